This design comes from an exercise in tuning for small area on the open sky130 flow, not from production work.
Only simulation tests tie the RTL to the original design; equivalence was not proved.
Order is by start time. A run may have started before the one above it ended, and the first run may already hold edits.
Not every run is shown, and edits may drop behaviour that the tests do not exercise.
No activity file was given, so power comes from the tool's default toggle rates.

**flow/design.v**
```verilog
module synth_ctrl_drv #(
    parameter HOLD_US = 10
) (
    input  wire       clk,
    input  wire       rst,
    input  wire       us_tick,
    input  wire       start,
    input  wire [4:0] addr,
    input  wire [7:0] data,
    output wire       busy,
    output reg  [7:0] bus,
    output reg        ale,
    output reg        cs_n
);
    localparam D_IDLE  = 3'd0;
    localparam D_LOW   = 3'd1;
    localparam D_LATCH = 3'd2;
    localparam D_ALE   = 3'd3;
    localparam D_DATA  = 3'd4;
    localparam D_CS    = 3'd5;
    reg [2:0] state;
    reg [4:0] a_q;
    reg [7:0] d_q;
    reg [3:0] cnt;
    assign busy = (state != D_IDLE);
    always @(posedge clk) begin
        if (rst) begin
            state <= D_IDLE;
            a_q   <= 5'd0;
            d_q   <= 8'd0;
            cnt   <= 4'd0;
            bus   <= 8'd0;
            ale   <= 1'b0;
            cs_n  <= 1'b1;
        end else begin
            case (state)
                D_IDLE: begin
                    if (start) begin
                        a_q   <= addr;
                        d_q   <= data;
                        bus   <= {4'd0, addr[3:0]};
                        state <= D_LOW;
                    end
                end
                D_LOW: begin
                    bus   <= {3'd0, a_q};
                    state <= D_LATCH;
                end
                D_LATCH: begin
                    ale   <= 1'b1;
                    cnt   <= 4'd0;
                    state <= D_ALE;
                end
                D_ALE: begin
                    if (cnt == HOLD_US) begin
                        ale   <= 1'b0;
                        state <= D_DATA;
                    end else if (us_tick) begin
                        cnt <= cnt + 4'd1;
                    end
                end
                D_DATA: begin
                    bus   <= d_q;
                    cnt   <= 4'd0;
                    state <= D_CS;
                end
                D_CS: begin
                    if (cs_n) begin
                        cs_n <= 1'b0;
                    end else if (cnt == HOLD_US) begin
                        cs_n  <= 1'b1;
                        state <= D_IDLE;
                    end else if (us_tick) begin
                        cnt <= cnt + 4'd1;
                    end
                end
                default: state <= D_IDLE;
            endcase
        end
    end
endmodule
module synth_ctrl (
    input  wire        clk,
    input  wire        rst,           
    input  wire        tick,          
    input  wire        us_tick,       
    output reg  [3:0]  sel,
    output wire        adc_req,
    input  wire        adc_valid,
    input  wire [9:0]  adc_data,
    output wire [7:0]  bus,
    output wire        ale,
    output wire        cs_n,
    output reg         nv_rd,
    output reg         nv_we,
    output reg         nv_word,
    output reg  [7:0]  nv_addr,
    output reg  [15:0] nv_wdata,
    input  wire        nv_rvalid,
    input  wire [15:0] nv_rdata,
    output reg  [7:0]  led,
    output reg         led_sync,
    output reg         led_valid
);
    localparam SETTLE_US   = 500;
    localparam OFF_MAX     = 613;
    localparam OFF_DEFAULT = 306;
    localparam [7:0] WF_NONE  = 8'h00;
    localparam [7:0] WF_TRI   = 8'h10;
    localparam [7:0] WF_SAW   = 8'h20;
    localparam [7:0] WF_PULSE = 8'h40;
    localparam [7:0] WF_NOISE = 8'h80;
    localparam [1:0] O3_NONE = 2'd0;
    localparam [1:0] O3_SYNC = 2'd1;
    localparam [1:0] O3_RING = 2'd2;
    localparam [4:0] A_F1LO = 5'h00, A_F1HI = 5'h01;
    localparam [4:0] A_PWLO = 5'h02, A_PWHI = 5'h03;
    localparam [4:0] A_CTRL = 5'h04, A_SUS  = 5'h06;
    localparam [4:0] A_F2LO = 5'h07, A_F2HI = 5'h08;
    localparam [4:0] A_F3LO = 5'h0E, A_F3HI = 5'h0F;
    localparam [4:0] A_FCLO = 5'h15, A_FCHI = 5'h16;
    localparam [4:0] A_RES  = 5'h17, A_MODE = 5'h18;
    localparam [7:0] SUS_FULL = 8'hF0;
    localparam [7:0] SUS_OFF  = 8'h00;
    localparam [3:0] RES_LOW  = 4'h7;
    localparam [3:0] MODE_LOW = 4'hF;
    localparam [7:0] NV_SETTINGS = 8'h00;
    localparam [7:0] NV_TUNING   = 8'h02;
    localparam F = 0, W = 1, R = 2;
    localparam [4:0] P_IDLE   = 5'd0;
    localparam [4:0] P_SCAN   = 5'd1;
    localparam [4:0] P_DEB    = 5'd2;
    localparam [4:0] P_TTOG   = 5'd3;
    localparam [4:0] P_TADJ   = 5'd4;
    localparam [4:0] P_MUTE   = 5'd5;
    localparam [4:0] P_FILT   = 5'd6;
    localparam [4:0] P_WDEF   = 5'd7;
    localparam [4:0] P_WNEXT  = 5'd8;
    localparam [4:0] P_WPOT   = 5'd9;
    localparam [4:0] P_O3NEXT = 5'd10;
    localparam [4:0] P_O3CV   = 5'd11;
    localparam [4:0] P_CTRL   = 5'd12;
    localparam [4:0] P_FMODE  = 5'd13;
    localparam [4:0] P_FREQ   = 5'd14;
    localparam [4:0] P_PW     = 5'd15;
    localparam [4:0] P_FC     = 5'd16;
    localparam [4:0] P_RES    = 5'd17;
    localparam [4:0] P_SAVE   = 5'd18;
    localparam [4:0] P_LED    = 5'd19;
    localparam [4:0] P_LOAD   = 5'd31;
    localparam [1:0] S_SEL    = 2'd0;
    localparam [1:0] S_SETTLE = 2'd1;
    localparam [1:0] S_REQ    = 2'd2;
    localparam [1:0] S_WAIT   = 2'd3;
    localparam [1:0] L_RDB    = 2'd0;
    localparam [1:0] L_WAITB  = 2'd1;
    localparam [1:0] L_RDW    = 2'd2;
    localparam [1:0] L_WAITW  = 2'd3;
    reg [4:0]  phase;
    reg [1:0]  sub;
    reg [3:0]  ch;
    reg [9:0]  wait_cnt;
    reg [2:0]  wi;
    reg [9:0]  x [0:10];
    reg [7:0]  waveform;
    reg [11:0] pulse_width;
    reg [10:0] filter_cutoff;
    reg [3:0]  resonance;
    reg [1:0]  filter_type;
    reg [1:0]  o3_mode;
    reg        gate_off;
    reg [9:0]  freq_ch [1:3];
    reg [9:0]  tuning_offset;
    reg        tuning_mode;
    reg [2:0]  switch_mask;
    reg [2:0]  ignore_mask;
    reg        ctrl_dirty;
    reg        ctrl_resync;
    reg        filter_dirty;
    reg        caches_valid;
    reg        offset_changed;
    reg        pending;
    reg        drv_start;
    reg [4:0]  drv_addr;
    reg [7:0]  drv_data;
    wire       drv_busy;
    synth_ctrl_drv u_drv (
        .clk     (clk),
        .rst     (rst),
        .us_tick (us_tick),
        .start   (drv_start),
        .addr    (drv_addr),
        .data    (drv_data),
        .busy    (drv_busy),
        .bus     (bus),
        .ale     (ale),
        .cs_n    (cs_n)
    );
    assign adc_req = (phase == P_SCAN) && (sub == S_REQ);
    wire [2:0] fresh = switch_mask & ~ignore_mask;
    wire [7:0] wfe       = (o3_mode == O3_RING) ? WF_TRI : waveform;
    wire [7:0] ctrl_byte = wfe | {5'd0, (o3_mode == O3_RING), (o3_mode == O3_SYNC), ~gate_off};
    reg  [3:0] fmode_hi;
    always @(*) begin
        case (filter_type)
            2'd0:    fmode_hi = 4'h1;
            2'd1:    fmode_hi = 4'h2;
            2'd2:    fmode_hi = 4'h4;
            default: fmode_hi = 4'h5;
        endcase
    end
    wire [1:0]  fk      = wi[2:1];
    wire [9:0]  f_raw   = x[5 + fk];
    wire [9:0]  f_cache = freq_ch[1 + fk];
    wire [10:0] f_idx   = {1'b0, f_raw} + {1'b0, tuning_offset};
    wire [15:0] f_val   = f_idx * 16'd40 + 16'd16;      
    wire        f_need  = !caches_valid || (f_raw != f_cache) || offset_changed;
    reg  [4:0]  f_alo, f_ahi;
    always @(*) begin
        case (fk)
            2'd0:    begin f_alo = A_F1LO; f_ahi = A_F1HI; end
            2'd1:    begin f_alo = A_F2LO; f_ahi = A_F2HI; end
            default: begin f_alo = A_F3LO; f_ahi = A_F3HI; end
        endcase
    end
    wire [11:0] pw_raw = {x[8], 2'b00};
    wire [11:0] pw_val = (pw_raw < 12'd160) ? 12'd160 : pw_raw;
    wire [10:0] fc_val = {x[9], 1'b0};
    wire [3:0]  res_val = x[10][9:6];
    reg  [7:0] pot_wf;
    always @(*) begin
        if (x[3] > 10'd767)      pot_wf = WF_PULSE;
        else if (x[3] > 10'd511) pot_wf = WF_SAW;
        else if (x[3] > 10'd255) pot_wf = WF_TRI;
        else                     pot_wf = WF_NOISE;
    end
    wire [8:0] wf_shift = {waveform, 1'b0};
    wire [7:0] wf_next  = (wf_shift > 9'h080) ? WF_TRI : wf_shift[7:0];
    wire [1:0] o3_next = (o3_mode == O3_RING) ? O3_NONE : o3_mode + 2'd1;
    reg  [2:0] fled;
    always @(*) begin
        case (filter_type)
            2'd0:    fled = 3'b001;
            2'd1:    fled = 3'b010;
            2'd2:    fled = 3'b100;
            default: fled = 3'b101;
        endcase
    end
    wire [3:0] ld_nib  = nv_rdata[7:4];
    wire       ld_wfok = (ld_nib == 4'h1) || (ld_nib == 4'h2) || (ld_nib == 4'h4) || (ld_nib == 4'h8);
    wire [15:0] ld_word = nv_rdata;
    wire [9:0] ld_off  = ld_word[15]             ? 10'd0 :
                         (ld_word > OFF_MAX)     ? OFF_MAX[9:0] :
                                                   ld_word[9:0];
    integer i;
    always @(posedge clk) begin
        if (rst) begin
            phase          <= P_LOAD;
            sub            <= L_RDB;
            ch             <= 4'd0;
            wait_cnt       <= 10'd0;
            wi             <= 3'd0;
            for (i = 0; i <= 10; i = i + 1)
                x[i] <= 10'd0;
            waveform       <= WF_NONE;
            pulse_width    <= 12'd160;
            filter_cutoff  <= 11'd0;
            resonance      <= 4'd0;
            filter_type    <= 2'd0;
            o3_mode        <= O3_NONE;
            gate_off       <= 1'b0;
            freq_ch[1]     <= 10'd0;
            freq_ch[2]     <= 10'd0;
            freq_ch[3]     <= 10'd0;
            tuning_offset  <= OFF_DEFAULT[9:0];
            tuning_mode    <= 1'b0;
            switch_mask    <= 3'd0;
            ignore_mask    <= 3'd0;
            ctrl_dirty     <= 1'b1;
            ctrl_resync    <= 1'b0;
            filter_dirty   <= 1'b1;
            caches_valid   <= 1'b0;
            offset_changed <= 1'b0;
            pending        <= 1'b0;
            sel            <= 4'd0;
            nv_rd          <= 1'b0;
            nv_we          <= 1'b0;
            nv_word        <= 1'b0;
            nv_addr        <= 8'd0;
            nv_wdata       <= 16'd0;
            led            <= 8'd0;
            led_sync       <= 1'b0;
            led_valid      <= 1'b0;
            drv_start      <= 1'b0;
            drv_addr       <= 5'd0;
            drv_data       <= 8'd0;
        end else begin
            nv_rd     <= 1'b0;
            nv_we     <= 1'b0;
            led_valid <= 1'b0;
            drv_start <= 1'b0;
            if (tick && phase != P_IDLE)
                pending <= 1'b1;
            if (drv_start || drv_busy) begin
            end else begin
                case (phase)
                P_LOAD: begin
                    case (sub)
                        L_RDB: begin
                            nv_rd   <= 1'b1;
                            nv_word <= 1'b0;
                            nv_addr <= NV_SETTINGS;
                            sub     <= L_WAITB;
                        end
                        L_WAITB: begin
                            if (nv_rvalid) begin
                                if (nv_rdata[7:0] == 8'hFF) begin
                                    waveform      <= WF_NONE;
                                    filter_type   <= 2'd0;
                                    o3_mode       <= O3_NONE;
                                    tuning_offset <= OFF_DEFAULT[9:0];
                                    phase         <= P_IDLE;
                                end else begin
                                    waveform    <= ld_wfok ? {ld_nib, 4'h0} : WF_NONE;
                                    filter_type <= nv_rdata[3:2];
                                    o3_mode     <= (nv_rdata[1:0] == 2'd3) ? O3_NONE : nv_rdata[1:0];
                                    sub         <= L_RDW;
                                end
                            end
                        end
                        L_RDW: begin
                            nv_rd   <= 1'b1;
                            nv_word <= 1'b1;
                            nv_addr <= NV_TUNING;
                            sub     <= L_WAITW;
                        end
                        default: begin
                            if (nv_rvalid) begin
                                tuning_offset <= ld_off;
                                phase         <= P_IDLE;
                            end
                        end
                    endcase
                end
                P_IDLE: begin
                    if (tick || pending) begin
                        pending <= pending && tick;
                        phase   <= P_SCAN;
                        sub     <= S_SEL;
                        ch      <= 4'd0;
                    end
                end
                P_SCAN: begin
                    case (sub)
                        S_SEL: begin
                            sel      <= ch;
                            wait_cnt <= 10'd0;
                            sub      <= S_SETTLE;
                        end
                        S_SETTLE: begin
                            if (wait_cnt == SETTLE_US)
                                sub <= S_REQ;
                            else if (us_tick)
                                wait_cnt <= wait_cnt + 10'd1;
                        end
                        S_REQ: begin
                            sub <= S_WAIT;
                        end
                        default: begin
                            if (adc_valid) begin
                                x[ch] <= adc_data;
                                if (ch == 4'd10) begin
                                    phase <= P_DEB;
                                end else begin
                                    ch  <= ch + 4'd1;
                                    sub <= S_SEL;
                                end
                            end
                        end
                    endcase
                end
                P_DEB: begin
                    switch_mask <= {x[2] > 10'd512, x[1] > 10'd512, x[0] > 10'd512};
                    phase       <= P_TTOG;
                end
                P_TTOG: begin
                    if ((fresh[F] && fresh[R]) || (fresh[F] && ignore_mask[R])) begin
                        ignore_mask <= ignore_mask | 3'b101;
                        tuning_mode <= !tuning_mode;
                        if (!tuning_mode) begin
                            if (o3_mode != O3_NONE) begin
                                o3_mode    <= O3_NONE;
                                ctrl_dirty <= 1'b1;
                            end
                        end else begin
                            nv_we    <= 1'b1;
                            nv_word  <= 1'b1;
                            nv_addr  <= NV_TUNING;
                            nv_wdata <= {6'd0, tuning_offset};
                        end
                    end
                    phase <= P_TADJ;
                end
                P_TADJ: begin
                    if (tuning_mode) begin
                        if (switch_mask[F] && !switch_mask[R]) begin
                            if (tuning_offset != 10'd0)
                                tuning_offset <= tuning_offset - 10'd1;
                            offset_changed <= (tuning_offset != 10'd0);
                        end else if (switch_mask[R] && !switch_mask[F]) begin
                            if (tuning_offset != OFF_MAX[9:0])
                                tuning_offset <= tuning_offset + 10'd1;
                            offset_changed <= (tuning_offset != OFF_MAX[9:0]);
                        end else if (switch_mask[R] && switch_mask[F]) begin
                            if (tuning_offset == 10'd0)
                                tuning_offset <= 10'd1;
                            offset_changed <= (tuning_offset == 10'd0);
                        end else begin
                            offset_changed <= 1'b0;
                        end
                    end else begin
                        offset_changed <= 1'b0;
                    end
                    phase <= P_MUTE;
                end
                P_MUTE: begin
                    if (fresh[W] && fresh[R]) begin
                        ignore_mask <= ignore_mask | 3'b110;
                        if (!gate_off) begin
                            gate_off   <= 1'b1;
                            ctrl_dirty <= 1'b1;
                            drv_start  <= 1'b1;
                            drv_addr   <= A_SUS;
                            drv_data   <= SUS_OFF;
                        end
                    end
                    phase <= P_FILT;
                end
                P_FILT: begin
                    if (!tuning_mode && fresh[F]) begin
                        ignore_mask  <= ignore_mask | 3'b001;
                        filter_type  <= filter_type + 2'd1;
                        filter_dirty <= 1'b1;
                    end
                    phase <= P_WDEF;
                end
                P_WDEF: begin
                    if (waveform == WF_NONE) begin
                        waveform   <= WF_PULSE;
                        ctrl_dirty <= 1'b1;
                    end
                    phase <= P_WNEXT;
                end
                P_WNEXT: begin
                    if (fresh[W]) begin
                        ignore_mask <= ignore_mask | 3'b010;
                        if (gate_off) begin
                            gate_off    <= 1'b0;
                            ctrl_dirty  <= 1'b1;
                            ctrl_resync <= 1'b1;
                            drv_start   <= 1'b1;
                            drv_addr    <= A_SUS;
                            drv_data    <= SUS_FULL;
                        end else begin
                            if (wf_next != waveform) begin
                                waveform   <= wf_next;
                                ctrl_dirty <= 1'b1;
                            end
                        end
                    end
                    phase <= P_WPOT;
                end
                P_WPOT: begin
                    if (x[3] > 10'd50) begin
                        if (pot_wf != waveform) begin
                            waveform   <= pot_wf;
                            ctrl_dirty <= 1'b1;
                        end
                    end
                    phase <= P_O3NEXT;
                end
                P_O3NEXT: begin
                    if (!tuning_mode && !gate_off && fresh[R]) begin
                        ignore_mask <= ignore_mask | 3'b100;
                        o3_mode     <= o3_next;
                        ctrl_dirty  <= 1'b1;
                        if (o3_next == O3_NONE)
                            ctrl_resync <= 1'b1;
                    end
                    phase <= P_O3CV;
                end
                P_O3CV: begin
                    if (!tuning_mode) begin
                        if (x[4] > 10'd750) begin
                            if (o3_mode != O3_RING) begin
                                o3_mode    <= O3_RING;
                                ctrl_dirty <= 1'b1;
                            end
                        end else if (x[4] > 10'd300) begin
                            if (o3_mode != O3_SYNC) begin
                                o3_mode    <= O3_SYNC;
                                ctrl_dirty <= 1'b1;
                            end
                        end else if (x[4] <= 10'd100) begin
                            if (o3_mode != O3_NONE) begin
                                o3_mode     <= O3_NONE;
                                ctrl_dirty  <= 1'b1;
                                ctrl_resync <= 1'b1;
                            end
                        end
                    end
                    phase <= P_CTRL;
                    wi    <= 3'd0;
                end
                P_CTRL: begin
                    if (!ctrl_dirty) begin
                        phase <= P_FMODE;
                    end else if (wi == 3'd0) begin
                        if (ctrl_resync) begin
                            drv_start <= 1'b1;
                            drv_addr  <= A_CTRL;
                            drv_data  <= wfe;
                        end
                        wi <= 3'd1;
                    end else begin
                        drv_start   <= 1'b1;
                        drv_addr    <= A_CTRL;
                        drv_data    <= ctrl_byte;
                        ctrl_dirty  <= 1'b0;
                        ctrl_resync <= 1'b0;
                        wi          <= 3'd0;
                        phase       <= P_FMODE;
                    end
                end
                P_FMODE: begin
                    if (filter_dirty) begin
                        drv_start    <= 1'b1;
                        drv_addr     <= A_MODE;
                        drv_data     <= {fmode_hi, MODE_LOW};
                        filter_dirty <= 1'b0;
                    end
                    phase <= P_FREQ;
                    wi    <= 3'd0;
                end
                P_FREQ: begin
                    if (!f_need) begin
                        if (fk == 2'd2) begin
                            phase <= P_PW;
                            wi    <= 3'd0;
                        end else begin
                            wi <= {fk + 2'd1, 1'b0};
                        end
                    end else if (!wi[0]) begin
                        drv_start <= 1'b1;
                        drv_addr  <= f_alo;
                        drv_data  <= f_val[7:0];
                        wi        <= wi + 3'd1;
                    end else begin
                        drv_start   <= 1'b1;
                        drv_addr    <= f_ahi;
                        drv_data    <= f_val[15:8];
                        freq_ch[1 + fk] <= f_raw;
                        if (fk == 2'd2) begin
                            phase <= P_PW;
                            wi    <= 3'd0;
                        end else begin
                            wi <= wi + 3'd1;
                        end
                    end
                end
                P_PW: begin
                    if (!caches_valid || pw_val != pulse_width) begin
                        if (!wi[0]) begin
                            drv_start <= 1'b1;
                            drv_addr  <= A_PWLO;
                            drv_data  <= pw_val[7:0];
                            wi        <= 3'd1;
                        end else begin
                            drv_start   <= 1'b1;
                            drv_addr    <= A_PWHI;
                            drv_data    <= {4'd0, pw_val[11:8]};
                            pulse_width <= pw_val;
                            wi          <= 3'd0;
                            phase       <= P_FC;
                        end
                    end else begin
                        phase <= P_FC;
                    end
                end
                P_FC: begin
                    if (!caches_valid || fc_val != filter_cutoff) begin
                        if (!wi[0]) begin
                            drv_start <= 1'b1;
                            drv_addr  <= A_FCLO;
                            drv_data  <= {5'd0, fc_val[2:0]};
                            wi        <= 3'd1;
                        end else begin
                            drv_start     <= 1'b1;
                            drv_addr      <= A_FCHI;
                            drv_data      <= fc_val[10:3];
                            filter_cutoff <= fc_val;
                            wi            <= 3'd0;
                            phase         <= P_RES;
                        end
                    end else begin
                        phase <= P_RES;
                    end
                end
                P_RES: begin
                    if (!caches_valid || res_val != resonance) begin
                        drv_start <= 1'b1;
                        drv_addr  <= A_RES;
                        drv_data  <= {res_val, RES_LOW};
                        resonance <= res_val;
                    end
                    caches_valid <= 1'b1;
                    phase        <= P_SAVE;
                end
                P_SAVE: begin
                    if (switch_mask != 3'd0) begin
                        nv_we    <= 1'b1;
                        nv_word  <= 1'b0;
                        nv_addr  <= NV_SETTINGS;
                        nv_wdata <= {8'd0, waveform[7:4], filter_type, o3_mode};
                    end else begin
                        ignore_mask <= 3'd0;
                    end
                    phase <= P_LED;
                end
                P_LED: begin
                    if (tuning_mode) begin
                        led      <= 8'hFF;
                        led_sync <= 1'b1;
                    end else begin
                        led[7:4] <= gate_off ? 4'h0 :
                                    (o3_mode == O3_RING) ? WF_TRI[7:4] : waveform[7:4];
                        led[3]   <= (o3_mode == O3_RING);
                        led[2:0] <= fled;
                        led_sync <= (o3_mode == O3_SYNC);
                    end
                    led_valid <= 1'b1;
                    phase     <= P_IDLE;
                end
                default: phase <= P_IDLE;
                endcase
            end
        end
    end
endmodule
```
**flow/run.sh**
```bash
#!/bin/bash
# synth_recipe.tcl (not shown) runs the flow's synth.tcl, then flattens the netlist and writes it again
# the make line also repeats each setting of config.mk as NAME=value (left out here)
make -C /OpenROAD-flow-scripts/flow DESIGN_CONFIG=/design/flow/config.mk WORK_HOME=/design/flow/orfs CLKGATE_MAP_FILE= SYNTH_SCRIPT=/design/flow/synth_recipe.tcl finish
```
**flow/config.mk**
```make
export PLATFORM = sky130hd
export DESIGN_NAME = synth_ctrl
export DESIGN_NICKNAME = synth_ctrl
export VERILOG_FILES = /design/flow/design.v
export SDC_FILE = /design/flow/constraint.sdc
export NUM_CORES = 4
export LEC_CHECK = 0
export CAP_MARGIN = 20
export CORE_MARGIN = 2
export CORE_UTILIZATION = 40
export SLEW_MARGIN = 20
```
**flow/constraint.sdc**
```tcl
create_clock -name core_clock -period 10.0 [get_ports {clk}]
set_input_delay 2.0000 -clock core_clock [delete_from_list [all_inputs] [get_ports {clk}]]
set_output_delay 2.0000 -clock core_clock [all_outputs]
set_load 0.01 [all_outputs]
```
==> results of run 1 <==
[final cells by class]
cell class | instances | area [sq um] | share of cell area (%)
Clock buffer | 48 | 1006 | 5.215
Sequential cell | 311 | 7727 | 40.06
Timing Repair Buffer | 88 | 833.3 | 4.320
Inverter | 71 | 266.5 | 1.382
Clock inverter | 18 | 236.5 | 1.226
Tap cell | 539 | 674.4 | 3.496
Multi-Input combinational cell | 1350 | 8544 | 44.30
[cell usage in the layout (no fill, tap or decap), drive strengths merged, types with 10 or more instances in the layout]
cell type and instances:
ha 59, a31oi 15, o21ai 82, mux4 30, and2 16, a221oi 11, xor2 29, and3 10
nor2 317, a311oi 14, clkdlybuf4s50 69, a211oi 40, xnor2 34, a22oi 11, buf 19, nor4 14
or3 16, inv 68, clkbuf 48, nor2b 16, nor3 52, dfxtp 161, nand2b 22, mux2i 41
clkinv 15, a21oi 117, nand3 43, nand4 17, conb 13, edfxtp 150, or2 13, nand2 184
[cell usage after synthesis (9+ instances only)]
master    number
dfxtp_1      161
nand4_1       17
a211oi_1      40
nor4_1        13
o21ai_0       75
or3_1         16
xor2_1        29
inv_1         65
nor2_1       317
a311oi_1      14
nand3_1       43
o22ai_1        9
xnor2_1       34
clkbuf_1      81
edfxtp_1     150
mux2i_1       32
nand3b_1       9
a31oi_1       15
nand2_1      184
and2_1        15
a21oi_1      113
o31ai_1        9
nor2b_1       16
or2_2         12
a221oi_1      11
nor3_1        49
and3_1        10
nand2b_1      22
mux4_2        30
a22oi_1       11
buf_4         16
ha_1          59
[power groups by stage]
stage | sequential [uW] | combinational (uW) | clock (uW)
2_1_floorplan | 1530 | 1480 | 0
3_3_place_gp | 1630 | 1840 | 0
3_5_place_dp | 1630 | 1860 | 0
4_1_cts | 1600 | 1870 | 1400
5_1_grt | 1620 | 2120 | 1450
6_report | 1610 | 1890 | 1380
[how the worst max path moves through the flow]
stage                       startpoint                        to  slack, ns  depth (start not counted)
floorplan           wi[1]$_SDFFE_PP0P_  drv_data[7]$_SDFFE_PP0P_       4.14                         26
global placement    wi[1]$_SDFFE_PP0P_  drv_data[7]$_SDFFE_PP0P_       2.65                         25
detailed placement  wi[1]$_SDFFE_PP0P_  drv_data[7]$_SDFFE_PP0P_       2.50                         25
CTS                 wi[1]$_SDFFE_PP0P_  drv_data[7]$_SDFFE_PP0P_       2.49                         25
global route        wi[1]$_SDFFE_PP0P_  drv_data[7]$_SDFFE_PP0P_       2.20                         25
finish              wi[1]$_SDFFE_PP0P_  drv_data[7]$_SDFFE_PP0P_       2.90                         25
[per-stage QoR]
stage / worst slack [ns] / total power (uW)
after detailed placement: 2.502 / 3486
after floorplan: 4.145 / 3001
after global placement: 2.648 / 3467
final: 2.900 / 4884
after CTS: 2.490 / 4878
after global routing: 2.203 / 5191
[registers in the layout, indices dropped and copies added, names as in the netlist, 5 cells and up]
register / count
wait_cnt: 10
freq_ch: 40
pulse_width: 10
led: 8
u_drv.bus: 8
drv_addr: 5
tuning_offset: 10
x: 120
filter_cutoff: 10
u_drv.d_q: 8
phase: 5
u_drv.a_q: 5
nv_wdata: 10
drv_data: 8
[kinds of logic (layout without fill, tap and decap cells)]
kind of cell	Yosys count	count (layout)	share of synthesized area, %
AO/OA/AOI/OAI	392	392	15.12
multiplexers	72	72	6.816
AND/OR/NAND/NOR	749	749	20.06
XOR/XNOR	63	63	3.250
other	1	13	0.02208
buffers and inverters	185	225	4.635
adder cells (fa/ha/maj)	61	61	4.583
flip-flops	311	311	45.51
[critical path: stages, from the launching register on]
cell      delay, ns
dfxtp_1        0.30
buf_4          0.27
inv_1          0.45
ha_2           0.91
buf_4          0.33
mux4_2         0.54
mux2i_2        0.32
inv_1          0.13
ha_1           0.33
a21oi_1        0.25
o21bai_1       0.09
a21oi_1        0.23
o21bai_1       0.09
a21oi_1        0.22
xnor2_1        0.18
ha_1           0.26
ha_1           0.36
o21ai_0        0.09
a21oi_1        0.06
or3_1          0.31
a32o_1         0.31
nor3_1         0.28
nand3b_1       0.13
xor2_1         0.18
xor2_1         0.15
o31ai_1        0.22
[layer usage]
metal / vias to the layer above / part of all wire [%] / track usage [%]
met5: - / 0 / 0
met4: 0 / 2.5 / 7.508
met3: 85 / 6.8 / 3.024
met2: 561 / 47 / 37.97
met1: 6769 / 43 / 30.80
li1: 6665 / - / -
==> Implementation_results.wiki, run 1 <==
{| class="wikitable"
! Metric !! Value
|-
| Synth top area cells || edfxtp_1 27%, dfxtp_1 19%, nor2_1 7.0%
|-
| Post-route DRC violation count || 0
|-
| Cell area power density || approximately 250 nW/um^2
|-
| Number of hold-repair buffers added at the cts stage || 0
|-
| Post-Route Skew || ~0.019 ns
|-
| Outcome || finished clean
|-
| Final setup vio count || 0
|-
| CTS H-Tree Depth || 2
|-
| Vias in the first global route || roughly 13000
|-
| Beginning of the worst hold path || u_drv.a_q[1]$_SDFFE_PP0P_
|-
| Power dissipated by switching net loads || approximately 1900 uW
|-
| Number of placed instances with taps included || about 2400
|-
| Initial antenna violation count || 0
|-
| RSZ-0062 raised after global routing || no
|-
| Cell taking the most area after synthesis || edfxtp_1
|-
| Flops & latches, synth || slightly above 300
|-
| Worst slew margin || between 20% and 30%
|-
| Number of buffers added by the clock tree synthesis step || 36
|-
| Sum of net half-perimeters after detailed placement || approximately 36 mm
|-
| Critical R2R Capture || drv_data[7]$_SDFFE_PP0P_
|-
| Ports || 84
|-
| Share of Yosys cell area claimed by the top area cell type || a little over a quarter
|-
| Sequential fraction of design power || between 30 and 40%
|-
| WHS Endpoint || u_drv.a_q[1]$_SDFFE_PP0P_
|-
| Number of warnings printed during yosys synthesis || 2
|-
| Fraction of power spent switching nets || roughly two fifths
|-
| Leakage power || 0.006720 uW
|-
| Drt total wl || between 50 and 60 mm
|-
| Max Transition Viols Final || 0
|-
| Global router's overall resource usage || 22.80%
|-
| First-pass GRT wire length || around 78 mm
|-
| Setup tns final || 0 ns
|-
| Area Overhead vs Synth || 13.60%
|-
| Min Clock Period, post-route || 7.100 ns
|-
| Worst-path maximum fanout || 21
|-
| Cell chosen for the clock root || clkbuf_16
|-
| Final ANT Viol Nets || 0
|-
| Launching element type of the critical path || flop
|-
| Port Buffers || 70
|-
| Period utilization || 71.00%
|-
| Type of element capturing the critical path || flop
|-
| Drt wl/cell || about 21 um
|-
| Pin count of the biggest net entering global routing || slightly below 80
|-
| Post-synthesis area per instance || 9.258 sq um
|-
| Filler cell count in the final layout || 3941
|-
| Die Height || around 210 um
|-
| Number of sinks on the clock net || just over 300
|-
| Async set-or-reset flop fraction in the synthesized netlist || 0%
|-
| Startpoint of the worst-slack reg-to-reg timing path || wi[1]$_SDFFE_PP0P_
|-
| Number of buffers on the longest clock path || 3
|-
| Portion of the post-synthesis area used by sequential elements || 45.51%
|-
| Via count normalized by instance count || 5.806
|-
| Post-Layout Cell Count || approximately 2400
|-
| Slew @ Worst Pin || around 1.1 ns
|-
| Share of total power in combinational logic || approximately 39%
|-
| Area of all placed cells without fillers || between 15000 and 20000 sq um
|-
| Minimum setup slack among reg-to-reg paths || between 2 and 3 ns
|-
| Clk Latency, worst-skew pair || roughly 0.57 ns
|-
| Inserted Diodes || 0
|-
| Placeable core region || 41950 sq um
|-
| Core Util, Final || about 46%
|-
| Number of cells on the worst reg-to-reg path || 25
|-
| Overall die width || between 200 and 250 um
|-
| Worst VDD drop || 0.2242 mV
|-
| Fin Hold WS || roughly 0.45 ns
|-
| First-pass iteration count of the detailed router || 6
|-
| Clock transition time at the flip-flop clock pins of the worst setup and hold paths || roughly 0.060 ns
|-
| Worst EP required || between 10 and 15 ns
|-
| Number of cells produced by synthesis || ~1800
|-
| Clock network power share || about 28%
|-
| Worst Path Arrival || roughly 7.6 ns
|-
| Standard cell area after detailed placement || between 15000 and 20000 sq um
|-
| Routed vias || 14080
|-
| Post-synthesis instance area || around 17000 sq um
|-
| Max-cap check violation count || 0
|-
| Worst hold path cell count || 2
|-
| Resized Gates After CTS || 0
|-
| Number of unique standard cell types used by synthesis || 84
|-
| Final weighted congestion in routability-driven placement || roughly 0.95
|-
| Share of final-layout standard cells stronger than drive strength 1 || about 7.6%
|-
| Initial drt markers || 1483
|-
| Die area || around 44000 sq um
|-
| Total overflow reported by the global router || 0
|-
| Number of nets in the layout || ~2000
|-
| Worst Path Class, Setup || flop to flop
|-
| Site row count || 75
|-
| Prevailing post-synth register cell || dfxtp_1
|-
| Postcts setup bufs || 0
|-
| Starting density of the core || between 40 and 50%
|-
| Clock tree from TritonCTS || done
|-
| Count of flip-flops with a built-in enable after synthesis || 150
|-
| Fmax achieved || roughly 140 MHz
|-
| Type of the most critical hold path || flop to flop
|-
| Final hold vios || 0
|-
| Internal portion of total power || about 3000 uW
|}
==> run 2: changes to the inputs <==
==> flow/design.v (replaced) <==
module synth_ctrl_drv (
    input  wire       wr_ale,
    input  wire       wr_cs,
    input  wire [4:0] addr,
    input  wire [7:0] data,
    output wire [7:0] bus,
    output wire       ale,
    output wire       cs_n
);
    assign bus  = wr_cs ? data : {3'd0, addr[4] & wr_ale, addr[3:0]};
    assign ale  = wr_ale;
    assign cs_n = ~wr_cs;
endmodule
module synth_ctrl (
    input  wire        clk,
    input  wire        rst,           
    input  wire        tick,          
    input  wire        us_tick,       
    output wire [3:0]  sel,
    output wire        adc_req,
    input  wire        adc_valid,
    input  wire [9:0]  adc_data,
    output wire [7:0]  bus,
    output wire        ale,
    output wire        cs_n,
    output wire        nv_rd,
    output wire        nv_we,
    output wire        nv_word,
    output wire [7:0]  nv_addr,
    output wire [15:0] nv_wdata,
    input  wire        nv_rvalid,
    input  wire [15:0] nv_rdata,
    output wire [7:0]  led,
    output wire        led_sync,
    output wire        led_valid
);
    localparam [9:0] OFF_MAX     = 10'd613;
    localparam [9:0] OFF_DEFAULT = 10'd306;
    localparam [3:0] WF_TRI   = 4'b0001;
    localparam [3:0] WF_SAW   = 4'b0010;
    localparam [3:0] WF_PULSE = 4'b0100;
    localparam [3:0] WF_NOISE = 4'b1000;
    localparam [1:0] O3_NONE = 2'd0;
    localparam [1:0] O3_SYNC = 2'd1;
    localparam [1:0] O3_RING = 2'd2;
    localparam [2:0] S_LOAD = 3'd0;    
    localparam [2:0] S_IDLE = 3'd1;
    localparam [2:0] S_SET  = 3'd2;    
    localparam [2:0] S_WAIT = 3'd3;    
    localparam [2:0] S_POST = 3'd4;    
    localparam [2:0] S_PRE  = 3'd5;    
    localparam [2:0] S_ALE  = 3'd6;    
    localparam [2:0] S_CS   = 3'd7;    
    reg [2:0]  st;
    reg [3:0]  ch;
    reg [8:0]  cnt;
    reg        pending;
    reg [3:0]  wf;
    reg [1:0]  ft;
    reg [1:0]  md;
    reg        gate_off;
    reg        tm;
    reg [9:0]  off;
    reg [2:0]  sm;
    reg [2:0]  ign;
    reg        cdirty, cresync, fdirty, cvalid, ochg;
    reg        p_lo, p_hi;
    reg [9:0]  r0, r1, r2, r3, r4;
    reg [3:0]  res;
    wire settle_done = &cnt[8:4] & cnt[2];      
    wire hold_done   = cnt[3] & cnt[1];         
    assign sel     = ch;
    assign adc_req = (st == S_SET) && settle_done;
    wire   arrive  = (st == S_WAIT) && adc_valid;
    wire       ring = (md == O3_RING);
    wire       sync = (md == O3_SYNC);
    wire [3:0] wfe  = ring ? WF_TRI : wf;
    wire [2:0] fcode = {ft[1], ~ft[1] & ft[0], ~(ft[1] ^ ft[0])};    
    wire [10:0] fidx = {1'b0, r4} + {1'b0, off};
    wire [15:0] fval = fidx * 16'd40 + 16'd16;    
    wire ctrl_sel = (ch == 4'd4);
    wire wreq     = ctrl_sel ? (cresync | cdirty | fdirty) : (p_lo | p_hi);
    reg [4:0] waddr;
    reg [7:0] wdata;
    always @(*) begin
        case (ch)
            4'd2:    begin waddr = 5'h06; wdata = gate_off ? 8'h00 : 8'hF0; end
            4'd4:    begin
                if (cresync)     begin waddr = 5'h04; wdata = {wfe, 4'd0}; end
                else if (cdirty) begin waddr = 5'h04; wdata = {wfe, 1'b0, ring, sync, ~gate_off}; end
                else             begin waddr = 5'h18; wdata = {1'b0, fcode, 4'hF}; end
            end
            4'd5:    begin waddr = p_lo ? 5'h00 : 5'h01; wdata = p_lo ? fval[7:0] : fval[15:8]; end
            4'd6:    begin waddr = p_lo ? 5'h07 : 5'h08; wdata = p_lo ? fval[7:0] : fval[15:8]; end
            4'd7:    begin waddr = p_lo ? 5'h0E : 5'h0F; wdata = p_lo ? fval[7:0] : fval[15:8]; end
            4'd8:    begin waddr = p_lo ? 5'h02 : 5'h03; wdata = p_lo ? {r4[5:0], 2'b00} : {4'd0, r4[9:6]}; end
            4'd9:    begin waddr = p_lo ? 5'h15 : 5'h16; wdata = p_lo ? {5'd0, r4[1:0], 1'b0} : r4[9:2]; end
            default: begin waddr = 5'h17; wdata = {res, 4'h7}; end
        endcase
    end
    synth_ctrl_drv u_drv (
        .wr_ale (st == S_ALE),
        .wr_cs  (st == S_CS),
        .addr   (waddr),
        .data   (wdata),
        .bus    (bus),
        .ale    (ale),
        .cs_n   (cs_n)
    );
    wire gt512 = adc_data[9] & (|adc_data[8:0]);
    wire [2:0] s = {gt512, sm[2:1]};           
    reg [2:0] n_ign;
    reg       n_tm, n_gate, n_cd, n_cr, n_fd, sus, save_off;
    reg [3:0] n_wf;
    reg [1:0] n_md, n_ft;
    reg       inc, dec;
    reg [2:0] fr;
    always @(*) begin
        n_ign = ign; n_tm = tm; n_gate = gate_off; n_cd = cdirty; n_cr = cresync;
        n_fd = fdirty; n_wf = wf; n_md = md; n_ft = ft; sus = 1'b0; save_off = 1'b0;
        fr = s & ~n_ign;
        if (fr[0] && (fr[2] || n_ign[2])) begin
            n_ign = n_ign | 3'b101;
            n_tm  = ~tm;
            if (!tm) begin
                if (md != O3_NONE) begin
                    n_md = O3_NONE;
                    n_cd = 1'b1;
                end
            end else begin
                save_off = 1'b1;
            end
        end
        dec = n_tm & s[0] & ~s[2] & (off != 10'd0);
        inc = n_tm & s[2] & (s[0] ? (off == 10'd0) : (off != OFF_MAX));
        fr = s & ~n_ign;
        if (fr[1] && fr[2]) begin
            n_ign = n_ign | 3'b110;
            if (!gate_off) begin
                n_gate = 1'b1;
                sus    = 1'b1;
                n_cd   = 1'b1;
            end
        end
        fr = s & ~n_ign;
        if (!n_tm && fr[0]) begin
            n_ign = n_ign | 3'b001;
            n_ft  = ft + 2'd1;
            n_fd  = 1'b1;
        end
        if (wf == 4'd0) begin
            n_wf = WF_PULSE;
            n_cd = 1'b1;
        end
        fr = s & ~n_ign;
        if (fr[1]) begin
            n_ign = n_ign | 3'b010;
            if (n_gate) begin
                n_gate = 1'b0;
                sus    = 1'b1;
                n_cd   = 1'b1;
                n_cr   = 1'b1;
            end else begin
                n_wf = {n_wf[2:0], n_wf[3]};
                n_cd = 1'b1;
            end
        end
        fr = s & ~n_ign;
        if (!n_tm && !n_gate && fr[2]) begin
            n_ign = n_ign | 3'b100;
            n_cd  = 1'b1;
            if (md == O3_RING) begin
                n_md = O3_NONE;
                n_cr = 1'b1;
            end else begin
                n_md = md + 2'd1;
            end
        end
    end
    wire       pot_on = adc_data > 10'd50;
    wire [3:0] pot_wf = adc_data[9] ? (adc_data[8] ? WF_PULSE : WF_SAW) :
                        adc_data[8] ? WF_TRI : WF_NOISE;
    wire       x8lo  = adc_data < 10'd40;
    wire [9:0] cval  = (ch == 4'd8 && x8lo) ? 10'd40 : adc_data;
    wire       cneed = ~cvalid | (cval != r0) | (ochg & ~ch[3]);
    wire [3:0] rval  = adc_data[9:6];
    wire       rneed = ~cvalid | (rval != res);
    wire [3:0] ld_nib  = nv_rdata[7:4];
    wire       ld_wfok = (ld_nib == 4'h1) || (ld_nib == 4'h2) || (ld_nib == 4'h4) || (ld_nib == 4'h8);
    wire [9:0] ld_off  = nv_rdata[15] ? 10'd0 :
                         (nv_rdata[14:0] > {5'd0, OFF_MAX}) ? OFF_MAX : nv_rdata[9:0];
    wire post_end = (st == S_POST) && !wreq;
    assign nv_rd    = (st == S_LOAD) && !ch[0];
    assign nv_word  = ch[1] & ~ch[3];
    assign nv_we    = (arrive && ch == 4'd2 && save_off) ||
                      (post_end && ch == 4'd10 && sm != 3'd0);
    assign nv_addr  = {6'd0, nv_word, 1'b0};
    assign nv_wdata = {6'd0, off[9:8], nv_word ? off[7:0] : {wf, ft, md}};
    assign led       = tm ? 8'hFF : {gate_off ? 4'h0 : wfe, ring, fcode};
    assign led_sync  = tm | sync;
    assign led_valid = post_end && ch == 4'd11;
    always @(posedge clk) begin
        if (rst) begin
            st      <= S_LOAD;
            ch      <= 4'd0;
            pending <= 1'b0;
            gate_off <= 1'b0;
            tm      <= 1'b0;
            ign     <= 3'd0;
            cdirty  <= 1'b1;
            cresync <= 1'b0;
            fdirty  <= 1'b1;
            cvalid  <= 1'b0;
        end else begin
            if (tick && st != S_IDLE)
                pending <= 1'b1;
            case (st)
            S_LOAD: begin
                cnt <= 9'd0;
                case (ch[1:0])
                    2'd0: ch <= 4'd1;
                    2'd1: if (nv_rvalid) begin
                        if (nv_rdata[7:0] == 8'hFF) begin
                            wf  <= 4'd0;
                            ft  <= 2'd0;
                            md  <= O3_NONE;
                            off <= OFF_DEFAULT;
                            st  <= S_IDLE;
                        end else begin
                            wf  <= ld_wfok ? ld_nib : 4'd0;
                            ft  <= nv_rdata[3:2];
                            md  <= (nv_rdata[1:0] == 2'd3) ? O3_NONE : nv_rdata[1:0];
                            ch  <= 4'd2;
                        end
                    end
                    2'd2: ch <= 4'd3;
                    default: if (nv_rvalid) begin
                        off <= ld_off;
                        st  <= S_IDLE;
                    end
                endcase
            end
            S_IDLE: begin
                cnt <= 9'd0;
                ch  <= 4'd0;
                if (tick || pending) begin
                    pending <= pending && tick;
                    st      <= S_SET;
                end
            end
            S_SET: begin
                if (settle_done) begin
                    cnt <= 9'd0;
                    st  <= S_WAIT;
                end else begin
                    cnt <= cnt + {8'd0, us_tick};
                end
            end
            S_WAIT: begin
                if (adc_valid) begin
                    st   <= S_POST;
                    p_lo <= 1'b0;
                    p_hi <= 1'b0;
                    case (ch)
                    4'd0, 4'd1: sm <= s;
                    4'd2: begin
                        sm      <= s;
                        ign     <= n_ign;
                        tm      <= n_tm;
                        gate_off <= n_gate;
                        cdirty  <= n_cd;
                        cresync <= n_cr;
                        fdirty  <= n_fd;
                        wf      <= n_wf;
                        md      <= n_md;
                        ft      <= n_ft;
                        p_lo    <= sus;
                        ochg    <= inc | dec;
                        off     <= off + {{9{dec}}, inc | dec};
                    end
                    4'd3: if (pot_on && pot_wf != wf) begin
                        wf     <= pot_wf;
                        cdirty <= 1'b1;
                    end
                    4'd4: if (!tm) begin
                        if (adc_data > 10'd750) begin
                            if (md != O3_RING) begin
                                md     <= O3_RING;
                                cdirty <= 1'b1;
                            end
                        end else if (adc_data > 10'd300) begin
                            if (md != O3_SYNC) begin
                                md     <= O3_SYNC;
                                cdirty <= 1'b1;
                            end
                        end else if (adc_data <= 10'd100) begin
                            if (md != O3_NONE) begin
                                md      <= O3_NONE;
                                cdirty  <= 1'b1;
                                cresync <= 1'b1;
                            end
                        end
                    end
                    4'd10: begin
                        p_lo   <= rneed;
                        res    <= rval;
                        cvalid <= 1'b1;
                    end
                    default: begin
                        p_lo <= cneed;
                        p_hi <= cneed;
                        r0 <= r1; r1 <= r2; r2 <= r3; r3 <= r4; r4 <= cval;
                    end
                    endcase
                end
            end
            S_POST: begin
                if (wreq) begin
                    st <= S_PRE;
                end else begin
                    ch <= ch + 4'd1;
                    if (ch == 4'd10) begin
                        if (sm == 3'd0)
                            ign <= 3'd0;
                    end else if (ch == 4'd11) begin
                        st <= S_IDLE;
                    end else begin
                        st <= S_SET;
                    end
                end
            end
            S_PRE: st <= S_ALE;
            S_ALE: begin
                if (hold_done) begin
                    cnt <= 9'd0;
                    st  <= S_CS;
                end else begin
                    cnt <= cnt + {8'd0, us_tick};
                end
            end
            default: begin    
                if (hold_done) begin
                    cnt <= 9'd0;
                    st  <= S_POST;
                    if (ctrl_sel) begin
                        if (cresync)     cresync <= 1'b0;
                        else if (cdirty) cdirty  <= 1'b0;
                        else             fdirty  <= 1'b0;
                    end else begin
                        if (p_lo) p_lo <= 1'b0;
                        else      p_hi <= 1'b0;
                    end
                end else begin
                    cnt <= cnt + {8'd0, us_tick};
                end
            end
            endcase
        end
    end
endmodule
==> run 2 against run 1 <==
  * Critical path type is now flop to output pin
  * Die area down 53%
  * Clock-buffer cell count down 39
  * Non-clock buffer count down 12
  * Flip-flop and latch count down 207
  * Critical path depth down 9
  * Cell count down 52%
  * Combinational power down 49%
  * Register-to-register slack better by 2.8 ns
==> Implementation_results.wiki, run 2 <==
{| class="wikitable"
! Metric !! Value
|-
| Outcome || finished clean
|-
| Most instantiated library cell after synthesis || nor2_1
|-
| Die area || around 21000 sq um
|-
| Cell area power density || about 210 nW/um^2
|-
| Met3 Track Usage GR || approximately 3%
|-
| Beginning of the worst hold path || r1[0]$_DFFE_PP_
|-
| Number of hold-repair buffers added at the cts stage || 0
|-
| Port Buffers || 70
|-
| Total overflow reported by the global router || 0
|-
| Number of nets in the layout || roughly 1000
|-
| Max Transition Viols Final || 0
|-
| Post-route DRC violation count || 0
|-
| Drt total wl || 22.33 mm
|-
| Min Clock Period, post-route || around 7.2 ns
|-
| Cell chosen for the clock root || clkbuf_16
|-
| Number of cells on the worst reg-to-reg path || 16
|-
| Slew @ Worst Pin || between 1 and 1.5 ns
|-
| Fmax achieved || roughly 140 MHz
|-
| Simple-gate portion of the synthesized area || 21.84%
|-
| Arithmetic-cell share of the synthesized area counting full adders, half adders and majority gates || between 7 and 8%
|-
| Clock tree from TritonCTS || done
|-
| Worst Path Class, Setup || flop to output pin
|-
| Fraction of the mapped netlist area in compound gates || around 20%
|-
| CTS H-Tree Depth || 3
|-
| Post-synth top cells || 92 x nor2_1, 87 x edfxtp_1, 61 x nand2_1
|-
| Count of flip-flops with a built-in enable after synthesis || 87
|-
| Overall die width || 144.5 um
|-
| Most utilized layer in the global route result || met1
|-
| Type of the most critical hold path || flop to flop
|-
| Launching element type of the critical path || flop
|-
| Most frequent cells in the layout || 90 x nor2_1, 87 x edfxtp_1, 70 x clkdlybuf4s50_1
|-
| First-pass GRT wire length || 34.55 mm
|-
| Main combinational cell family by area after synthesis || simple AND/OR/NAND/NOR gates
|-
| Number of sinks on the clock net || roughly 100
|-
| Routing usage on met2 || roughly 32%
|-
| Sum of net half-perimeters after detailed placement || between 15 and 20 mm
|-
| Ports || 84
|-
| Area Overhead vs Synth || 14.02%
|-
| Prevailing post-synth register cell || edfxtp_1
|-
| Drt wl/cell || approximately 19 um
|-
| Xor and xnor fraction of the mapped netlist area || under 10%
|-
| Max-cap check violation count || 0
|-
| Minimum setup slack among reg-to-reg paths || 5.74 ns
|-
| Placeable core region || 19400 sq um
|-
| Post-synthesis instance area || around 8000 sq um
|-
| Critical Path End || bus[6]
|-
| Cell taking the most area after synthesis || edfxtp_1
|-
| Via count normalized by instance count || around 6
|-
| Post-Layout Cell Count || approximately 1200
|-
| Setup tns final || 0 ns
|-
| Routed vias || around 7000
|-
| Vias in the first global route || between 6000 and 7000
|-
| Flops & latches, synth || 104
|-
| Portion of the post-synthesis area used by sequential elements || a little under two fifths
|-
| First-pass iteration count of the detailed router || 7
|-
| Post-synthesis area per instance || 9.079 sq um
|-
| Worst Path Arrival || between 5 and 6 ns
|-
| Inserted Diodes || 0
|-
| Die Height || 144.5 um
|-
| Share of final-layout standard cells stronger than drive strength 1 || 6.491%
|-
| Number of cells produced by synthesis || a little under 900
|-
| Site row count || 51
|-
| Async set-or-reset flop fraction in the synthesized netlist || 0%
|-
| RSZ-0062 raised after global routing || no
|-
| Synth top area cells || edfxtp_1 33%, ha_1 6.8%, nor2_1 4.4%
|-
| Resized Gates After CTS || 0
|-
| Post-Route Skew || slightly above 0.009 ns
|-
| Worst-path maximum fanout || 6
|-
| GR Util met1 || approximately a third
|-
| Pin count of the biggest net entering global routing || 51
|-
| Most common cell after layout, fill and taps aside || nor2_1
|-
| Number of unique standard cell types used by synthesis || 91
|-
| Final weighted congestion in routability-driven placement || around 0.89
|-
| Postcts setup bufs || 0
|-
| Clock transition time at the flip-flop clock pins of the worst setup and hold paths || roughly 0.08 ns
|-
| Post-synthesis mux area share || under 10%
|-
| Number of buffers added by the clock tree synthesis step || 9
|-
| Final ANT Viol Nets || 0
|-
| Global router's overall resource usage || between 20% and 30%
|-
| Number of placed instances with taps included || 1158
|-
| Number of buffers on the longest clock path || 2
|-
| Clk Latency, worst-skew pair || approximately 0.36 ns
|-
| Worst VDD drop || ~0.10 mV
|-
| Type of element capturing the critical path || output pin
|-
| Starting density of the core || about two fifths
|-
| Source of the critical timing path || r4[5]$_DFFE_PP_
|-
| Initial antenna violation count || 0
|-
| Worst EP required || roughly 8 ns
|-
| Final setup vio count || 0
|-
| Critical R2R Capture || off[8]$_DFFE_PP_
|-
| Number of warnings printed during yosys synthesis || 1
|-
| Startpoint of the worst-slack reg-to-reg timing path || off[3]$_DFFE_PP_
|-
| Leakage power || around 0.0031 uW
|-
| Worst slew margin || 32.54%
|-
| Final hold vios || 0
|-
| Share of Yosys cell area claimed by the top area cell type || 33.07%
|-
| Period utilization || ~72%
|-
| Initial drt markers || roughly 700
|}
run 2: cell types whose count changed after synthesis, moves of 24 or more:
cell / change
nor2_1: -225
dfxtp_1: -144
nand2_1: -123
edfxtp_1: -63
a21oi_1: -56
clkbuf_1: -45
inv_1: -40
mux4_2: -30
mux2i_1: -27
a211oi_1: -24
nand3_1: -24
o21ai_0: -24
run 2: logic make-up after synthesis:
group | count (synthesis)
AO/OA/AOI/OAI | 240
XOR/XNOR | 50
adder cells (fa/ha/maj) | 46
buffers and inverters | 90
flip-flops | 104
multiplexers | 13
other | 1
AND/OR/NAND/NOR | 326
run 2: final cells by class:
class / count / area, sq um
Fill cell: 1899 / 10390
Clock buffer: 9 / 225.2
Tap cell: 265 / 331.6
Multi-Input combinational cell: 688 / 4586
Inverter: 25 / 93.84
Clock inverter: 7 / 71.32
Sequential cell: 104 / 2953
Timing Repair Buffer: 76 / 745.7
run 2: how the worst min path moves through the flow:
| stage | to | slack (ns) | cells after the start |
|---|---|---|---|
| after detailed placement | r0[0]$_DFFE_PP_ | 0.40 | 0 |
| after global routing | r0[7]$_DFFE_PP_ | 0.43 | 0 |
| final | r0[0]$_DFFE_PP_ | 0.42 | 0 |
| after global placement | r2[8]$_DFFE_PP_ | 0.40 | 0 |
| after floorplan | r0[0]$_DFFE_PP_ | 0.40 | 0 |
| after CTS | r2[2]$_DFFE_PP_ | 0.42 | 0 |
run 2: worst max-delay path, stage by stage, from the launching register on:
cell and delay, ns:
edfxtp_1 0.47, ha_1 0.26, or3_1 0.42, o31a_1 0.33
xnor2_1 0.42, nor2_1 0.09, a211o_1 0.26, xnor2_1 0.13
ha_1 0.26, or4_1 0.41, a21oi_1 0.20, o221a_2 0.25
and4b_1 0.20, a21oi_1 0.15, o21ai_1 0.11, a41oi_1 0.32
clkdlybuf4s50_1 0.60
run 2: report_power, final:
group	internal, uW	switching, uW	total [uW]
clock network	177	182	359
registers	500	48.1	548
logic	419	550	969
total	1100	780	1880
run 2: stage by stage:
stage	power [uW]	util [%]	hold WS (ns)	cell area, sq um	setup slack (ns)
floorplan	1268	-	0.4003	7944	4.159
global placement	1509	44.90	0.4013	8710	3.322
detailed placement	1514	44.90	0.4045	8710	3.146
CTS	1877	46.43	0.4203	9006	2.769
global route	2007	46.43	0.4294	9006	2.464
finish	1876	46.43	0.4222	9006	2.759
run 2: metal layers:
metal  part of all wire (%)  vias to the layer above  routed length [um]
met5                      0                        -                   0
met1                     48                     3266               10700
li1                       -                     3294                   -
met4                    2.1                        0                 471
met3                    6.8                       30                1514
met2                     43                      274                9647
==> run 3: changes to the inputs <==
==> flow/design.v (replaced) <==
module synth_ctrl_drv (
    input  wire       wr_ale,
    input  wire       wr_cs,
    input  wire [4:0] addr,
    input  wire [7:0] data,
    output wire [7:0] bus,
    output wire       ale,
    output wire       cs_n
);
    assign bus  = wr_cs ? data : {3'd0, addr[4] & wr_ale, addr[3:0]};
    assign ale  = wr_ale;
    assign cs_n = ~wr_cs;
endmodule
module synth_ctrl_add #(
    parameter N = 4
) (
    input  wire [N-1:0] a,
    input  wire [N-1:0] b,
    input  wire         ci,
    output wire [N-1:0] s,
    output wire         co
);
    wire [N:0] c;
    assign c[0] = ci;
    genvar k;
    generate
        for (k = 0; k < N; k = k + 1) begin : g_bit
            assign s[k]   = a[k] ^ b[k] ^ c[k];
            assign c[k+1] = (a[k] & b[k]) | (c[k] & (a[k] ^ b[k]));
        end
    endgenerate
    assign co = c[N];
endmodule
module synth_ctrl_gtc #(
    parameter N = 10,
    parameter [N-1:0] K = 0
) (
    input  wire [N-1:0] x,
    output wire         gt
);
    wire [N:0] g;            
    assign g[0] = 1'b0;
    genvar k;
    generate
        for (k = 0; k < N; k = k + 1) begin : g_bit
            if (K[k])
                assign g[k+1] = x[k] & g[k];
            else
                assign g[k+1] = x[k] | g[k];
        end
    endgenerate
    assign gt = g[N];
endmodule
module synth_ctrl (
    input  wire        clk,
    input  wire        rst,           
    input  wire        tick,          
    input  wire        us_tick,       
    output wire [3:0]  sel,
    output wire        adc_req,
    input  wire        adc_valid,
    input  wire [9:0]  adc_data,
    output wire [7:0]  bus,
    output wire        ale,
    output wire        cs_n,
    output wire        nv_rd,
    output wire        nv_we,
    output wire        nv_word,
    output wire [7:0]  nv_addr,
    output wire [15:0] nv_wdata,
    input  wire        nv_rvalid,
    input  wire [15:0] nv_rdata,
    output wire [7:0]  led,
    output wire        led_sync,
    output wire        led_valid
);
    localparam [9:0] OFF_MAX     = 10'd613;
    localparam [9:0] OFF_DEFAULT = 10'd306;
    localparam [3:0] WF_TRI   = 4'b0001;
    localparam [3:0] WF_SAW   = 4'b0010;
    localparam [3:0] WF_PULSE = 4'b0100;
    localparam [3:0] WF_NOISE = 4'b1000;
    localparam [1:0] O3_NONE = 2'd0;
    localparam [1:0] O3_SYNC = 2'd1;
    localparam [1:0] O3_RING = 2'd2;
    localparam [2:0] S_LOAD = 3'd0;    
    localparam [2:0] S_IDLE = 3'd1;
    localparam [2:0] S_SET  = 3'd2;    
    localparam [2:0] S_WAIT = 3'd3;    
    localparam [2:0] S_POST = 3'd4;    
    localparam [2:0] S_PRE  = 3'd5;    
    localparam [2:0] S_ALE  = 3'd6;    
    localparam [2:0] S_CS   = 3'd7;    
    reg [2:0]  st;
    reg [3:0]  ch;
    reg [8:0]  cnt;
    reg        pending;
    reg [3:0]  wf;
    reg [1:0]  ft;
    reg [1:0]  md;
    reg        gate_off;
    reg        tm;
    reg [9:0]  off;
    reg [2:0]  sm;
    reg [2:0]  ign;
    reg        cdirty, cresync, fdirty, cvalid, ochg;
    reg        p_lo, p_hi;
    reg [9:0]  r0, r1, r2, r3, r4;
    reg [3:0]  res;
    wire settle_done = &cnt[8:4] & cnt[2];      
    wire hold_done   = cnt[3] & cnt[1];         
    assign sel     = ch;
    assign adc_req = (st == S_SET) && settle_done;
    wire   arrive  = (st == S_WAIT) && adc_valid;
    wire counting = (st == S_SET) ? ~settle_done :
                    (st == S_ALE || st == S_CS) ? ~hold_done : 1'b0;
    wire [8:0] cnt_inc;
    synth_ctrl_add #(9) u_add_c (.a(cnt), .b(9'd0), .ci(us_tick), .s(cnt_inc), .co());
    always @(posedge clk)
        cnt <= counting ? cnt_inc : 9'd0;
    wire sF = sm[0], sW = sm[1], sR = sm[2];
    wire iF = ign[0], iW = ign[1], iR = ign[2];
    wire tog    = sF & ~iF & (sR | iR);                
    wire tm_n   = tm ^ tog;
    wire enter  = tog & ~tm;
    wire save_off = tog & tm;
    wire md_on  = (md != O3_NONE);
    wire mute   = sW & ~iW & sR & ~iR & ~tog;          
    wire filt   = ~tm & sF & ~iF & ~sR & ~iR;          
    wire wstep  = sW & ~iW & ~mute;                    
    wire unmute = wstep & gate_off;
    wire wrot   = wstep & ~gate_off;
    wire gate_n = (gate_off | mute) & ~unmute;
    wire rstep  = ~tm_n & ~gate_n & sR & ~iR & ~tog & ~mute;    
    wire [1:0] md3 = enter ? O3_NONE : md;
    wire wf_none = (wf == 4'd0);
    wire [3:0] wf7 = wf_none ? WF_PULSE : wf;                   
    wire [3:0] wf8 = wrot ? {wf7[2:0], wf7[3]} : wf7;
    wire off_zero = (off == 10'd0);
    wire off_max  = (off == OFF_MAX);
    wire dec = tm_n & sF & ~sR & ~off_zero;
    wire inc = tm_n & sR & (sF ? off_zero : ~off_max);
    wire       pot_on;
    synth_ctrl_gtc #(10, 10'd50) u_gt50 (.x(adc_data), .gt(pot_on));
    wire [3:0] pot_wf = adc_data[9] ? (adc_data[8] ? WF_PULSE : WF_SAW) :
                        adc_data[8] ? WF_TRI : WF_NOISE;
    wire [3:0] wf9 = pot_on ? pot_wf : wf8;
    wire x4_hi, x4_mid, x4_lo;
    synth_ctrl_gtc #(10, 10'd750) u_gt750 (.x(adc_data), .gt(x4_hi));
    synth_ctrl_gtc #(10, 10'd300) u_gt300 (.x(adc_data), .gt(x4_mid));
    synth_ctrl_gtc #(10, 10'd100) u_gt100 (.x(adc_data), .gt(x4_lo));
    wire [1:0] md11 = x4_hi ? O3_RING : x4_mid ? O3_SYNC : x4_lo ? md : O3_NONE;
    wire        use_tab = st[2];
    wire [10:0] fidx;
    wire [12:0] ft5;
    synth_ctrl_add #(10) u_add_i (
        .a  (use_tab ? r4 : {10{dec}}),
        .b  (off),
        .ci (~use_tab & inc),
        .s  (fidx[9:0]),
        .co (fidx[10])
    );
    assign ft5[1:0] = {~fidx[1], fidx[0]};
    synth_ctrl_add #(11) u_add_t (.a(fidx), .b({2'b00, fidx[10:2]}), .ci(fidx[1]), .s(ft5[12:2]), .co());
    wire       ring  = (md == O3_RING);
    wire       sync  = (md == O3_SYNC);
    wire [3:0] wfe   = ring ? WF_TRI : wf;
    wire [2:0] fcode = {ft[1], ~ft[1] & ft[0], ~(ft[1] ^ ft[0])};    
    wire ctrl_sel = (ch == 4'd4);
    wire wreq     = ctrl_sel ? (cresync | cdirty | fdirty) : (p_lo | p_hi);
    reg [4:0] waddr;
    reg [7:0] wdata;
    always @(*) begin
        case (ch)
            4'd3:    begin waddr = 5'h06; wdata = {{4{~gate_off}}, 4'h0}; end
            4'd4:    begin
                if (cresync)     begin waddr = 5'h04; wdata = {wfe, 4'd0}; end
                else if (cdirty) begin waddr = 5'h04; wdata = {wfe, 1'b0, ring, sync, ~gate_off}; end
                else             begin waddr = 5'h18; wdata = {1'b0, fcode, 4'hF}; end
            end
            4'd5:    begin waddr = p_lo ? 5'h00 : 5'h01; wdata = p_lo ? {ft5[4:0], 3'd0} : ft5[12:5]; end
            4'd6:    begin waddr = p_lo ? 5'h07 : 5'h08; wdata = p_lo ? {ft5[4:0], 3'd0} : ft5[12:5]; end
            4'd7:    begin waddr = p_lo ? 5'h0E : 5'h0F; wdata = p_lo ? {ft5[4:0], 3'd0} : ft5[12:5]; end
            4'd8:    begin waddr = p_lo ? 5'h02 : 5'h03; wdata = p_lo ? {r4[5:0], 2'b00} : {4'd0, r4[9:6]}; end
            4'd9:    begin waddr = p_lo ? 5'h15 : 5'h16; wdata = p_lo ? {5'd0, r4[1:0], 1'b0} : r4[9:2]; end
            default: begin waddr = 5'h17; wdata = {res, 4'h7}; end
        endcase
    end
    synth_ctrl_drv u_drv (
        .wr_ale (st == S_ALE),
        .wr_cs  (st == S_CS),
        .addr   (waddr),
        .data   (wdata),
        .bus    (bus),
        .ale    (ale),
        .cs_n   (cs_n)
    );
    wire       gt512 = adc_data[9] & (|adc_data[8:0]);
    wire       x8lo_n;
    synth_ctrl_gtc #(10, 10'd39) u_gt39 (.x(adc_data), .gt(x8lo_n));
    wire [9:0] cval  = (ch == 4'd8 && !x8lo_n) ? 10'd40 : adc_data;
    wire       cneed = ~cvalid | (cval != r0) | (ochg & ~ch[3]);
    wire [3:0] rval  = adc_data[9:6];
    wire       rneed = ~cvalid | (rval != res);
    wire [3:0] ld_nib  = nv_rdata[7:4];
    wire       ld_wfok = (ld_nib == 4'h1) || (ld_nib == 4'h2) || (ld_nib == 4'h4) || (ld_nib == 4'h8);
    wire       ld_ff   = (nv_rdata[7:0] == 8'hFF);
    wire       ld_big;
    synth_ctrl_gtc #(15, 15'd613) u_gt613 (.x(nv_rdata[14:0]), .gt(ld_big));
    wire [9:0] ld_off  = nv_rdata[15] ? 10'd0 : ld_big ? OFF_MAX : nv_rdata[9:0];
    wire post_end = (st == S_POST) && !wreq;
    assign nv_rd    = (st == S_LOAD) && !ch[0];
    assign nv_word  = ch[1] & ~ch[3];
    assign nv_we    = (arrive && ch == 4'd3 && save_off) ||
                      (post_end && ch == 4'd10 && sm != 3'd0);
    assign nv_addr  = {6'd0, nv_word, 1'b0};
    assign nv_wdata = {6'd0, off[9:8], nv_word ? off[7:0] : {wf, ft, md}};
    assign led       = tm ? 8'hFF : {gate_off ? 4'h0 : wfe, ring, fcode};
    assign led_sync  = tm | sync;
    assign led_valid = post_end && ch == 4'd11;
    always @(posedge clk) begin
        if (rst) begin
            st       <= S_LOAD;
            ch       <= 4'd0;
            pending  <= 1'b0;
            gate_off <= 1'b0;
            tm       <= 1'b0;
            ign      <= 3'd0;
            cdirty   <= 1'b1;
            cresync  <= 1'b0;
            fdirty   <= 1'b1;
            cvalid   <= 1'b0;
        end else begin
            if (tick && st != S_IDLE)
                pending <= 1'b1;
            case (st)
            S_LOAD: begin
                case (ch[1:0])
                    2'd0: ch <= 4'd1;
                    2'd1: if (nv_rvalid) begin
                        wf <= ld_wfok ? ld_nib : 4'd0;
                        ft <= ld_ff ? 2'd0 : nv_rdata[3:2];
                        md <= (nv_rdata[1:0] == 2'd3) ? O3_NONE : nv_rdata[1:0];
                        if (ld_ff) begin
                            off <= OFF_DEFAULT;
                            st  <= S_IDLE;
                        end else begin
                            ch  <= 4'd2;
                        end
                    end
                    2'd2: ch <= 4'd3;
                    default: if (nv_rvalid) begin
                        off <= ld_off;
                        st  <= S_IDLE;
                    end
                endcase
            end
            S_IDLE: begin
                ch <= 4'd0;
                if (tick || pending) begin
                    pending <= pending && tick;
                    st      <= S_SET;
                end
            end
            S_SET: begin
                if (settle_done)
                    st <= S_WAIT;
            end
            S_WAIT: begin
                if (adc_valid) begin
                    st   <= S_POST;
                    p_lo <= 1'b0;
                    p_hi <= 1'b0;
                    case (ch)
                    4'd0, 4'd1, 4'd2: sm <= {gt512, sm[2:1]};
                    4'd3: begin
                        ign      <= {iR | tog | mute | rstep, iW | sW, iF | tog | filt};
                        tm       <= tm_n;
                        gate_off <= gate_n;
                        cdirty   <= cdirty | (enter & md_on) | (mute & ~gate_off) | wf_none | wstep | rstep |
                                    (pot_on & (pot_wf != wf8));
                        cresync  <= cresync | unmute | (rstep & (md3 == O3_RING));
                        fdirty   <= fdirty | filt;
                        wf       <= wf9;
                        md       <= rstep ? ((md3 == O3_RING) ? O3_NONE : md3 + 2'd1) : md3;
                        ft       <= ft + {1'b0, filt};
                        p_lo     <= (mute & ~gate_off) | unmute;
                        ochg     <= inc | dec;
                        off      <= fidx[9:0];
                    end
                    4'd4: if (!tm) begin
                        md      <= md11;
                        cdirty  <= cdirty | (md11 != md);
                        cresync <= cresync | ((md11 == O3_NONE) & md_on);
                    end
                    4'd10: begin
                        p_lo   <= rneed;
                        res    <= rval;
                        cvalid <= 1'b1;
                    end
                    default: begin
                        p_lo <= cneed;
                        p_hi <= cneed;
                        r0 <= r1; r1 <= r2; r2 <= r3; r3 <= r4; r4 <= cval;
                    end
                    endcase
                end
            end
            S_POST: begin
                if (wreq) begin
                    st <= S_PRE;
                end else begin
                    ch <= ch + 4'd1;
                    if (ch == 4'd10) begin
                        if (sm == 3'd0)
                            ign <= 3'd0;
                    end else if (ch == 4'd11) begin
                        st <= S_IDLE;
                    end else begin
                        st <= S_SET;
                    end
                end
            end
            S_PRE: st <= S_ALE;
            S_ALE: begin
                if (hold_done)
                    st <= S_CS;
            end
            default: begin    
                if (hold_done) begin
                    st <= S_POST;
                    if (ctrl_sel) begin
                        if (cresync)     cresync <= 1'b0;
                        else if (cdirty) cdirty  <= 1'b0;
                        else             fdirty  <= 1'b0;
                    end else begin
                        if (p_lo) p_lo <= 1'b0;
                        else      p_hi <= 1'b0;
                    end
                end
            end
            endcase
        end
    end
endmodule
--- a/flow/config.mk
+++ b/flow/config.mk
@@ -9,3 +9,4 @@
 export CORE_MARGIN = 2
-export CORE_UTILIZATION = 40
+export CORE_UTILIZATION = 60
+export CTS_BUF_LIST = sky130_fd_sc_hd__clkbuf_8
 export SLEW_MARGIN = 20
==> run 3 against run 2 <==
  * Global-route usage rose by 10 points
  * Critical path depth rose by 10
  * Die area fell by 41%
  * Worst setup slack got worse by 2.4 ns
  * Register-to-register slack got worse by 1.2 ns
  * Worst hold slack barely moved
  * Critical endpoint unchanged
  * Largest power group is now sequential cells
==> Implementation_results.wiki, run 3 <==
{| class="wikitable"
! Metric !! Value
|-
| Max Transition Viols Final || 0
|-
| Number of warnings printed during yosys synthesis || 1
|-
| Worst-path maximum fanout || 3
|-
| Arithmetic-cell share of the synthesized area counting full adders, half adders and majority gates || ~8.9%
|-
| Most common cell after layout, fill and taps aside || edfxtp_1
|-
| Routed vias || 5769
|-
| First-pass GRT wire length || ~30 mm
|-
| Drt wl/cell || ~22 um
|-
| Async set-or-reset flop fraction in the synthesized netlist || 0%
|-
| Via count normalized by instance count || ~6.5
|-
| Worst setup slack after placement || about 0.39 ns
|-
| Number of cells produced by synthesis || between 600 and 700
|-
| Post-synth top cells || 78 x edfxtp_1, 60 x nand2_1, 48 x inv_1
|-
| Starting density of the core || 62.22%
|-
| Cell area power density || 157.5 nW/um^2
|-
| Number of buffers on the longest clock path || 2
|-
| Slew @ Worst Pin || 1.030 ns
|-
| Initial antenna violation count || 0
|-
| Post-route DRC violation count || 0
|-
| Portion of the post-synthesis area used by sequential elements || around two fifths
|-
| Inserted Diodes || 0
|-
| Worst hold path cell count || 0
|-
| Flops & latches, synth || around 100
|-
| Global router's overall resource usage || between 30% and 40%
|-
| Number of nets in the layout || 810
|-
| Sum of internal, switching and leakage power || 1222 uW
|-
| Number of sinks on the clock net || roughly 100
|-
| Final ANT Viol Nets || 0
|-
| Final hold vios || 0
|-
| Worst Path Arrival || 7.62 ns
|-
| Min Clock Period, post-route || between 9 and 10 ns
|-
| Worst slew margin || around 31%
|-
| Core Util, Final || slightly above 70%
|-
| Outcome || finished clean
|-
| Final setup vio count || 0
|-
| Post-synthesis instance area || 6834 sq um
|-
| Total overflow reported by the global router || 0
|-
| Pin count of the biggest net entering global routing || 51
|-
| Most instantiated library cell after synthesis || edfxtp_1
|-
| Initial drt markers || roughly 810
|-
| Area of all placed cells without fillers || 7762 sq um
|-
| Slowest Stage Delay on Critical Path || between 0.5 and 0.6 ns
|-
| Number of buffers added by the clock tree synthesis step || 9
|-
| Standard cell area after detailed placement || roughly 7500 sq um
|-
| Sequential cell area || approximately 2900 sq um
|-
| Source of the critical timing path || off[3]$_DFFE_PP_
|-
| Ports || 84
|-
| Worst VDD drop || 0.1608 mV
|-
| Slowest cell on crit path || or4_4
|-
| Final worst-path setup slack || 0.3762 ns
|-
| First-pass iteration count of the detailed router || 6
|-
| Xor and xnor fraction of the mapped netlist area || around 1.8%
|-
| Period utilization || a little over nine tenths
|-
| Worst Path Class, Setup || flop to output pin
|-
| Share of Yosys cell area claimed by the top area cell type || between 30% and 40%
|-
| Clock transition time at the flip-flop clock pins of the worst setup and hold paths || about 0.11 ns
|-
| Synth top area cells || edfxtp_1 34%, dfxtp_1 7.6%, fa_1 5.6%
|-
| CTS H-Tree Depth || 3
|-
| Placeable core region || around 11000 sq um
|-
| Main combinational cell family by area after synthesis || compound AO/OA/AOI/OAI gates
|-
| Setup tns final || 0 ns
|-
| Type of element capturing the critical path || output pin
|-
| Post-synthesis mux area share || under 10%
|-
| Overall die width || approximately 110 um
|-
| Sum of net half-perimeters after detailed placement || roughly 14 mm
|-
| Die area || between 10000 and 15000 sq um
|-
| Worst EP required || ~8.0 ns
|-
| Drt total wl || 19.19 mm
|-
| Count of flip-flops with a built-in enable after synthesis || 78
|-
| Final weighted congestion in routability-driven placement || ~0.93
|-
| Critical R2R Capture || off[9]$_DFFE_PP_
|-
| Max-cap check violation count || 0
|-
| Startpoint of the worst-slack reg-to-reg timing path || off[3]$_DFFE_PP_
|-
| Site row count || 38
|-
| RSZ-0062 raised after global routing || no
|-
| Fraction of the mapped netlist area in compound gates || roughly 19%
|-
| Port Buffers || 70
|-
| Cell chosen for the clock root || clkbuf_8
|-
| Cell taking the most area after synthesis || edfxtp_1
|-
| Most frequent cells in the layout || 78 x edfxtp_1, 68 x clkdlybuf4s50_1, 60 x nand2_1
|-
| Number of cells on the worst reg-to-reg path || 21
|-
| Die Height || around 110 um
|-
| Clk Latency, worst-skew pair || 0.40 ns
|-
| Share of final-layout standard cells stronger than drive strength 1 || between 9 and 10%
|-
| Post-Route Skew || 0.009111 ns
|-
| Area of combinational cells with multiple inputs || between 3000 and 4000 sq um
|-
| Minimum setup slack among reg-to-reg paths || 4.55 ns
|-
| Number of hold-repair buffers added at the cts stage || 0
|-
| Clock tree from TritonCTS || done
|-
| Critical Path End || bus[6]
|-
| Number of unique standard cell types used by synthesis || 86
|-
| Vias in the first global route || 5594
|-
| Leakage power || ~0.0029 uW
|-
| Prevailing post-synth register cell || edfxtp_1
|-
| Simple-gate portion of the synthesized area || 17.83%
|-
| Post-synthesis area per instance || between 9 and 10 sq um
|-
| Fmax achieved || approximately 100 MHz
|-
| Area Overhead vs Synth || 13.58%
|-
| Top cell by count, worst path || fa_1
|-
| Launching element type of the critical path || flop
|-
| Filler cell count in the final layout || 853
|-
| Type of the most critical hold path || flop to flop
|}
-- run 3: cell types whose count changed after synthesis, sizes merged, moves of 16 or more --
cell   change
xnor2     -21
nor2      -46
ha        -25
inv       +24
a21oi     -26
fa        +16
-- run 3: cell families after synthesis --
kind of cell / count (synthesis)
DFF: 104
muxes: 20
adders and majority gates: 37
AOI/OAI and AO/OA: 178
and+or+nand+nor: 232
xor gates and xnor gates: 14
other: 1
buffers and inverters: 109
-- run 3: per-layer routing --
metal	up-vias	wire length (um)	global-route usage, %
li1	2606	-	-
met1	2793	7721	42.18
met2	321	9052	50.63
met3	49	1908	8.529
met4	0	503	9.333
met5	-	0	0
-- run 3: how the worst min path moves through the flow --
stage	from	to	slack, ns
6_report	r3[0]$_DFFE_PP_	r2[0]$_DFFE_PP_	0.42
5_1_grt	r3[0]$_DFFE_PP_	r2[0]$_DFFE_PP_	0.43
4_1_cts	r3[0]$_DFFE_PP_	r2[0]$_DFFE_PP_	0.42
3_5_place_dp	r2[6]$_DFFE_PP_	r1[6]$_DFFE_PP_	0.41
3_3_place_gp	r3[9]$_DFFE_PP_	r2[9]$_DFFE_PP_	0.40
2_1_floorplan	r1[0]$_DFFE_PP_	r0[0]$_DFFE_PP_	0.40
-- run 3: timing repair --
item,4_1_cts,5_1_grt
setup buffers,1,5
gates resized for setup,1,14
setup endpoints to repair,1,4
-- run 3: worst max-delay path: cells and delay by family, from the launching register on --
family / cells / cell delay, ns
compound gates: 2 / 0.35
buf+inv: 7 / 0.89
fa+ha+maj: 13 / 4.33
simple gates: 4 / 1.20
flops: 1 / 0.44
-- run 3: final cells by class --
| type | count | share of cell area [%] |
|---|---|---|
| multi-input cells | 494 | 45.74 |
| flip-flops and latches | 104 | 36.91 |
| repair buffers | 82 | 10.25 |
| inverters | 50 | 2.466 |
| well taps | 140 | 2.257 |
| clock buffers | 9 | 1.596 |
| clock inverters | 7 | 0.7737 |
-- run 3: report_power, final --
part,internal [uW],switching [uW]
sequential,490,33.3
combinational,194,249
clock,95.4,161
total,779,443
-- run 3: stage by stage --
step	hold slack, ns	cells
after global placement	0.4009	864
after CTS	0.4235	881
after detailed placement	0.4056	864
after global routing	0.4304	886
after floorplan	0.4003	707
final	0.4219	886
==> run 4: changes to the inputs <==
==> flow/flow/run.sh (new file) <==
#!/bin/bash
# Standard layout, with the smallest buffer cell on the ports and power
# recovery (downsizing of gates off the critical paths) after global route.
set -euo pipefail
export BUFFER_PORTS_ARGS="-buffer_cell sky130_fd_sc_hd__buf_1"
export RECOVER_POWER=100
bash standard.sh finish > standard_flow.log 2>&1
==> flow/standard.sh (new file) <==
#!/bin/bash
# synth_recipe.tcl (not shown) runs the flow's synth.tcl, then flattens the netlist and writes it again
# the make line also repeats each setting of config.mk as NAME=value (left out here)
make -C /OpenROAD-flow-scripts/flow DESIGN_CONFIG=/design/flow/config.mk WORK_HOME=/design/flow/orfs CLKGATE_MAP_FILE= SYNTH_SCRIPT=/design/flow/synth_recipe.tcl "${@:-finish}"
removed: flow/run.sh
==> run 4 against run 3 <==
  * The layout now fails its checks (max-capacitance violations, max-slew violations)
  * Clock-buffer cell count is the same
  * Critical path depth is 2 lower
  * Cell count unchanged
  * Register-to-register slack got worse by 0.11 ns
  * First-iteration DRC count decreased by 27%
  * Sequential power is essentially flat
  * Worst hold slack better by 0.0076 ns
  * Sequential share of layout area is 2.6 points higher
  * Synthesized cell count is the same
  * Design area fell by 6.7%
  * Utilization shrank 4.8 points
  * Maximum frequency fell by 0.47%
  * Critical path type unchanged
  * Critical endpoint is now bus[4]
==> Implementation_results.wiki, run 4 <==
{| class="wikitable"
! Metric !! Value
|-
| Max Transition Viols Final || just over 50
|-
| Most common cell after layout, fill and taps aside || edfxtp_1
|-
| Port Buffers || 70
|-
| Placeable core region || ~11000 sq um
|-
| Simple-gate portion of the synthesized area || 17.83%
|-
| Launching element type of the critical path || flop
|-
| Number of unique standard cell types used by synthesis || 86
|-
| Number of sinks on the clock net || between 100 and 150
|-
| Clock transition time at the flip-flop clock pins of the worst setup and hold paths || roughly 0.10 ns
|-
| Share of Yosys cell area claimed by the top area cell type || roughly a third
|-
| First-pass GRT wire length || just under 30 mm
|-
| Worst slew margin || -68.54%
|-
| Post-Route Skew || a little over 0.008 ns
|-
| Final hold vios || 0
|-
| Post-synthesis instance area || 6834 sq um
|-
| Flops & latches, synth || 104
|-
| CTS H-Tree Depth || 3
|-
| Post-synth top cells || 78 x edfxtp_1, 60 x nand2_1, 48 x inv_1
|-
| Sequential fraction of design power || between 40% and 50%
|-
| Worst-path maximum fanout || 9
|-
| Initial antenna violation count || 0
|-
| Type of the most critical hold path || flop to flop
|-
| Final ANT Viol Nets || 0
|-
| Share of total power in combinational logic || ~33%
|-
| Initial drt markers || 588
|-
| Worst VDD drop || around 0.15 mV
|-
| Fmax achieved || 103.4 MHz
|-
| Starting density of the core || between 60% and 70%
|-
| Overall die width || around 110 um
|-
| Inserted Diodes || 0
|-
| Beginning of the worst hold path || r3[5]$_DFFE_PP_
|-
| Area Overhead vs Synth || 5.932%
|-
| Most instantiated library cell after synthesis || edfxtp_1
|-
| Synth top area cells || edfxtp_1 34%, dfxtp_1 7.6%, fa_1 5.6%
|-
| Final weighted congestion in routability-driven placement || just under 1
|-
| Total overflow reported by the global router || 0
|-
| Min Clock Period, post-route || about 9.7 ns
|-
| Die area || between 10000 and 15000 sq um
|-
| Worst Path Arrival || about 7.7 ns
|-
| Number of warnings printed during yosys synthesis || 1
|-
| Outcome || failed layout checks
|-
| Number of nets in the layout || between 800 and 900
|-
| Source of the critical timing path || tm$_SDFFE_PP0P_
|-
| Slowest cell on crit path || fa_1
|-
| Period utilization || a little over nine tenths
|-
| Final setup vio count || 0
|-
| Xor and xnor fraction of the mapped netlist area || 1.794%
|-
| Routed vias || 5730
|-
| Worst Path Class, Setup || flop to output pin
|-
| First-pass iteration count of the detailed router || 5
|-
| Ports || 84
|-
| Slowest Stage Delay on Critical Path || 0.52 ns
|-
| Fraction of the mapped netlist area in compound gates || between 15 and 20%
|-
| Share of final-layout standard cells stronger than drive strength 1 || roughly 7%
|-
| Number of cells produced by synthesis || ~700
|-
| Number of hold-repair buffers added at the cts stage || 0
|-
| Number of placed instances with taps included || 864
|-
| Clock tree from TritonCTS || done
|-
| Arithmetic-cell share of the synthesized area counting full adders, half adders and majority gates || under 10%
|-
| Internal portion of total power || 730.8 uW
|-
| Most frequent cells in the layout || 78 x edfxtp_1, 65 x buf_1, 60 x nand2_1
|-
| Cell chosen for the clock root || clkbuf_8
|-
| Layout checks that failed || max-capacitance violations, max-slew violations
|-
| Sum of internal, switching and leakage power || ~1200 uW
|-
| Async set-or-reset flop fraction in the synthesized netlist || 0%
|-
| Cells along the critical path || clkinv_1 -> ha_1 -> o31ai_4 -> o21a_1 -> fa_1 -> inv_1 -> fa_1 -> fa_1 -> fa_1 -> fa_1 -> fa_1 -> inv_1 -> fa_1 -> inv_1 -> fa_1 -> fa_1 -> fa_1 -> inv_1 -> fa_1 -> a221oi_2 -> a21oi_1 -> a2111oi_0 -> o22ai_1 -> buf_1
|-
| Count of flip-flops with a built-in enable after synthesis || between 70 and 80
|-
| Post-route DRC violation count || 0
|-
| Cell taking the most area after synthesis || edfxtp_1
|-
| Pin count of the biggest net entering global routing || 51
|-
| Drt wl/cell || roughly 21 um
|-
| Startpoint of the worst-slack reg-to-reg timing path || off[3]$_DFFE_PP_
|-
| Portion of the post-synthesis area used by sequential elements || 41.89%
|-
| Fraction of power spent switching nets || approximately 37%
|-
| Drt total wl || ~19 mm
|-
| Power dissipated by switching net loads || 433.6 uW
|-
| Leakage power || ~0.0026 uW
|-
| Vias in the first global route || about 5400
|-
| Sum of net half-perimeters after detailed placement || 14.38 mm
|-
| Number of buffers on the longest clock path || 2
|-
| Post-Layout Cell Count || 886
|-
| Clock network power share || between 20% and 30%
|-
| Clk Latency, worst-skew pair || 0.40 ns
|-
| Site row count || 38
|-
| Number of buffers added by the clock tree synthesis step || 9
|-
| Main combinational cell family by area after synthesis || compound AO/OA/AOI/OAI gates
|-
| Prevailing post-synth register cell || edfxtp_1
|-
| Top cell by count, worst path || fa_1
|-
| Post-synthesis mux area share || ~3.3%
|-
| Slew @ Worst Pin || roughly 2.5 ns
|-
| Via count normalized by instance count || between 6 and 7
|-
| Worst EP required || 8.00 ns
|-
| Cell area power density || 160.8 nW/um^2
|-
| Filler cell count in the final layout || between 900 and 1000
|-
| Max-cap check violation count || 1
|-
| Type of element capturing the critical path || output pin
|-
| Global router's overall resource usage || between 30% and 40%
|-
| Die Height || about 110 um
|-
| Post-synthesis area per instance || between 9 and 10 sq um
|}
run 4: cell count changes in the layout (fill, tap and decap cells not counted), moves of 6 or more:
cell             change
and2_0               +8
and2_1               -8
buf_1               +65
buf_4                -6
clkbuf_1            +11
clkdlybuf4s50_1     -68
run 4: metal layers:
metal | vias up | track usage, % | wire length [um]
li1 | 2610 | - | -
met1 | 2767 | 40.74 | 7690
met2 | 302 | 49.20 | 8999
met3 | 51 | 8.092 | 1622
met4 | 0 | 11.92 | 623
met5 | - | 0 | 0
run 4: power groups by stage:
stage | Clock (uW) | Combinational [uW] | Sequential [uW]
floorplan | 0 | 292 | 517
global placement | 0 | 377 | 530
detailed placement | 0 | 387 | 531
CTS | 263 | 389 | 521
global route | 277 | 424 | 526
finish | 255 | 385 | 524
run 4: final cells by class:
type / count / area [sq um] / share of cell area (%)
multi-input combinational: 494 / 3497 / 48.31
inverter: 50 / 187.7 / 2.592
tap: 140 / 175.2 / 2.420
clock inverter: 7 / 62.56 / 0.8642
sequential: 104 / 2863 / 39.54
clock buffer: 9 / 123.9 / 1.711
timing repair buffer: 82 / 330.3 / 4.563
run 4: worst paths after layout:
check / slack (ns) / end / cells past startpoint
max reg2reg: 4.44 / off[9]$_DFFE_PP_ / 21
min: 0.43 / r2[5]$_DFFE_PP_ / 0
min reg2reg: 0.43 / r2[5]$_DFFE_PP_ / 0
max: 0.33 / bus[4] / 24
run 4: critical path: cells and delay by family (launching register included):
kind	cells	cell delay (ns)
adder cells (fa/ha/maj)	12	4.52
AO/OA/AOI/OAI	6	1.53
buffers and inverters	6	0.74
flip-flops	1	0.48
run 4: logic make-up after synthesis:
kind of cell / Yosys count
simple gates: 232
flops: 104
mux: 20
buf+inv: 109
compound gates: 178
other cells: 1
xor+xnor: 14
fa+ha+maj: 37
run 4: what timing repair did:
item | in CTS | in global routing
setup endpoints to repair | 2 | 3
resized for setup | 1 | 2
setup buffers | 0 | 6
pin swaps | 0 | 1
run 4: per-stage QoR:
stage / hold WS [ns] / util [%] / area, sq um / setup TNS [ns] / setup slack, ns
2_1_floorplan: 0.4003 / - / 6879 / 0 / 1.117
3_3_place_gp: 0.4023 / 64.04 / 7033 / 0 / 0.6890
3_5_place_dp: 0.4045 / 64.04 / 7033 / 0 / 0.3907
4_1_cts: 0.4291 / 65.78 / 7224 / 0 / 0.1801
5_1_grt: 0.4326 / 65.91 / 7239 / -0.008503 / -0.008503
6_report: 0.4295 / 65.91 / 7239 / 0 / 0.3310
==> run 5: changes to the inputs <==
--- a/flow/design.v
+++ b/flow/design.v
@@ -200,3 +200,3 @@
     synth_ctrl_gtc #(10, 10'd39) u_gt39 (.x(adc_data), .gt(x8lo_n));
-    wire [9:0] cval  = (ch == 4'd8 && !x8lo_n) ? 10'd40 : adc_data;
+    wire [9:0] cval  = {adc_data[9:6], (ch == 4'd8 && !x8lo_n) ? 6'd40 : adc_data[5:0]};
     wire       cneed = ~cvalid | (cval != r0) | (ochg & ~ch[3]);
@@ -216,3 +216,3 @@
     assign nv_addr  = {6'd0, nv_word, 1'b0};
-    assign nv_wdata = {6'd0, off[9:8], nv_word ? off[7:0] : {wf, ft, md}};
+    assign nv_wdata = {6'd0, off[9:8], ch[3] ? {wf, ft, md} : off[7:0]};
     assign led       = tm ? 8'hFF : {gate_off ? 4'h0 : wfe, ring, fcode};
@@ -232,2 +232,3 @@
             cvalid   <= 1'b0;
+            off      <= OFF_DEFAULT;      
         end else begin
@@ -243,8 +244,6 @@
                         md <= (nv_rdata[1:0] == 2'd3) ? O3_NONE : nv_rdata[1:0];
-                        if (ld_ff) begin
-                            off <= OFF_DEFAULT;
-                            st  <= S_IDLE;
-                        end else begin
-                            ch  <= 4'd2;
-                        end
+                        if (ld_ff)
+                            st <= S_IDLE;
+                        else
+                            ch <= 4'd2;
                     end
@@ -280,3 +279,3 @@
                         cdirty   <= cdirty | (enter & md_on) | (mute & ~gate_off) | wf_none | wstep | rstep |
-                                    (pot_on & (pot_wf != wf8));
+                                    (pot_on & ~|(pot_wf & wf8));    
                         cresync  <= cresync | unmute | (rstep & (md3 == O3_RING));
==> flow/flow/run.sh (replaced) <==
#!/bin/bash
# The standard layout (standard.sh: standard synthesis, floorplan, place,
# CTS, route, finish), with one change: the port buffers that global
# placement inserts on every input and output use the smallest buffer cell.
set -euo pipefail
export BUFFER_PORTS_ARGS="-buffer_cell sky130_fd_sc_hd__buf_1"
bash standard.sh finish > standard_flow.log 2>&1
==> run 5 against run 4 <==
  * Now clean on timing, DRC and antenna
  * Flip-flop and latch count unchanged
  * Design area down 1.2%
  * Clock skew up 0.0027 ns
  * Clock power down 4%
  * First-iteration DRC count up 28%
  * Worst setup slack better by 0.032 ns
  * Sequential power down 5.2%
  * Global-route usage up 1.6 points
  * Combinational power down about 30%
  * Non-clock buffer count down 5
  * Synthesized area down 2.6%
  * Routed wire length up 0.48%
  * Critical path type unchanged
  * Critical endpoint is now bus[6]
==> Implementation_results.wiki, run 5 <==
{| class="wikitable"
! Metric !! Value
|-
| Most frequent cells in the layout || 70 x buf_1, 68 x edfxtp_1, 64 x nand2_1
|-
| Slowest cell on crit path || edfxtp_1
|-
| Number of nets in the layout || 822
|-
| Die Height || roughly 110 um
|-
| Type of element capturing the critical path || output pin
|-
| Share of Yosys cell area claimed by the top area cell type || between 30 and 40%
|-
| Internal portion of total power || ~670 uW
|-
| Vias in the first global route || between 5000 and 6000
|-
| Cell area power density || 141.4 nW/um^2
|-
| Fraction of power spent switching nets || roughly a third
|-
| Worst Path Arrival || between 7 and 8 ns
|-
| Worst EP required || roughly 8.0 ns
|-
| Number of buffers on the longest clock path || 2
|-
| Final weighted congestion in routability-driven placement || just over 1
|-
| Post-synth top cells || 68 x edfxtp_1, 64 x nand2_1, 61 x nor2_1
|-
| First-pass iteration count of the detailed router || 5
|-
| Drt wl/cell || 21.21 um
|-
| Worst slew margin || roughly 25%
|-
| Drt total wl || about 19 mm
|-
| Post-synthesis instance area || around 6700 sq um
|-
| Placeable core region || roughly 11000 sq um
|-
| Ports || 84
|-
| Final setup vio count || 0
|-
| Share of total power in combinational logic || a little over a quarter
|-
| Period utilization || a little over nine tenths
|-
| Worst VDD drop || around 0.099 mV
|-
| Cell chosen for the clock root || clkbuf_8
|-
| Worst-path maximum fanout || 10
|-
| GR Util met1 || 46.28%
|-
| Number of buffers added by the clock tree synthesis step || 9
|-
| Clock tree from TritonCTS || done
|-
| Sum of net half-perimeters after detailed placement || roughly 14 mm
|-
| Port Buffers || 70
|-
| Power dissipated by switching net loads || between 300 and 400 uW
|-
| Final hold vios || 0
|-
| Number of unique standard cell types used by synthesis || 82
|-
| Synth top area cells || edfxtp_1 31%, dfxtp_1 11%, fa_1 5.7%
|-
| Type of the most critical hold path || flop to flop
|-
| CTS H-Tree Depth || 3
|-
| Site row count || 38
|-
| Sequential fraction of design power || between 40% and 50%
|-
| Outcome || finished clean
|-
| Most utilized layer in the global route result || met2
|-
| Post-Layout Cell Count || roughly 900
|-
| Routed vias || 5815
|-
| Top cell by count, worst path || fa_1
|-
| Launching element type of the critical path || flop
|-
| Slew @ Worst Pin || ~1.1 ns
|-
| Clk Latency, worst-skew pair || between 0.3 and 0.4 ns
|-
| Fmax achieved || 103.8 MHz
|-
| Number of cells produced by synthesis || approximately 700
|-
| Flops & latches, synth || between 100 and 150
|-
| Min Clock Period, post-route || roughly 9.6 ns
|-
| Leakage power || around 0.0027 uW
|-
| Worst setup slack after placement || 0.5378 ns
|-
| Async set-or-reset flop fraction in the synthesized netlist || 0%
|-
| Met3 Track Usage GR || 3.912%
|-
| Inserted Diodes || 0
|-
| Global router's overall resource usage || 32.46%
|-
| Share of final-layout standard cells stronger than drive strength 1 || 7.133%
|-
| Via count normalized by instance count || 6.483
|-
| Overall die width || ~110 um
|-
| Portion of the post-synthesis area used by sequential elements || 41.50%
|-
| Cell taking the most area after synthesis || edfxtp_1
|-
| Pin count of the biggest net entering global routing || 51
|-
| Die area || about 12000 sq um
|-
| Max-cap check violation count || 0
|-
| Max Transition Viols Final || 0
|-
| Final ANT Viol Nets || 0
|-
| Prevailing post-synth register cell || edfxtp_1
|-
| Number of placed instances with taps included || around 900
|-
| Area Overhead vs Synth || 7.481%
|-
| Final worst-path setup slack || ~0.36 ns
|-
| First-pass GRT wire length || 28.65 mm
|-
| Number of warnings printed during yosys synthesis || 1
|-
| Clock transition time at the flip-flop clock pins of the worst setup and hold paths || 0.10 ns
|-
| Post-synthesis area per instance || about 9.5 sq um
|-
| Setup tns final || 0 ns
|-
| Total overflow reported by the global router || 0
|-
| Slowest Stage Delay on Critical Path || roughly 0.48 ns
|-
| Post-Route Skew || 0.01096 ns
|-
| Clock network power share || 24.1%
|-
| Initial antenna violation count || 0
|-
| Number of sinks on the clock net || approximately 100
|-
| Count of flip-flops with a built-in enable after synthesis || 68
|-
| Worst Path Class, Setup || flop to output pin
|-
| Starting density of the core || 61.40%
|-
| Most common cell after layout, fill and taps aside || buf_1
|-
| Most instantiated library cell after synthesis || edfxtp_1
|-
| Post-route DRC violation count || 0
|-
| Routing usage on met2 || 51.90%
|-
| Filler cell count in the final layout || 914
|-
| Initial drt markers || 752
|}
run 5: cell count changes after synthesis, sizes merged, moves of 6 or more:
cell	change
dfxtp	+10
a22oi	-6
a21oi	+18
a31oi	+8
nor2	+14
o22ai	-6
o21ai	+6
a21o	+6
edfxtp	-10
nand2b	+7
run 5: cells by family (layout without fill, tap and decap cells):
group           after synthesis  after routing  synth area share [%]
flops                       104            104                 41.50
xor+xnor                     15             15                 1.974
simple gates                240            240                 18.61
compound gates              193            193                 19.14
other cells                   1             13               0.05634
mux                          15             15                 2.744
fa+ha+maj                    38             38                 9.286
buf+inv                      98            139                 6.692
run 5: critical path: cells and delay by family, from the launching register on:
kind	cells	cell delay (ns)
AOI/OAI and AO/OA	5	0.80
adders and majority gates	14	4.78
buffers and inverters	8	0.74
DFF	1	0.48
and+or+nand+nor	3	0.43
run 5: final timing paths:
kind,startpoint,endpoint,slack [ns],cells after the start
worst max-delay path,sm[2]$_DFFE_PP_,bus[6],0.36,30
worst min-delay path,r1[9]$_DFFE_PP_,r0[9]$_DFFE_PP_,0.42,0
worst max register to register,off[0]$_SDFFE_PP0P_,off[9]$_SDFFE_PP0P_,4.26,23
worst min register to register,r1[9]$_DFFE_PP_,r0[9]$_DFFE_PP_,0.42,0
run 5: power by group through the flow:
stage	Combinational, uW	Sequential (uW)	Clock (uW)
finish	270	497	244
global route	297	500	263
CTS	264	496	248
floorplan	199	493	0
global placement	257	505	0
detailed placement	263	506	0
run 5: layout make-up:
class / instances / area, sq um / share of cell area [%]
multi-input cells: 514 / 3541 / 49.49
clock inverters: 6 / 45.04 / 0.6296
inverters: 46 / 176.4 / 2.466
flip-flops and latches: 104 / 2764 / 38.63
well taps: 140 / 175.2 / 2.448
clock buffers: 10 / 137.6 / 1.924
repair buffers: 77 / 315.3 / 4.407
run 5: timing repair:
action / 4_1_cts / 5_1_grt
setup buffers: 0 / 2
gates resized for setup: 0 / 8
endpoints found under the setup margin: 0 / 2
hold buffers: 0 / 0
run 5: routing by layer:
metal / share of wire, % / routed length (um) / up-vias
met5: 0 / 0 / -
met4: 2.6 / 501 / 0
met3: 9.8 / 1857 / 43
met2: 46 / 8826 / 338
met1: 41 / 7842 / 2798
li1: - / - / 2636
run 5: per-stage QoR:
step | total power (uW) | util (%) | hold slack, ns | area (sq um)
after floorplan | 691.8 | - | 0.4003 | 6701
after global placement | 761.6 | 63.82 | 0.4010 | 6918
after detailed placement | 768.7 | 63.82 | 0.4045 | 6918
after CTS | 1009 | 65.50 | 0.4269 | 7101
after global routing | 1059 | 66.00 | 0.4292 | 7154
final | 1012 | 66.00 | 0.4233 | 7154
==> run 6: changes to the inputs <==
--- a/flow/design.v
+++ b/flow/design.v
@@ -238,5 +238,6 @@
             S_LOAD: begin
-                case (ch[1:0])
-                    2'd0: ch <= 4'd1;
-                    2'd1: if (nv_rvalid) begin
+                if (!ch[0] || (nv_rvalid && !ch[1] && !ld_ff))
+                    ch <= ch + 4'd1;
+                if (ch[0] && nv_rvalid) begin
+                    if (!ch[1]) begin
                         wf <= ld_wfok ? ld_nib : 4'd0;
@@ -244,13 +245,8 @@
                         md <= (nv_rdata[1:0] == 2'd3) ? O3_NONE : nv_rdata[1:0];
-                        if (ld_ff)
-                            st <= S_IDLE;
-                        else
-                            ch <= 4'd2;
-                    end
-                    2'd2: ch <= 4'd3;
-                    default: if (nv_rvalid) begin
+                    end else begin
                         off <= ld_off;
-                        st  <= S_IDLE;
                     end
-                endcase
+                    if (ch[1] || ld_ff)
+                        st <= S_IDLE;
+                end
             end
==> flow/flow/run.sh (replaced) <==
#!/bin/bash
# The standard layout (standard.sh: standard synthesis, floorplan, place,
# CTS, route, finish) with two changes:
#  - the port buffers that global placement inserts on every input and
#    output use the smallest buffer cell;
#  - the constant outputs share the one tie cell that synthesis made,
#    instead of a tie cell each.
set -euo pipefail
export BUFFER_PORTS_ARGS="-buffer_cell sky130_fd_sc_hd__buf_1"
export SKIP_REPAIR_TIE_FANOUT=1
bash standard.sh finish > standard_flow.log 2>&1
==> run 6 against run 5 <==
  * Routed wire length fell by 2.1%
  * Flip-flop and latch count is the same
  * First-iteration DRC count grew 3.6%
  * Largest power group unchanged
  * Still clean
  * Global-route usage is 0.60 points lower
  * Sequential share of layout area grew 0.21 points
  * Highest routed layer unchanged
  * Worst hold slack improved by 0.0035 ns
  * Design area down 0.59%
  * Worst setup slack worse by 0.0048 ns
  * Clock power grew 6%
  * Power decreased by 7.4%
  * Non-clock buffer count fell by 1
  * Sequential power is 3% lower
==> Implementation_results.wiki, run 6 <==
{| class="wikitable"
! Metric !! Value
|-
| Outcome || finished clean
|-
| CTS H-Tree Depth || 3
|-
| Number of unique standard cell types used by synthesis || 81
|-
| Prevailing post-synth register cell || edfxtp_1
|-
| Async set-or-reset flop fraction in the synthesized netlist || 0%
|-
| Die area || roughly 12000 sq um
|-
| Fin Hold WS || 0.4268 ns
|-
| Slowest cell on crit path || edfxtp_1
|-
| Post-synth top cells || 68 x edfxtp_1, 64 x nand2_1, 55 x nor2_1
|-
| Worst hold path cell count || 0
|-
| Area Overhead vs Synth || 5.513%
|-
| Clock tree from TritonCTS || done
|-
| Leakage power || roughly 0.0025 uW
|-
| Post-route DRC violation count || 0
|-
| First-pass iteration count of the detailed router || 6
|-
| Vias in the first global route || between 5000 and 6000
|-
| Post-Route Skew || slightly above 0.01 ns
|-
| Worst Path Arrival || 7.64 ns
|-
| Max Transition Viols Final || 0
|-
| Family of cells with the greatest summed delay on the critical path || adder cells
|-
| Sequential fraction of design power || between 50% and 60%
|-
| Launching element type of the critical path || flop
|-
| Final weighted congestion in routability-driven placement || ~0.96
|-
| Fraction of power spent switching nets || between 30 and 40%
|-
| Final hold vios || 0
|-
| WHS Endpoint || r0[3]$_DFFE_PP_
|-
| Share of Yosys cell area claimed by the top area cell type || 30.30%
|-
| Top cell by count, worst path || fa_1
|-
| Site row count || 38
|-
| Sum of net half-perimeters after detailed placement || approximately 14 mm
|-
| Starting density of the core || between 60% and 70%
|-
| Pin count of the biggest net entering global routing || 51
|-
| Number of warnings printed during yosys synthesis || 1
|-
| Post-Layout Cell Count || a little under 900
|-
| Drt wl/cell || about 21 um
|-
| Cell taking the most area after synthesis || edfxtp_1
|-
| Post-synthesis area per instance || 9.534 sq um
|-
| Startpoint of the worst-slack reg-to-reg timing path || sm[0]$_DFFE_PP_
|-
| Ports || 84
|-
| Share of total power in combinational logic || 21.0%
|-
| Portion of the post-synthesis area used by sequential elements || roughly two fifths
|-
| Internal portion of total power || between 600 and 700 uW
|-
| Die Height || between 100 and 150 um
|-
| Number of sinks on the clock net || about 100
|-
| Post-synthesis instance area || between 6000 and 7000 sq um
|-
| Slowest Stage Delay on Critical Path || 0.50 ns
|-
| Initial drt markers || 779
|-
| Routed vias || 5666
|-
| Most common cell after layout, fill and taps aside || buf_1
|-
| Initial antenna violation count || 0
|-
| Count of flip-flops with a built-in enable after synthesis || a little under 70
|-
| Clock transition time at the flip-flop clock pins of the worst setup and hold paths || roughly 0.11 ns
|-
| Min Clock Period, post-route || ~9.6 ns
|-
| Clock network power share || 27.5%
|-
| Worst path depth || 30
|-
| Most instantiated library cell after synthesis || edfxtp_1
|-
| Final setup vio count || 0
|-
| Critical path buffers and inverters || 8
|-
| Cell area power density || roughly 130 nW/um^2
|-
| Max-cap check violation count || 0
|-
| Type of element capturing the critical path || output pin
|-
| Number of cells produced by synthesis || about 710
|-
| Final ANT Viol Nets || 0
|-
| Period utilization || a little over nine tenths
|-
| Type of the most critical hold path || flop to flop
|-
| Number of hold-repair buffers added at the cts stage || 0
|-
| Inserted Diodes || 0
|-
| Number of buffers added by the clock tree synthesis step || 9
|-
| Most frequent cells in the layout || 70 x buf_1, 68 x edfxtp_1, 64 x nand2_1
|-
| Fmax achieved || ~100 MHz
|-
| Slew @ Worst Pin || roughly 1 ns
|-
| Worst-path maximum fanout || 10
|-
| First-pass GRT wire length || roughly 28 mm
|-
| Synth top area cells || edfxtp_1 30%, dfxtp_1 11%, fa_1 5.6%
|-
| Number of cells on the worst reg-to-reg path || 26
|-
| Worst EP required || 8.00 ns
|-
| Number of placed instances with taps included || 866
|-
| Share of final-layout standard cells stronger than drive strength 1 || under 10%
|-
| Beginning of the worst hold path || r1[3]$_DFFE_PP_
|-
| Cell chosen for the clock root || clkbuf_8
|-
| Critical R2R Capture || off[9]$_SDFFE_PP0P_
|-
| Worst Path Class, Setup || flop to output pin
|-
| Sum of internal, switching and leakage power || approximately 940 uW
|-
| Via count normalized by instance count || around 6.4
|-
| Core Util, Final || around 65%
|-
| Port Buffers || 70
|-
| Global router's overall resource usage || roughly a third
|-
| Worst slew margin || 32.80%
|-
| Number of nets in the layout || 807
|-
| Number of buffers on the longest clock path || 2
|-
| Placeable core region || 10890 sq um
|-
| Drt total wl || 18.63 mm
|-
| Flops & latches, synth || 104
|-
| Total overflow reported by the global router || 0
|-
| Power dissipated by switching net loads || 304.5 uW
|-
| Overall die width || approximately 110 um
|-
| Minimum setup slack among reg-to-reg paths || about 4.4 ns
|-
| Clk Latency, worst-skew pair || approximately 0.40 ns
|-
| Worst VDD drop || ~0.13 mV
|}
==> run 6: cell count changes after synthesis, sizes merged, moves of 5 or more <==
| cell | change |
|---|---|
| buf | +5 |
| a221oi | +6 |
| a21oi | -19 |
| nor2 | -5 |
| a211oi | +10 |
| a22oi | +5 |
| nor4 | +7 |
| and3 | -5 |
==> run 6: kinds of logic after synthesis <==
logic type               after synthesis  share of synthesized area, %
flip-flops                           104                         40.99
XOR/XNOR                              18                         2.339
other                                  1                       0.05564
AND/OR/NAND/NOR                      246                         19.19
adder cells (fa/ha/maj)               36                         8.799
multiplexers                          15                         2.395
buffers and inverters                102                         7.240
AO/OA/AOI/OAI                        185                         18.99
==> run 6: worst register-to-register path, stage by stage (launching register included) <==
cell	delay (ns)
edfxtp_1	0.50
nand2b_1	0.18
nor2_1	0.09
ha_1	0.41
o31ai_2	0.11
buf_4	0.19
o21a_1	0.13
fa_1	0.41
inv_1	0.07
fa_1	0.15
inv_1	0.05
fa_1	0.38
fa_1	0.37
inv_1	0.07
fa_1	0.17
fa_1	0.16
inv_1	0.05
fa_1	0.36
inv_1	0.08
fa_1	0.15
inv_1	0.05
fa_1	0.34
inv_1	0.07
fa_1	0.40
inv_1	0.14
a211oi_1	0.09
a211oi_1	0.34
==> run 6: worst max-delay path by stage <==
stage | slack [ns] | endpoint | startpoint
finish | 0.36 | bus[6] | sm[0]$_DFFE_PP_
global route | -0.03 | bus[6] | sm[0]$_DFFE_PP_
CTS | 0.33 | bus[6] | tm$_SDFFE_PP0P_
detailed placement | 0.80 | bus[6] | tm$_SDFFE_PP0P_
global placement | 0.95 | bus[6] | sm[2]$_DFFE_PP_
floorplan | 1.32 | bus[6] | sm[2]$_DFFE_PP_
==> run 6: area by class of cell <==
type	instances	area, sq um
multi-input combinational	501	3500
fill	924	3776
tap	140	175.2
inverter	47	176.4
clock inverter	7	66.31
timing repair buffer	76	307.8
clock buffer	9	123.9
sequential	104	2763
==> run 6: metal layers <==
metal | vias to the layer above | part of all wire, % | wire, um | GRT usage [%]
li1 | 2623 | - | - | -
met1 | 2704 | 43 | 7918 | 45.45
met2 | 304 | 45 | 8329 | 46.98
met3 | 35 | 10 | 1923 | 9.171
met4 | 0 | 2.4 | 455 | 9.855
met5 | - | 0 | 0 | 0
==> run 6: power groups by stage <==
stage | registers, uW | clock network, uW | logic [uW]
floorplan | 484 | 0 | 144
global placement | 491 | 0 | 189
detailed placement | 491 | 0 | 192
CTS | 481 | 262 | 193
global route | 484 | 280 | 217
finish | 482 | 258 | 197
==> run 6: through the flow <==
| stage | setup slack, ns | area, sq um | setup TNS, ns |
|---|---|---|---|
| 3_5_place_dp | 0.8017 | 6902 | 0 |
| 6_report | 0.3582 | 7112 | 0 |
| 2_1_floorplan | 1.318 | 6740 | 0 |
| 5_1_grt | -0.03224 | 7112 | -0.03224 |
| 4_1_cts | 0.3289 | 7092 | 0 |
| 3_3_place_gp | 0.9526 | 6902 | 0 |
==> run 6: repair_timing <==
item / 4_1_cts / 5_1_grt
setup buffers: 0 / 2
endpoints found under the setup margin: 0 / 1
hold endpoints to repair: 0 / 0
gates resized for setup: 0 / 2
==> run 7: changes to the inputs <==
--- a/flow/flow/run.sh
+++ b/flow/flow/run.sh
@@ -2,3 +2,6 @@
 # The standard layout (standard.sh: standard synthesis, floorplan, place,
-# CTS, route, finish) with two changes:
+# CTS, route, finish) with these changes:
+#  - at the end of floorplan, gates that synthesis upsized are set back to
+#    drive strength 1 (flow/post_floorplan.tcl); the resizer's usual repair
+#    steps then upsize only what slew, capacitance or timing needs;
 #  - the port buffers that global placement inserts on every input and
@@ -8,2 +11,4 @@
 set -euo pipefail
+here=$(pwd)
+export POST_FLOORPLAN_TCL="$here/flow/post_floorplan.tcl"
 export BUFFER_PORTS_ARGS="-buffer_cell sky130_fd_sc_hd__buf_1"
==> flow/flow/post_floorplan.tcl (new file) <==
# Start placement from minimum-size gates: every combinational cell that
# synthesis gave a drive strength above 1 is set back to its _1 variant
# (when the library has one). The resizer's repair steps later upsize
# whatever slew, capacitance or timing needs.
set n 0
foreach inst [get_cells *] {
  set master [get_property $inst ref_name]
  if { [regexp {^(sky130_fd_sc_hd__[a-z0-9]+)_([0-9]+)$} $master -> base drive] } {
    if { $drive > 1 && ![string match "*df*" $base] && ![string match "*clk*" $base] && ![string match "*conb*" $base] } {
      set small [get_lib_cells -quiet "*/${base}_1"]
      if { $small ne "" } {
        replace_cell $inst [get_name [lindex $small 0]]
        incr n
      }
    }
  }
}
puts "post-floorplan: $n gates set to drive strength 1"
report_design_area
==> run 7 against run 6 <==
  * Combinational power hardly changed
  * Utilization is 0.83 points lower
  * First-iteration DRC count is 13% lower
  * Power is 1.0% lower
  * Routed wire length is 0.72% higher
  * Highest routed layer unchanged
==> Implementation_results.wiki, run 7 <==
{| class="wikitable"
! Metric !! Value
|-
| Slowest cell on crit path || fa_1
|-
| Worst EP required || 8.00 ns
|-
| Clock transition time at the flip-flop clock pins of the worst setup and hold paths || ~0.1 ns
|-
| Fraction of power spent switching nets || between 30% and 40%
|-
| Number of sinks on the clock net || between 100 and 150
|-
| Max Transition Viols Final || 0
|-
| Drt wl/cell || between 20 and 25 um
|-
| Worst setup slack after placement || between 0.7 and 0.8 ns
|-
| Total overflow reported by the global router || 0
|-
| Prevailing post-synth register cell || edfxtp_1
|-
| Sum of net half-perimeters after detailed placement || roughly 14 mm
|-
| Port Buffers || 70
|-
| Outcome || finished clean
|-
| CTS H-Tree Depth || 3
|-
| Number of unique standard cell types used by synthesis || roughly 80
|-
| Simple-gate portion of the synthesized area || a little under a fifth
|-
| Die area || around 12000 sq um
|-
| Vias in the first global route || between 5000 and 6000
|-
| Routing usage on met2 || a little under half
|-
| First-pass GRT wire length || about 29 mm
|-
| Main combinational cell family by area after synthesis || simple AND/OR/NAND/NOR gates
|-
| Final hold vios || 0
|-
| Met3 Track Usage GR || between 6 and 7%
|-
| Fraction of the mapped netlist area in compound gates || 18.99%
|-
| Number of nets in the layout || roughly 810
|-
| Final ANT Viol Nets || 0
|-
| Final weighted congestion in routability-driven placement || 1.005
|-
| Post-synth top cells || 68 x edfxtp_1, 64 x nand2_1, 55 x nor2_1
|-
| Global router's overall resource usage || roughly 32%
|-
| Most frequent cells in the layout || 70 x buf_1, 68 x edfxtp_1, 64 x nand2_1
|-
| Inserted Diodes || 0
|-
| Die Height || 110.0 um
|-
| Family of cells with the greatest summed delay on the critical path || adder cells
|-
| Starting density of the core || just over 60%
|-
| Most utilized layer in the global route result || met2
|-
| Most instantiated library cell after synthesis || edfxtp_1
|-
| Cell area power density || between 100 and 150 nW/um^2
|-
| Sequential fraction of design power || between 50% and 60%
|-
| Share of final-layout standard cells stronger than drive strength 1 || under 10%
|-
| Count of flip-flops with a built-in enable after synthesis || a little under 70
|-
| Clk Latency, worst-skew pair || 0.39 ns
|-
| Internal portion of total power || approximately 630 uW
|-
| Final setup vio count || 0
|-
| Slew @ Worst Pin || 1.039 ns
|-
| Clock network power share || a little over a quarter
|-
| Critical path buffers and inverters || 8
|-
| Async set-or-reset flop fraction in the synthesized netlist || 0%
|-
| Synth top area cells || edfxtp_1 30%, dfxtp_1 11%, fa_1 5.6%
|-
| First-pass iteration count of the detailed router || 8
|-
| Final worst-path setup slack || 0.4321 ns
|-
| Period utilization || a little over nine tenths
|-
| Routed vias || 5751
|-
| Worst Path Class, Setup || flop to output pin
|-
| Number of cells produced by synthesis || between 700 and 800
|-
| Site row count || 38
|-
| Initial drt markers || 677
|-
| Cell chosen for the clock root || clkbuf_8
|-
| GR Util met1 || between 40 and 50%
|-
| Share of Yosys cell area claimed by the top area cell type || a little under a third
|-
| Overall die width || 110.0 um
|-
| Ports || 84
|-
| Most common cell after layout, fill and taps aside || buf_1
|-
| Number of warnings printed during yosys synthesis || 1
|-
| Area Overhead vs Synth || 4.177%
|-
| Number of buffers on the longest clock path || 2
|-
| Flops & latches, synth || around 100
|-
| Via count normalized by instance count || about 6.5
|-
| Pin count of the biggest net entering global routing || approximately 50
|-
| Share of total power in combinational logic || 21.1%
|-
| Xor and xnor fraction of the mapped netlist area || approximately 2.3%
|-
| Worst slew margin || 30.13%
|-
| Portion of the post-synthesis area used by sequential elements || 40.99%
|-
| Fmax achieved || ~100 MHz
|-
| Top cell by count, worst path || fa_1
|-
| Setup tns final || 0 ns
|-
| Clock tree from TritonCTS || done
|-
| Arithmetic-cell share of the synthesized area counting full adders, half adders and majority gates || 8.799%
|-
| Power dissipated by switching net loads || roughly 300 uW
|-
| Worst VDD drop || 0.1196 mV
|-
| Initial antenna violation count || 0
|-
| Max-cap check violation count || 0
|-
| Sum of internal, switching and leakage power || 927.1 uW
|-
| Worst-path maximum fanout || 10
|-
| Cell taking the most area after synthesis || edfxtp_1
|-
| Number of buffers added by the clock tree synthesis step || 9
|-
| Post-route DRC violation count || 0
|-
| Post-Route Skew || 0.007143 ns
|-
| Leakage power || ~0.0025 uW
|-
| Type of the most critical hold path || flop to flop
|-
| RSZ-0062 raised after global routing || no
|-
| Worst Path Arrival || 7.57 ns
|-
| Drt total wl || about 19 mm
|-
| Placeable core region || 10890 sq um
|-
| Type of element capturing the critical path || output pin
|-
| Slowest Stage Delay on Critical Path || roughly 0.49 ns
|-
| Post-synthesis instance area || approximately 6700 sq um
|-
| Post-synthesis mux area share || about 2.4%
|-
| Min Clock Period, post-route || 9.568 ns
|-
| Launching element type of the critical path || flop
|-
| Post-synthesis area per instance || 9.534 sq um
|}
==> run 7: repair_timing <==
action	in CTS	in global routing
resized for setup	0	6
setup buffers	0	3
hold buffers	0	0
endpoints found under the setup margin	0	1
endpoints found under the hold margin	0	0
==> run 7: per-layer routing <==
| metal | up-vias | part of all wire [%] |
|---|---|---|
| met1 | 2748 | 44 |
| met3 | 46 | 9.0 |
| li1 | 2635 | - |
| met5 | - | 0 |
| met2 | 322 | 44 |
| met4 | 0 | 3.4 |
==> run 7: worst reg2reg max path: cells and delay by family, from the launching register on <==
family	cells	cell delay, ns
flip-flops	1	0.46
AO/OA/AOI/OAI	4	0.53
AND/OR/NAND/NOR	2	0.27
adder cells (fa/ha/maj)	11	3.28
buffers and inverters	9	0.79
==> run 7: final timing paths <==
kind / depth (start not counted) / startpoint / endpoint / slack [ns]
min reg2reg: 0 / r1[2]$_DFFE_PP_ / r0[2]$_DFFE_PP_ / 0.43
min: 0 / r1[2]$_DFFE_PP_ / r0[2]$_DFFE_PP_ / 0.43
max: 30 / sm[0]$_DFFE_PP_ / bus[6] / 0.43
max reg2reg: 26 / sm[0]$_DFFE_PP_ / off[9]$_SDFFE_PP0P_ / 4.59
==> run 7: power by group through the flow <==
stage	sequential [uW]	clock, uW	combinational [uW]
2_1_floorplan	484	0	144
3_3_place_gp	490	0	186
3_5_place_dp	491	0	190
4_1_cts	481	252	191
5_1_grt	484	268	216
6_report	482	249	196
==> run 7: final cells by class <==
cell class,count,area (sq um)
Clock inverter,7,55.05
Fill cell,921,3866
Inverter,47,180.2
Multi-Input combinational cell,501,3401
Clock buffer,9,123.9
Timing Repair Buffer,78,322.8
Sequential cell,104,2764
Tap cell,140,175.2
==> run 7: kinds of logic (layout without fill, tap and decap cells) <==
family,Yosys count,count (layout)
xor gates and xnor gates,18,18
muxes,15,15
other,1,1
adders and majority gates,36,36
buffers and inverters,102,141
DFF,104,104
and+or+nand+nor,246,246
AOI/OAI and AO/OA,185,185
==> run 7: stage by stage <==
stage	instance area, sq um	util (%)	hold slack, ns	std cells
6_report	7022	64.49	0.4261	886
5_1_grt	7022	64.49	0.4287	886
4_1_cts	6979	64.10	0.4274	883
3_5_place_dp	6800	62.46	0.4045	867
3_3_place_gp	6800	62.46	0.4004	867
2_1_floorplan	6740	-	0.4003	707
==> run 8: changes to the inputs <==
--- a/flow/flow/run.sh
+++ b/flow/flow/run.sh
@@ -3,4 +3,5 @@
 # CTS, route, finish) with these changes:
-#  - at the end of floorplan, gates that synthesis upsized are set back to
-#    drive strength 1 (flow/post_floorplan.tcl); the resizer's usual repair
+#  - at the end of floorplan (flow/post_floorplan.tcl) the combinational
+#    logic is resynthesized for area with OpenROAD's restructure, and gates
+#    above drive strength 1 are set back to _1; the resizer's usual repair
 #    steps then upsize only what slew, capacitance or timing needs;
@@ -10,2 +11,4 @@
 #    instead of a tie cell each.
+# Each tool's full output is in the ORFS logs under orfs/logs/, and make's
+# output in standard_flow.log.
 set -euo pipefail
--- a/flow/flow/post_floorplan.tcl
+++ b/flow/flow/post_floorplan.tcl
@@ -1,5 +1,95 @@
-# Start placement from minimum-size gates: every combinational cell that
-# synthesis gave a drive strength above 1 is set back to its _1 variant
-# (when the library has one). The resizer's repair steps later upsize
-# whatever slew, capacitance or timing needs.
+# Area recovery at the end of floorplan, before placement.
+#
+# 1. Resynthesize the combinational logic between the registers for area
+#    (OpenROAD's restructure, which runs ABC on the mapped netlist), twice.
+#    Registers and ports are kept as they are. restructure can leave output
+#    ports that synthesis tied to a constant without a driver, so the
+#    constant outputs are recorded first and afterwards all tied again, to
+#    one tie cell per constant value.
+# 2. Set every combinational gate that is still above drive strength 1 back
+#    to its _1 variant; the resizer's usual repair steps later upsize
+#    whatever slew, capacitance or timing needs.
+set block [ord::get_db_block]
+set tie_master_name sky130_fd_sc_hd__conb_1
+
+# constant outputs: port name -> tie pin (LO or HI); a port may reach its
+# tie cell through buffers
+proc net_driver { net } {
+  foreach it [$net getITerms] {
+    if { [$it isOutputSignal] } { return $it }
+  }
+  return "NULL"
+}
+set const_ports [dict create LO {} HI {}]
+foreach bt [$block getBTerms] {
+  if { [$bt getIoType] ne "OUTPUT" } { continue }
+  set net [$bt getNet]
+  for {set hop 0} {$hop < 4 && $net ne "NULL"} {incr hop} {
+    set drv [net_driver $net]
+    if { $drv eq "NULL" } { break }
+    set master [[$drv getInst] getMaster]
+    if { [$master getName] eq $tie_master_name } {
+      dict lappend const_ports [[$drv getMTerm] getName] [$bt getName]
+      break
+    }
+    if { ![string match "sky130_fd_sc_hd__buf_*" [$master getName]] } { break }
+    set net [[[$drv getInst] findITerm A] getNet]
+  }
+}
+puts "constant outputs: $const_ports"
+
+report_design_area
+set lib [lindex $::env(LIB_FILES) 0]
+set rmp_dir $::env(OBJECTS_DIR)/rmp
+file mkdir $rmp_dir
+for {set pass 0} {$pass < 2} {incr pass} {
+  restructure -target area -liberty_file $lib \
+    -tielo_port $tie_master_name/LO -tiehi_port $tie_master_name/HI \
+    -work_dir $rmp_dir -abc_logfile $::env(LOG_DIR)/2_1_restructure_$pass.log
+  report_design_area
+}
+
+# tie the constant outputs again, all of one value to one tie cell
+set tie_master [[ord::get_db] findMaster $tie_master_name]
+foreach pin {LO HI} {
+  set ports [dict get $const_ports $pin]
+  if { [llength $ports] == 0 } { continue }
+  set inst [odb::dbInst_create $block $tie_master "const_out_tie_$pin"]
+  set tnet [odb::dbNet_create $block "const_out_$pin"]
+  $tnet setSigType SIGNAL
+  [$inst findITerm $pin] connect $tnet
+  foreach p $ports {
+    set bt [$block findBTerm $p]
+    set old [$bt getNet]
+    $bt disconnect
+    $bt connect $tnet
+    if { $old ne "NULL" } {
+      # drop a tie cell that now drives nothing, and the empty net
+      foreach it [$old getITerms] {
+        set i [$it getInst]
+        if { [[$i getMaster] getName] eq $tie_master_name && [$it isOutputSignal] \
+               && [llength [$old getITerms]] == 1 && [llength [$old getBTerms]] == 0 } {
+          odb::dbInst_destroy $i
+          break
+        }
+      }
+      if { [llength [$old getITerms]] == 0 && [llength [$old getBTerms]] == 0 } {
+        odb::dbNet_destroy $old
+      }
+    }
+  }
+}
+# any other tie cell left driving nothing
+foreach i [$block getInsts] {
+  if { [[$i getMaster] getName] ne $tie_master_name } { continue }
+  set used 0
+  foreach it [$i getITerms] {
+    set n [$it getNet]
+    if { $n ne "NULL" && [$it isOutputSignal] && ([llength [$n getITerms]] > 1 || [llength [$n getBTerms]] > 0) } {
+      set used 1
+    }
+  }
+  if { !$used } { odb::dbInst_destroy $i }
+}
+
 set n 0
==> run 8 against run 7 <==
  * Clock power is 24% higher
  * Design area is 3.6% lower
  * Die area stayed put
  * Worst setup slack gained 0.13 ns
  * Worst hold slack improved by 0.0047 ns
  * Cell count increased by 7.8%
  * Highest routed layer unchanged
==> Implementation_results.wiki, run 8 <==
{| class="wikitable"
! Metric !! Value
|-
| Internal portion of total power || approximately 660 uW
|-
| Worst-path maximum fanout || 10
|-
| Cell taking the most area after synthesis || edfxtp_1
|-
| Number of placed instances with taps included || roughly 940
|-
| Fmax achieved || roughly 110 MHz
|-
| Number of nets in the layout || approximately 840
|-
| Drt total wl || approximately 20 mm
|-
| Clock transition time at the flip-flop clock pins of the worst setup and hold paths || approximately 0.11 ns
|-
| Drt wl/cell || around 21 um
|-
| Routed vias || about 6300
|-
| Starting density of the core || 61.91%
|-
| Worst Path Arrival || roughly 7.4 ns
|-
| Prevailing post-synth register cell || edfxtp_1
|-
| Slowest cell on crit path || or4_1
|-
| Family of cells with the greatest summed delay on the critical path || compound AO/OA/AOI/OAI gates
|-
| Flops & latches, synth || between 100 and 150
|-
| Vias in the first global route || 5601
|-
| Met3 Track Usage GR || between 8 and 9%
|-
| Number of hold-repair buffers added at the cts stage || 0
|-
| Number of warnings printed during yosys synthesis || 1
|-
| Clk Latency, worst-skew pair || 0.40 ns
|-
| Critical Path End || bus[7]
|-
| Number of buffers added by the clock tree synthesis step || 9
|-
| Critical path buffers and inverters || 3
|-
| Site row count || 38
|-
| First-pass GRT wire length || 30.37 mm
|-
| Final weighted congestion in routability-driven placement || 1.021
|-
| CTS H-Tree Depth || 3
|-
| Total overflow reported by the global router || 0
|-
| Launching element type of the critical path || flop
|-
| Slew @ Worst Pin || between 1 and 1.5 ns
|-
| Clock network power share || around a third
|-
| Number of buffers on the longest clock path || 2
|-
| Worst path depth || 39
|-
| Routing usage on met2 || around 52%
|-
| Filler cell count in the final layout || a little under 1000
|-
| Min Clock Period, post-route || roughly 9.4 ns
|-
| Worst setup slack after placement || between 0.5 and 0.6 ns
|-
| Final worst-path setup slack || 0.5640 ns
|-
| GR Util met1 || a little under half
|-
| Die Height || 110.0 um
|-
| Most instantiated library cell after synthesis || edfxtp_1
|-
| Post-route DRC violation count || 0
|-
| Pin count of the biggest net entering global routing || 51
|-
| Number of sinks on the clock net || ~100
|-
| Overall die width || 110.0 um
|-
| Placeable core region || ~11000 sq um
|-
| Leakage power || between 0.002 and 0.0025 uW
|-
| Final ANT Viol Nets || 0
|-
| Final setup vio count || 0
|-
| Worst EP required || around 8.0 ns
|-
| Outcome || finished clean
|-
| Worst VDD drop || 0.1235 mV
|-
| Fin Hold WS || between 0.4 and 0.5 ns
|-
| Sum of net half-perimeters after detailed placement || approximately 15 mm
|-
| Share of total power in combinational logic || approximately 18%
|-
| Post-synthesis instance area || between 6000 and 7000 sq um
|-
| Area Overhead vs Synth || 0.4084%
|-
| Sequential fraction of design power || between 40 and 50%
|-
| Number of cells produced by synthesis || ~710
|-
| Power dissipated by switching net loads || approximately 300 uW
|-
| Share of final-layout standard cells stronger than drive strength 1 || under 10%
|-
| Critical R2R Capture || off[9]$_SDFFE_PP0P_
|-
| Global router's overall resource usage || between 30% and 40%
|-
| Source of the critical timing path || sm[0]$_DFFE_PP_
|-
| Portion of the post-synthesis area used by sequential elements || approximately two fifths
|-
| Fraction of power spent switching nets || between 30% and 40%
|-
| Synth top area cells || edfxtp_1 30%, dfxtp_1 11%, fa_1 5.6%
|-
| Count of flip-flops with a built-in enable after synthesis || slightly below 70
|-
| Minimum setup slack among reg-to-reg paths || around 4.2 ns
|-
| Slowest Stage Delay on Critical Path || approximately 0.5 ns
|-
| Clock tree from TritonCTS || done
|-
| Startpoint of the worst-slack reg-to-reg timing path || sm[0]$_DFFE_PP_
|-
| Most utilized layer in the global route result || met2
|-
| Post-Route Skew || 0.008416 ns
|-
| Ports || 84
|-
| Worst slew margin || 30.10%
|-
| Final hold vios || 0
|-
| Die area || ~12000 sq um
|-
| Most frequent cells in the layout || 105 x clkinv_1, 101 x nor2_1, 79 x o21ai_0
|-
| Post-synth top cells || 68 x edfxtp_1, 64 x nand2_1, 55 x nor2_1
|-
| Max Transition Viols Final || 0
|-
| First-pass iteration count of the detailed router || 6
|-
| Cell area power density || between 100 and 150 nW/um^2
|-
| Type of element capturing the critical path || output pin
|-
| Port Buffers || 70
|-
| Share of Yosys cell area claimed by the top area cell type || 30.30%
|-
| Via count normalized by instance count || about 6.6
|-
| Post-synthesis area per instance || about 9.5 sq um
|-
| Initial drt markers || 1114
|-
| Post-Layout Cell Count || between 900 and 1000
|-
| Worst Path Class, Setup || flop to output pin
|-
| Type of the most critical hold path || flop to flop
|-
| Max-cap check violation count || 0
|-
| Top cell by count, worst path || nor2_1
|-
| Most common cell after layout, fill and taps aside || clkinv_1
|-
| Setup tns final || 0 ns
|-
| Cell chosen for the clock root || clkbuf_8
|-
| Inserted Diodes || 0
|-
| Number of cells on the worst reg-to-reg path || 31
|-
| Sum of internal, switching and leakage power || roughly 960 uW
|-
| Async set-or-reset flop fraction in the synthesized netlist || 0%
|-
| Period utilization || a little over nine tenths
|-
| Initial antenna violation count || 0
|-
| Number of unique standard cell types used by synthesis || between 80 and 90
|}
[run 8: cell counts after synthesis]
Identical to the previous run, type by type.
[run 8: cell families (layout without fill, tap and decap cells)]
group / after synthesis / after routing / share of synthesized area (%)
flops: 104 / 104 / 40.99
other cells: 1 / 1 / 0.05564
buf+inv: 102 / 201 / 7.240
simple gates: 246 / 220 / 19.19
fa+ha+maj: 36 / 0 / 8.799
compound gates: 185 / 286 / 18.99
xor+xnor: 18 / 3 / 2.339
mux: 15 / 0 / 2.395
[run 8: timing repair]
action,CTS,global route
setup buffers,0,1
resized for setup,0,14
setup endpoints to repair,0,5
[run 8: how the worst min path moves through the flow]
stage / to / cells past startpoint / slack, ns / start
after floorplan: r0[0]$_DFFE_PP_ / 0 / 0.40 / r1[0]$_DFFE_PP_
after CTS: r1[5]$_DFFE_PP_ / 0 / 0.43 / r2[5]$_DFFE_PP_
after global placement: r1[3]$_DFFE_PP_ / 0 / 0.40 / r2[3]$_DFFE_PP_
after detailed placement: r1[1]$_DFFE_PP_ / 0 / 0.41 / r2[1]$_DFFE_PP_
final: r1[1]$_DFFE_PP_ / 0 / 0.43 / r2[1]$_DFFE_PP_
after global routing: r1[2]$_DFFE_PP_ / 0 / 0.44 / r2[2]$_DFFE_PP_
[run 8: cell type report]
type,instances,area [sq um],share of cell area [%]
multi-input combinational,510,2867,42.36
clock inverter,7,111.4,1.645
tap,140,175.2,2.588
inverter,106,397.9,5.879
sequential,104,2763,40.82
timing repair buffer,79,330.3,4.881
clock buffer,9,123.9,1.830
[run 8: routing by layer]
metal	routed length, um	vias to the layer above
li1	-	2914
met1	8238	2936
met2	8950	448
met3	2507	49
met4	583	0
met5	0	-
[run 8: through the flow]
stage / area (sq um) / util, %
detailed placement: 6504 / 59.73
CTS: 6739 / 61.89
finish: 6768 / 62.16
floorplan: 6740 / -
global placement: 6504 / 59.73
global route: 6768 / 62.16
[run 8: power groups by stage]
stage	Clock [uW]	Sequential (uW)	Combinational, uW
after global routing	331	477	188
after floorplan	0	484	144
after detailed placement	0	485	163
final	309	476	173
after global placement	0	485	161
after CTS	315	475	164
[run 8: worst register-to-register path: cells and delay by family (launching register included)]
kind / cells / cell delay, ns
simple gates: 13 / 2.04
compound gates: 16 / 2.97
buf+inv: 2 / 0.32
flops: 1 / 0.41
==> run 9: changes to the inputs <==
--- a/flow/flow/run.sh
+++ b/flow/flow/run.sh
@@ -9,4 +9,5 @@
 #    output use the smallest buffer cell;
-#  - the constant outputs share the one tie cell that synthesis made,
-#    instead of a tie cell each.
+#  - the constant outputs share one tie cell instead of a tie cell each;
+#  - clock tree synthesis adds no dummy load cells (the standard flow's CTS arguments
+#    otherwise: sink clustering, clock net repair, clkbuf_8 buffers).
 # Each tool's full output is in the ORFS logs under orfs/logs/, and make's
@@ -18,2 +19,3 @@
 export SKIP_REPAIR_TIE_FANOUT=1
+export CTS_ARGS="-sink_clustering_enable -repair_clock_nets -buf_list sky130_fd_sc_hd__clkbuf_8 -dont_use_dummy_load"
 bash standard.sh finish > standard_flow.log 2>&1
==> run 9 against run 8 <==
  * Still clean
  * Cell count is 0.73% lower
  * Clock-buffer cell count stayed put
  * Design area is 1.6% lower
  * Worst setup slack better by 0.15 ns
  * Die area stayed put
  * Worst hold slack worse by 0.00051 ns
  * Critical path type unchanged
  * Critical endpoint unchanged
  * Highest routed layer unchanged
==> Implementation_results.wiki, run 9 <==
{| class="wikitable"
! Metric !! Value
|-
| Outcome || finished clean
|-
| Final ANT Viol Nets || 0
|-
| Type of the most critical hold path || flop to flop
|-
| Clock transition time at the flip-flop clock pins of the worst setup and hold paths || about 0.09 ns
|-
| Worst slew margin || between 20% and 30%
|-
| Leakage power || between 0.002 and 0.0025 uW
|-
| Cell taking the most area after synthesis || edfxtp_1
|-
| Number of sinks on the clock net || between 100 and 150
|-
| Prevailing post-synth register cell || edfxtp_1
|-
| Cell area power density || about 130 nW/um^2
|-
| Worst-path maximum fanout || 10
|-
| Drt total wl || 20.11 mm
|-
| Post-synthesis area per instance || approximately 9.5 sq um
|-
| Share of Yosys cell area claimed by the top area cell type || a little under a third
|-
| Number of unique standard cell types used by synthesis || 81
|-
| Worst EP required || 8.00 ns
|-
| Number of placed instances with taps included || 938
|-
| Slowest Stage Delay on Critical Path || approximately 0.5 ns
|-
| Count of flip-flops with a built-in enable after synthesis || about 70
|-
| Drt wl/cell || between 20 and 25 um
|-
| Sum of net half-perimeters after detailed placement || about 15 mm
|-
| Worst setup slack after placement || between 0.5 and 0.6 ns
|-
| Most frequent cells in the layout || 105 x clkinv_1, 101 x nor2_1, 79 x o21ai_0
|-
| Top cell by count, worst path || nor2_1
|-
| Final hold vios || 0
|-
| Most common cell after layout, fill and taps aside || clkinv_1
|-
| Final weighted congestion in routability-driven placement || around 1.0
|-
| Number of buffers added by the clock tree synthesis step || 9
|-
| Post-route DRC violation count || 0
|-
| Port Buffers || 70
|-
| Most instantiated library cell after synthesis || edfxtp_1
|-
| Final setup vio count || 0
|-
| Number of warnings printed during yosys synthesis || 1
|-
| Placeable core region || between 10000 and 15000 sq um
|-
| Vias in the first global route || roughly 5600
|-
| Routed vias || around 6400
|-
| Type of element capturing the critical path || output pin
|-
| Minimum setup slack among reg-to-reg paths || 4.33 ns
|-
| Family of cells with the greatest summed delay on the critical path || compound AO/OA/AOI/OAI gates
|-
| First-pass iteration count of the detailed router || 7
|-
| Launching element type of the critical path || flop
|-
| Slew @ Worst Pin || roughly 1.1 ns
|-
| Initial antenna violation count || 0
|-
| Worst VDD drop || around 0.12 mV
|-
| Area of all placed cells without fillers || approximately 6700 sq um
|-
| Min Clock Period, post-route || a little over 9 ns
|-
| Fmax achieved || approximately 110 MHz
|-
| Filler cell count in the final layout || 990
|-
| Number of nets in the layout || 843
|-
| Initial drt markers || approximately 1000
|-
| Portion of the post-synthesis area used by sequential elements || 40.99%
|-
| CTS H-Tree Depth || 3
|-
| Pin count of the biggest net entering global routing || just over 50
|-
| Worst Path Class, Setup || flop to output pin
|-
| Flops & latches, synth || roughly 100
|-
| Synth top area cells || edfxtp_1 30%, dfxtp_1 11%, fa_1 5.6%
|-
| Max Transition Viols Final || 0
|-
| Critical path buffers and inverters || 3
|-
| Via count normalized by instance count || slightly below 7
|-
| Post-synthesis instance area || 6740 sq um
|-
| Post-Layout Cell Count || around 950
|-
| Die Height || ~110 um
|-
| Die area || between 10000 and 15000 sq um
|-
| Period utilization || roughly 93%
|-
| Total overflow reported by the global router || 0
|-
| Max-cap check violation count || 0
|-
| Standard cell area after detailed placement || ~6500 sq um
|-
| Final worst-path setup slack || about 0.71 ns
|-
| Slowest cell on crit path || or4_1
|-
| Site row count || 38
|-
| Sequential cell area || around 2800 sq um
|-
| Ports || 84
|-
| Number of buffers on the longest clock path || 2
|-
| Area Overhead vs Synth || -1.244%
|-
| Core Util, Final || 61.14%
|-
| Starting density of the core || roughly three fifths
|-
| Share of final-layout standard cells stronger than drive strength 1 || about 3.2%
|-
| Inserted Diodes || 0
|-
| Post-synth top cells || 68 x edfxtp_1, 64 x nand2_1, 55 x nor2_1
|-
| Number of cells produced by synthesis || around 700
|-
| Clk Latency, worst-skew pair || 0.40 ns
|-
| Overall die width || 110.0 um
|-
| Area of combinational cells with multiple inputs || about 2900 sq um
|-
| Cell chosen for the clock root || clkbuf_8
|-
| First-pass GRT wire length || approximately 30 mm
|-
| Async set-or-reset flop fraction in the synthesized netlist || 0%
|-
| Post-Route Skew || between 0.02 and 0.03 ns
|-
| Global router's overall resource usage || 34.01%
|-
| Clock tree from TritonCTS || done
|-
| Worst Path Arrival || about 7.3 ns
|}
[run 9: changes by cell type in the layout (fill, tap and decap cells not counted), sizes merged]
cell	previous run	this run
clkinv	107	105
bufinv	2	0
inv	4	1
[run 9: timing repair]
action / 4_1_cts / 5_1_grt
resized for setup: 0 / 14
setup endpoints to repair: 0 / 5
hold buffers: 0 / 0
setup buffers: 0 / 1
[run 9: path summary, 6_finish.rpt]
| kind | startpoint | endpoint | cells past startpoint |
|---|---|---|---|
| setup / recovery | sm[0]$_DFFE_PP_ | bus[7] | 39 |
| hold / removal | r2[8]$_DFFE_PP_ | r1[8]$_DFFE_PP_ | 0 |
| setup reg to reg | sm[0]$_DFFE_PP_ | off[9]$_SDFFE_PP0P_ | 31 |
| hold reg to reg | r2[8]$_DFFE_PP_ | r1[8]$_DFFE_PP_ | 0 |
[run 9: kinds of logic (layout without fill, tap and decap cells)]
group | after synthesis | after routing | share of synthesized area [%]
XOR/XNOR | 18 | 3 | 2.339
adder cells (fa/ha/maj) | 36 | 0 | 8.799
flip-flops | 104 | 104 | 40.99
multiplexers | 15 | 0 | 2.395
AO/OA/AOI/OAI | 185 | 286 | 18.99
other | 1 | 1 | 0.05564
buffers and inverters | 102 | 194 | 7.240
AND/OR/NAND/NOR | 246 | 220 | 19.19
[run 9: stage by stage]
step                      total power [uW]  TNS (ns)  hold WS, ns
after global placement               645.7         0       0.4009
after detailed placement             648.4         0       0.4054
after CTS                            857.2         0       0.4285
after global routing                 899.6  -0.03200       0.4339
final                                861.3         0       0.4302
after floorplan                      627.9         0       0.4003
[run 9: per-layer routing]
metal | global-route usage, % | vias up | part of all wire [%]
met1 | 47.71 | 2972 | 41
met3 | 9.053 | 64 | 12
met2 | 51.23 | 436 | 44
met4 | 10.76 | 0 | 3.1
met5 | 0 | - | 0
li1 | - | 2908 | -
[run 9: where the power goes]
| part | internal, uW | total (uW) | switching (uW) |
|---|---|---|---|
| Sequential | 463 | 476 | 13.4 |
| Clock | 81.0 | 213 | 132 |
| Combinational | 52.6 | 172 | 119 |
| Total | 596 | 861 | 265 |
[run 9: layout make-up]
cell class / instances / area share (%)
multi-input cells: 510 / 43.06
clock buffers: 9 / 1.861
inverters: 106 / 5.977
well taps: 140 / 2.632
repair buffers: 79 / 4.962
flip-flops and latches: 104 / 41.50

==> what the ideal ports hide <==
The results above use ideal ports. As a check the final layouts listed here were re-extracted and re-timed, cells and wires unchanged.
Step 1 sets driving cells, clkbuf_16 on the clock port and buf_2 on the other inputs (assumed; they add their load-dependent delay and slew).
Step 2 times the ports against the registers' clock, not the clock port: input delays grow and output delays shrink by t, the midpoint of the rising clock arrivals with the driver on.
Slacks: no drivers / after step 1 / after step 2; pairs: no drivers / after step 1.
run	shift t [ns]	setup WS [ns]	hold WS [ns]	clock arrival spread, ns	worst slew at a driven data input, ns
run 1	0.612	2.900 / 2.900 / 2.900	0.455 / 0.455 / 0.455	0.020 / 0.020	0.04
run 2	0.393	2.759 / 2.718 / 3.111	0.422 / 0.422 / 0.422	0.010 / 0.010	0.04
run 3	0.430	0.376 / 0.339 / 0.769	0.422 / 0.422 / 0.422	0.009 / 0.010	0.04
run 4	0.431	0.331 / 0.293 / 0.724	0.430 / 0.430 / 0.430	0.008 / 0.008	0.03
run 5	0.419	0.363 / 0.327 / 0.746	0.423 / 0.423 / 0.423	0.012 / 0.012	0.03
run 6	0.425	0.358 / 0.324 / 0.749	0.427 / 0.427 / 0.427	0.011 / 0.011	0.04
run 7	0.427	0.432 / 0.395 / 0.823	0.426 / 0.426 / 0.426	0.007 / 0.007	0.03
run 8	0.428	0.564 / 0.528 / 0.956	0.431 / 0.431 / 0.431	0.009 / 0.009	0.03
run 9	0.420	0.710 / 0.674 / 1.094	0.430 / 0.430 / 0.430	0.030 / 0.030	0.03
